Source: an optimization exercise on an open RTL-to-GDS flow (aim: small area). Production flows keep margins and buffers that such runs may drop.
Only simulation tests tie the RTL to the original design; equivalence was not proved.
Runs are listed by start time; runs that overlapped did not see each other's results, and the first one shown may already differ from the original design.
Some runs may be left out. An edit can pass the tests and still lose a function that they never use.

==> run.sh <==
#!/bin/bash
# synth_recipe.tcl (not shown) runs the flow's synth.tcl, then flattens the netlist and writes it again
# the make line also repeats each setting of config.mk as NAME=value (left out here)
make -C /OpenROAD-flow-scripts/flow DESIGN_CONFIG=/design/flow/config.mk WORK_HOME=/design/flow/orfs CLKGATE_MAP_FILE= SYNTH_SCRIPT=/design/flow/synth_recipe.tcl finish
==> config.mk <==
export PLATFORM = sky130hd
export DESIGN_NAME = aia_ief
export DESIGN_NICKNAME = aia_ief
export VERILOG_FILES = /design/flow/design.v
export SDC_FILE = /design/flow/constraint.sdc
export NUM_CORES = 4
export LEC_CHECK = 0
export CAP_MARGIN = 20
export CORE_MARGIN = 2
export CORE_UTILIZATION = 40
export PLACE_DENSITY = 0.6
export SLEW_MARGIN = 20
==> constraint.sdc <==
create_clock -name core_clock -period 10.0 [get_ports {clk}]
set_input_delay 2.0000 -clock core_clock [delete_from_list [all_inputs] [get_ports {clk}]]
set_output_delay 2.0000 -clock core_clock [all_outputs]
set_load 0.01 [all_outputs]
==> design.v <==
module aia_ief (
    input  wire       clk,
    input  wire       rst,           
    input  wire [5:0] btn_n,         
    input  wire [3:0] enc,           
    input  wire       ir_in,         
    input  wire [2:0] host_op,       
    output reg  [7:0] host_rsp,      
    output wire       evt_pending    
);
    localparam integer T_LEAD_MIN = 2100;
    localparam integer T_LEAD_MAX = 2700;
    localparam integer T_ZERO_MIN = 450;
    localparam integer T_ZERO_MAX = 749;
    localparam integer T_ONE_MIN  = 900;
    localparam integer T_ONE_MAX  = 1499;
    localparam integer T_TIMEOUT  = 40000;
    localparam integer T_DEBOUNCE = 10000;
    localparam integer T_PRESS    = 10000;
    localparam integer T_SETTLE   = 2000;
    localparam integer T_DB_MAX   = 1000000;
    localparam integer T_EN_MAX   = 40000;
    localparam [4:0]   RX_ADDR    = 5'd1;
    localparam [2:0] OP_NOP   = 3'd0;
    localparam [2:0] OP_INIT  = 3'd1;
    localparam [2:0] OP_POP   = 3'd2;
    localparam [2:0] OP_PEEK  = 3'd3;
    localparam [2:0] OP_ISANY = 3'd4;
    localparam [2:0] IR_IDLE     = 3'd0;
    localparam [2:0] IR_SYNC_LOW = 3'd1;
    localparam [2:0] IR_SYNC_GAP = 3'd2;
    localparam [2:0] IR_BIT_GAP  = 3'd3;
    localparam [2:0] IR_BIT_LOW  = 3'd4;
    localparam [2:0] IR_REL      = 3'd5;
    localparam [1:0] PC_IDLE   = 2'd0;
    localparam [1:0] DB_QUAL   = 2'd1;
    localparam [1:0] DB_REL    = 2'd2;
    localparam [1:0] EN_SETTLE = 2'd3;
    localparam [7:0] EV_NONE     = 8'h00;
    localparam [7:0] EV_ENTER    = 8'h01;
    localparam [7:0] EV_BACK     = 8'h02;
    localparam [7:0] EV_VOL_UP   = 8'h04;
    localparam [7:0] EV_VOL_DN   = 8'h08;
    localparam [7:0] EV_SEL_LU   = 8'h10;
    localparam [7:0] EV_SEL_RD   = 8'h20;
    localparam [7:0] EV_DIR_UP   = 8'h40;
    localparam [7:0] EV_DIR_DN   = 8'h41;
    localparam [7:0] EV_DIR_LT   = 8'h42;
    localparam [7:0] EV_DIR_RT   = 8'h43;
    reg [15:0] tcnt;
    reg [15:0] icr;
    reg        ices;
    reg        icie;
    reg        ir_prev;
    reg [15:0] cap_start;
    reg [2:0]  ir_st;
    reg [15:0] ir_cnt;
    reg [3:0]  bit_idx;
    reg [11:0] pkt;
    reg        pcie;
    reg        pcif;
    reg [9:0]  pc_prev;
    reg [1:0]  pch_st;
    reg [5:0]  db_cand;
    reg [13:0] db_cnt;
    reg [19:0] db_tot;
    reg [3:0]  en_raw;
    reg [10:0] en_cnt;
    reg [15:0] en_tot;
    reg [1:0]  quad_a, quad_b;
    reg [2:0]  blips_a, blips_b;
    reg        init_a, init_b;
    reg [7:0]  evt;
    wire [5:0] m    = ~btn_n;
    wire [3:0] raw  = enc;
    wire [9:0] pins = {enc, btn_n};
    wire       fall = ir_prev & ~ir_in;
    wire       rise = ~ir_prev & ir_in;
    wire       chg  = (pins != pc_prev);
    assign evt_pending = (evt != EV_NONE);
    always @(*) begin
        host_rsp = 8'h00;
        if (!rst) begin
            case (host_op)
                OP_POP, OP_PEEK: host_rsp = evt;
                OP_ISANY:        host_rsp = {7'd0, (m != 6'd0) || (ir_st != IR_IDLE)};
                default:         host_rsp = 8'h00;
            endcase
        end
    end
    function [7:0] cmd_map;
        input [6:0] cmd;
        begin
            case (cmd)
                7'h12:   cmd_map = EV_VOL_UP;
                7'h13:   cmd_map = EV_VOL_DN;
                7'h65:   cmd_map = EV_ENTER;
                7'h63:   cmd_map = EV_BACK;
                7'h74:   cmd_map = EV_DIR_UP;
                7'h75:   cmd_map = EV_DIR_DN;
                7'h34:   cmd_map = EV_DIR_LT;
                7'h33:   cmd_map = EV_DIR_RT;
                default: cmd_map = EV_NONE;
            endcase
        end
    endfunction
    wire        cap    = icie && ((!ices && fall) || (ices && rise));
    wire [15:0] width  = tcnt - cap_start;
    wire        is_lead = (width >= T_LEAD_MIN) && (width <= T_LEAD_MAX);
    wire        is_zero = (width >= T_ZERO_MIN) && (width <= T_ZERO_MAX);
    wire        is_one  = (width >= T_ONE_MIN)  && (width <= T_ONE_MAX);
    wire [11:0] pkt_new = pkt | ({11'd0, is_one} << bit_idx);
    wire [7:0]  ir_code = cmd_map(pkt_new[6:0]);
    wire [15:0] ir_cnt_inc = ir_cnt + 16'd1;
    reg         post_ir;
    always @(posedge clk) begin
        if (rst) begin
            icr       <= 16'd0;
            ices      <= 1'b0;
            icie      <= 1'b0;
            cap_start <= 16'd0;
            ir_st     <= IR_IDLE;
            ir_cnt    <= 16'd0;
            bit_idx   <= 4'd0;
            pkt       <= 12'd0;
        end else if (host_op == OP_INIT) begin
            icie  <= 1'b1;
            ices  <= 1'b0;
            ir_st <= IR_IDLE;
        end else if (icie) begin
            if (cap) begin
                icr    <= tcnt;
                ices   <= ~ices;
                ir_cnt <= 16'd0;
                if (!ices)
                    cap_start <= tcnt;
                case (ir_st)
                    IR_IDLE, IR_SYNC_GAP:
                        ir_st <= IR_SYNC_LOW;
                    IR_SYNC_LOW:
                        if (is_lead) begin
                            bit_idx <= 4'd0;
                            pkt     <= 12'd0;
                            ir_st   <= IR_BIT_GAP;
                        end else begin
                            ir_st <= IR_SYNC_GAP;
                        end
                    IR_BIT_GAP:
                        ir_st <= IR_BIT_LOW;
                    IR_BIT_LOW:
                        if (!is_zero && !is_one) begin
                            ir_st <= IR_SYNC_GAP;                
                        end else begin
                            pkt <= pkt_new;
                            if (bit_idx == 4'd11) begin
                                if (pkt_new[11:7] != RX_ADDR)
                                    ir_st <= IR_SYNC_GAP;        
                                else
                                    ir_st <= IR_REL;
                            end else begin
                                bit_idx <= bit_idx + 4'd1;
                                ir_st   <= IR_BIT_GAP;
                            end
                        end
                    default: ;                                   
                endcase
            end else if (ir_st != IR_IDLE) begin
                ir_cnt <= ir_cnt_inc;
                if (ir_cnt_inc >= T_TIMEOUT) begin
                    ir_st <= IR_IDLE;
                    ices  <= 1'b0;
                end
            end
        end
    end
    always @(*) begin
        post_ir = 1'b0;
        if (!rst && host_op != OP_INIT && icie && cap && ir_st == IR_BIT_LOW &&
            (is_zero || is_one) && bit_idx == 4'd11 &&
            pkt_new[11:7] == RX_ADDR && ir_code != EV_NONE)
            post_ir = 1'b1;
    end
    reg        clr;
    reg        post_db;
    reg        post_a, post_b;
    reg [7:0]  code_a, code_b;
    reg [1:0]  pch_st_n;
    reg [5:0]  db_cand_n;
    reg [13:0] db_cnt_n;
    reg [19:0] db_tot_n;
    reg [3:0]  en_raw_n;
    reg [10:0] en_cnt_n;
    reg [15:0] en_tot_n;
    reg        sample;               
    reg [13:0] db_c;
    reg [10:0] en_c;
    always @(*) begin
        clr       = 1'b0;
        post_db   = 1'b0;
        sample    = 1'b0;
        pch_st_n  = pch_st;
        db_cand_n = db_cand;
        db_cnt_n  = db_cnt;
        db_tot_n  = db_tot;
        en_raw_n  = en_raw;
        en_cnt_n  = en_cnt;
        en_tot_n  = en_tot;
        db_c      = 14'd0;
        en_c      = 11'd0;
        if (pcie) begin
            case (pch_st)
                PC_IDLE: begin
                    if (pcif) begin
                        clr = 1'b1;
                        if (m != 6'd0) begin
                            db_cand_n = m;
                            db_tot_n  = 20'd0;
                            db_cnt_n  = 14'd1;
                            pch_st_n  = DB_QUAL;
                        end else begin
                            pch_st_n = EN_SETTLE;
                            en_raw_n = raw;
                            en_cnt_n = 11'd1;
                            en_tot_n = 16'd0;
                        end
                    end
                end
                DB_QUAL: begin
                    db_tot_n = db_tot + 20'd1;
                    if (m == db_cand) begin
                        db_c     = db_cnt + 14'd1;
                        db_cnt_n = db_c;
                        if (db_c >= T_PRESS) begin
                            pch_st_n = DB_REL;
                            db_cnt_n = 14'd0;
                        end else if (db_tot_n >= T_DB_MAX) begin
                            clr      = 1'b1;                
                            pch_st_n = EN_SETTLE;
                            en_raw_n = raw;
                            en_cnt_n = 11'd1;
                            en_tot_n = 16'd0;
                        end
                    end else if (m == 6'd0) begin
                        clr      = 1'b1;                    
                        pch_st_n = EN_SETTLE;
                        en_raw_n = raw;
                        en_cnt_n = 11'd1;
                        en_tot_n = 16'd0;
                    end else begin
                        db_cand_n = m;                      
                        db_cnt_n  = 14'd1;
                        if (db_tot_n >= T_DB_MAX) begin
                            clr      = 1'b1;                
                            pch_st_n = EN_SETTLE;
                            en_raw_n = raw;
                            en_cnt_n = 11'd1;
                            en_tot_n = 16'd0;
                        end
                    end
                end
                DB_REL: begin
                    db_tot_n = db_tot + 20'd1;
                    if (m != 6'd0)
                        db_c = 14'd0;
                    else
                        db_c = db_cnt + 14'd1;
                    db_cnt_n = db_c;
                    if (db_c >= T_DEBOUNCE) begin
                        post_db  = 1'b1;                    
                        clr      = 1'b1;
                        pch_st_n = EN_SETTLE;
                        en_raw_n = raw;
                        en_cnt_n = 11'd1;
                        en_tot_n = 16'd0;
                    end else if (db_tot_n >= T_DB_MAX) begin
                        clr      = 1'b1;                    
                        pch_st_n = EN_SETTLE;
                        en_raw_n = raw;
                        en_cnt_n = 11'd1;
                        en_tot_n = 16'd0;
                    end
                end
                default: begin                              
                    en_tot_n = en_tot + 16'd1;
                    if (raw == en_raw) begin
                        en_c = en_cnt + 11'd1;
                    end else begin
                        en_c     = 11'd1;
                        en_raw_n = raw;
                    end
                    en_cnt_n = en_c;
                    if (en_c >= T_SETTLE) begin
                        sample   = 1'b1;
                        pch_st_n = PC_IDLE;
                    end else if (en_tot_n >= T_EN_MAX) begin
                        pch_st_n = PC_IDLE;                 
                    end
                end
            endcase
        end
    end
    wire [1:0] q_a = {raw[1], raw[1] ^ raw[0]};
    wire [1:0] q_b = {raw[3], raw[3] ^ raw[2]};
    reg  [1:0] d_a, d_b;
    reg  [3:0] b_a, b_b;             
    reg  [2:0] blips_a_n, blips_b_n;
    always @(*) begin
        d_a    = q_a - quad_a;
        b_a    = {blips_a[2], blips_a};
        post_a = 1'b0;
        code_a = EV_NONE;
        if (d_a == 2'd1) b_a = b_a + 4'd1;
        if (d_a == 2'd3) b_a = b_a - 4'd1;
        if (b_a == 4'd4) begin
            post_a = 1'b1; code_a = EV_VOL_UP; b_a = 4'd0;
        end else if (b_a == 4'b1100) begin
            post_a = 1'b1; code_a = EV_VOL_DN; b_a = 4'd0;
        end
        if (q_a == 2'd0) b_a = 4'd0;
        blips_a_n = b_a[2:0];
        if (!init_a) post_a = 1'b0;
        d_b    = q_b - quad_b;
        b_b    = {blips_b[2], blips_b};
        post_b = 1'b0;
        code_b = EV_NONE;
        if (d_b == 2'd1) b_b = b_b + 4'd1;
        if (d_b == 2'd3) b_b = b_b - 4'd1;
        if (b_b == 4'd4) begin
            post_b = 1'b1; code_b = EV_SEL_RD; b_b = 4'd0;
        end else if (b_b == 4'b1100) begin
            post_b = 1'b1; code_b = EV_SEL_LU; b_b = 4'd0;
        end
        if (q_b == 2'd0) b_b = 4'd0;
        blips_b_n = b_b[2:0];
        if (!init_b) post_b = 1'b0;
    end
    wire step_pch = (host_op != OP_INIT);
    always @(posedge clk) begin
        if (rst) begin
            pcie    <= 1'b0;
            pcif    <= 1'b0;
            pch_st  <= PC_IDLE;
            db_cand <= 6'd0;
            db_cnt  <= 14'd0;
            db_tot  <= 20'd0;
            en_raw  <= 4'd0;
            en_cnt  <= 11'd0;
            en_tot  <= 16'd0;
            quad_a  <= 2'd0;
            quad_b  <= 2'd0;
            blips_a <= 3'd0;
            blips_b <= 3'd0;
            init_a  <= 1'b0;
            init_b  <= 1'b0;
        end else if (!step_pch) begin
            pcie   <= 1'b1;
            pcif   <= 1'b0;
            pch_st <= PC_IDLE;
        end else begin
            pcif    <= (pcif && !clr) || (pcie && chg);
            pch_st  <= pch_st_n;
            db_cand <= db_cand_n;
            db_cnt  <= db_cnt_n;
            db_tot  <= db_tot_n;
            en_raw  <= en_raw_n;
            en_cnt  <= en_cnt_n;
            en_tot  <= en_tot_n;
            if (sample) begin
                quad_a <= q_a;
                quad_b <= q_b;
                init_a <= 1'b1;
                init_b <= 1'b1;
                if (init_a) blips_a <= blips_a_n;
                if (init_b) blips_b <= blips_b_n;
            end
        end
    end
    reg [7:0] evt_n;
    always @(*) begin
        evt_n = (host_op == OP_POP) ? EV_NONE : evt;
        if (step_pch) begin
            if (post_db)          evt_n = {2'b00, db_cand};
            if (sample && post_a) evt_n = code_a;
            if (sample && post_b) evt_n = code_b;
            if (post_ir)          evt_n = ir_code;
        end
    end
    always @(posedge clk) begin
        if (rst) begin
            evt     <= EV_NONE;
            tcnt    <= 16'd0;
            pc_prev <= 10'h03F;
            ir_prev <= 1'b1;
        end else begin
            evt     <= evt_n;
            tcnt    <= tcnt + 16'd1;
            pc_prev <= pins;
            ir_prev <= ir_in;
        end
    end
endmodule
==> impl_metrics.py, run 1 <==
metrics = {
    "run_status": {
        "status": "finished clean",
    },
    "worst_setup_path": {
        "start_kind": "input pin",
        "crit_arrival_ns": 4.29,
        "reg2reg_slack_ns": 5.36,
        "crit_required_ns": 8.00,
        "end_kind": "output port",
        "reg2reg_to": "evt[4]",
        "crit_type": "input pin to output port",
        "reg2reg_from": "tcnt[0]",
        "cp_max_fo": 9,
        "reg2reg_depth": 15,
    },
    "logic_synthesis": {
        "synth_common_cells": "nor2_1 (195), dfxtp_1 (173), a21oi_1 (142)",
        "ys_seq_area_share_pct": 32.5,
        "yosysWarnings": 1,
        "synth-main-ff-cell": "dfxtp_1",
        "synthSimpleGateAreaFrac_pct": 29.1,
        "avgSynthCellArea_um2": 7.51,
        "synthTopCellsByArea": "dfxtp_1 (33%), nor2_1 (6.9%), a21oi_1 (6.7%)",
        "postSynthCellCount": 1419,
        "yosys.area.top_type_share_pct": 32.5,
        "synth-seq-cells": 173,
        "synthAdderAreaFrac_pct": 4.65,
        "synth_comb_area_leader": "simple AND/OR/NAND/NOR gates",
        "syn_area_um2": 10700,
        "muxShareOfSynthArea_pct": 1.33,
        "synth-edff-count": 0,
        "synth-xor-area-share_pct": 6.07,
        "yosysTopAreaCell": "dfxtp_1",
        "synth.distinct_cells": 82,
        "synth_compound_area_share_pct": 21.9,
        "ys_async_sr_fraction_pct": 0,
        "yosys.cell_count.top_type": "nor2_1",
        "synth_nets": 1474,
    },
    "worst_hold_path": {
        "hold_path.class": "flop to flop",
        "holdCritStartpoint": "cap_start[3]",
        "min_to": "cap_start[3]",
        "hold-path-cell-count": 2,
    },
    "grt": {
        "grt_max_degree": 78,
        "grt_pass1_wl_um": 43600,
        "grt_overflow_total": 0,
        "grt_usage_pct": 18.4,
        "antenna_found_initial": 1,
        "grt_pass1_vias": 8933,
    },
    "cells_and_area": {
        "seq_area_um2": 3460,
        "area_delta_synth_final_pct": 9.50,
        "finalNetCount": 1450,
        "multi_input_area_um2": 6750,
        "fillers": 2625,
        "drive_gt1_share_pct": 4.90,
        "stdcell_count": 1743,
    },
    "sta": {
        "max_slew_margin_pct": 30.9,
        "fin_crit_sh_pct": 62.9,
        "report.final.hold_viol_count": 0,
        "maxSlewViolCount": 0,
        "max_freq_ghz": 0.159,
        "clock-skew-final_ns": 0.0169,
        "finalSetupTns_ns": 0,
        "rsz0062_at_grt": "false",
        "setup_viol": 0,
        "period_minus_slack_ns": 6.29,
        "tightest_slew_ns": 1.03,
    },
    "routing": {
        "routed_wl_um": 25500,
        "route.detailed.drc": 0,
        "viasPerCell": 5.63,
        "postRouteAntennaNets": 0,
        "avgRoutedWirePerCell_um": 14.6,
        "vias": 9812,
        "drt_iter0_markers": 777,
        "dr.pass1.iters": 16,
    },
    "floorplanning": {
        "core_um2": 26100,
        "start_util_pct": 40.8,
        "die-width_um": 167,
        "die_area_um2": 27900,
        "die_h_um": 167,
        "ios": 25,
        "rows": 59,
    },
    "cts": {
        "post_cts_buffers": 0,
        "cts.reportedPaths.clkPinSlew_ns": 0.07,
        "numCtsBuffers": 17,
        "cts_root_buffer": "clkbuf_16",
        "ctsHoldBuffers": 0,
        "cts_buffer_depth": 2,
        "ctsResizeCount": 0,
        "cts.sinks": 173,
        "htreeDepth": 4,
        "cts_tree": "built",
        "insertion_delay_ns": 0.43,
    },
    "place": {
        "dp_hpwl_um": 17800,
        "portBuffers": 24,
        "placed_cells": 1711,
        "gp_congestion": 0.867,
    },
    "run": {
        "max-cap-violations": 0,
    },
}
-- cells in the final DEF, fill, tap and decap left out, drive strengths merged, types with 33 or more instances in the layout --
cell	instances
nand3	51
xor2	40
o21ai	90
a21oi	145
and3	47
nand2	140
xnor2	33
nor2	195
ha	38
dfxtp	173
inv	49
-- registers in the layout (all words and copies together), names as in the netlist, 10 cells and up --
signal     flops
en_tot        16
en_cnt        11
cap_start     16
db_tot        20
pkt           12
tcnt          16
ir_cnt        16
db_cnt        14
pc_prev       10
-- per-layer routing --
metal | wire (µm) | track usage [%] | vias up
li1 | - | - | 5036
met1 | 12100 | 23.9 | 4601
met2 | 12300 | 32.0 | 145
met3 | 763 | 2.67 | 30
met4 | 375 | 4.73 | 0
met5 | 0 | 0 | -
-- critical path, cell delays in order --
cell and delay, ns:
clkdlybuf4s50_1 0.60, nand4_1 0.13, nor2_1 0.64, nand2_1 0.19
nand3_1 0.14, a21oi_1 0.07, clkdlybuf4s50_1 0.52
-- metrics by stage --
stage	instance area [µm²]	hold WS [ns]	utilization [%]	worst slack, ns
global route	11700	0.470	44.6	3.59
CTS	11700	0.457	44.6	3.73
global placement	11100	0.443	42.3	3.78
finish	11700	0.455	44.6	3.71
floorplan	10700	0.436	-	4.79
detailed placement	11100	0.448	42.3	3.73
-- area by class of cell --
cell class | instances | share of cell area [%]
multi-input combinational | 1129 | 57.9
sequential | 173 | 29.7
clock buffer | 19 | 3.88
tap | 335 | 3.59
timing repair buffer | 28 | 2.30
inverter | 46 | 1.48
clock inverter | 12 | 1.17
antenna | 1 | 0.0215
-- cell families after synthesis --
group | Yosys count
mux | 14
buf+inv | 117
simple gates | 624
compound gates | 379
flops | 173
fa+ha+maj | 39
xor+xnor | 73
-- worst max-delay path by stage --
stage / start / to / slack, ns / cells after the start
after CTS: btn_n[5] / host_rsp[0] / 3.73 / 7
after detailed placement: btn_n[5] / host_rsp[0] / 3.73 / 7
after global routing: btn_n[5] / host_rsp[0] / 3.59 / 7
final: btn_n[5] / host_rsp[0] / 3.71 / 7
after floorplan: enc[1] / evt[6] / 4.79 / 19
after global placement: btn_n[5] / host_rsp[0] / 3.78 / 7
Power of run 1 is not shown: the default activity estimate is doubtful for this run.
==> inputs of run 2 (changes only) <==
==> design.v (replaced) <==
module aia_ief (
    input  wire       clk,
    input  wire       rst,           
    input  wire [5:0] btn_n,         
    input  wire [3:0] enc,           
    input  wire       ir_in,         
    input  wire [2:0] host_op,       
    output reg  [7:0] host_rsp,      
    output wire       evt_pending    
);
    localparam [2:0] OP_INIT  = 3'd1;
    localparam [2:0] OP_POP   = 3'd2;
    localparam [2:0] OP_PEEK  = 3'd3;
    localparam [2:0] OP_ISANY = 3'd4;
    localparam [1:0] IR_IDLE = 2'd0;
    localparam [1:0] IR_SYNC = 2'd1;
    localparam [1:0] IR_BIT  = 2'd2;
    localparam [1:0] IR_REL  = 2'd3;
    localparam [1:0] PC_IDLE   = 2'd0;
    localparam [1:0] DB_QUAL   = 2'd1;
    localparam [1:0] DB_REL    = 2'd2;
    localparam [1:0] EN_SETTLE = 2'd3;
    reg        ie;                   
    reg        ir_prev;
    reg [1:0]  ir_st;
    reg [15:0] ir_w;                 
    reg [11:0] sr;                   
    reg        pcif;
    reg [9:0]  pc_prev;
    reg [1:0]  st;
    reg [5:0]  cand;
    reg [13:0] cnt;                  
    reg [19:0] tot;                  
    reg [1:0]  quad_a, quad_b;
    reg [2:0]  blips_a, blips_b;
    reg        kinit;
    reg [6:0]  evt;
    wire       op_init = (host_op == OP_INIT);
    wire [5:0] m       = ~btn_n;
    wire       m_any   = (btn_n != 6'h3f);
    wire       btn_chg = (btn_n != pc_prev[5:0]);
    wire       enc_chg = (enc != pc_prev[9:6]);
    wire       chg     = btn_chg | enc_chg;
    assign evt_pending = (evt != 7'd0);
    wire ir_busy = (ir_st != IR_IDLE);
    always @(*) begin
        host_rsp = 8'h00;
        if (!rst) begin
            case (host_op)
                OP_POP, OP_PEEK: host_rsp = {1'b0, evt};
                OP_ISANY:        host_rsp = {7'd0, m_any | ir_busy};
                default:         host_rsp = 8'h00;
            endcase
        end
    end
    function [6:0] cmd_map;
        input [6:0] cmd;
        begin
            case (cmd)
                7'h12:   cmd_map = 7'h04;
                7'h13:   cmd_map = 7'h08;
                7'h65:   cmd_map = 7'h01;
                7'h63:   cmd_map = 7'h02;
                7'h74:   cmd_map = 7'h40;
                7'h75:   cmd_map = 7'h41;
                7'h34:   cmd_map = 7'h42;
                7'h33:   cmd_map = 7'h43;
                default: cmd_map = 7'h00;
            endcase
        end
    endfunction
    wire cap     = ie && !op_init && (ir_busy ? (ir_prev ^ ir_in) : (ir_prev & ~ir_in));
    wire is_lead = (ir_w >= 16'd2100) && (ir_w <= 16'd2700);
    wire is_zero = (ir_w >= 16'd450)  && (ir_w <= 16'd749);
    wire is_one  = (ir_w >= 16'd900)  && (ir_w <= 16'd1499);
    wire ir_tmo  = ir_w[15] & ir_w[12] & ir_w[11] & ir_w[10] & ir_w[6];
    wire last    = sr[0];
    wire [6:0] ir_code = cmd_map(sr[7:1]);
    wire addr_ok = !is_one && (sr[11:8] == 4'b0001);
    wire post_ir = cap && !ir_prev && (ir_st == IR_BIT) && is_zero && last &&
                   (sr[11:8] == 4'b0001) && (ir_code != 7'd0);
    always @(posedge clk) begin
        ir_prev <= ir_in;
        if (rst) begin
            ie    <= 1'b0;
            ir_st <= IR_IDLE;
        end else if (op_init) begin
            ie    <= 1'b1;
            ir_st <= IR_IDLE;
        end else if (ie) begin
            if (cap) begin
                ir_w <= 16'd1;
                case (ir_st)
                    IR_IDLE: ir_st <= IR_SYNC;
                    IR_SYNC:
                        if (!ir_prev && is_lead) begin
                            sr    <= 12'h800;
                            ir_st <= IR_BIT;
                        end
                    IR_BIT:
                        if (!ir_prev) begin
                            if (!is_zero && !is_one) begin
                                ir_st <= IR_SYNC;
                            end else begin
                                sr <= {is_one, sr[11:1]};
                                if (last)
                                    ir_st <= addr_ok ? IR_REL : IR_SYNC;
                            end
                        end
                    default: ;
                endcase
            end else if (ir_busy) begin
                ir_w <= ir_w + 16'd1;
                if (ir_tmo)
                    ir_st <= IR_IDLE;
            end
        end
    end
    wire cnt_db  = cnt[13] & cnt[10] & cnt[9] & cnt[8] & (&cnt[3:0]);         
    wire cnt_en  = (&cnt[10:6]) & (&cnt[3:0]);                               
    wire tot_db  = tot[19] & tot[18] & tot[17] & tot[16] & tot[14] & tot[9] &
                   ((&tot[5:0]) | tot[6]);                                   
    wire tot_en  = tot[15] & tot[12] & tot[11] & tot[10] & (&tot[5:0]);      
    reg        clr, post_db, sample;
    reg [1:0]  st_n;
    reg [13:0] cnt_n;
    reg [19:0] tot_n;
    always @(*) begin
        clr     = 1'b0;
        post_db = 1'b0;
        sample  = 1'b0;
        st_n    = st;
        cnt_n   = cnt + 14'd1;
        tot_n   = tot + 20'd1;
        case (st)
            PC_IDLE: begin
                cnt_n = 14'd1;
                tot_n = 20'd0;
                if (pcif) begin
                    clr  = 1'b1;
                    st_n = m_any ? DB_QUAL : EN_SETTLE;
                end
            end
            DB_QUAL: begin
                if (!btn_chg) begin
                    if (cnt_db) begin
                        st_n  = DB_REL;
                        cnt_n = 14'd0;
                    end else if (tot_db) begin
                        clr = 1'b1;
                    end
                end else begin
                    cnt_n = 14'd1;
                    if (!m_any || tot_db)
                        clr = 1'b1;
                end
            end
            DB_REL: begin
                if (m_any)
                    cnt_n = 14'd0;
                if (!m_any && cnt_db) begin
                    post_db = 1'b1;
                    clr     = 1'b1;
                end else if (tot_db) begin
                    clr = 1'b1;
                end
            end
            default: begin
                if (enc_chg)
                    cnt_n = 14'd1;
                if (!enc_chg && cnt_en) begin
                    sample = 1'b1;
                    st_n   = PC_IDLE;
                end else if (tot_en) begin
                    st_n = PC_IDLE;
                end
            end
        endcase
        if (clr && st != PC_IDLE) begin
            st_n  = EN_SETTLE;
            cnt_n = 14'd1;
            tot_n = 20'd0;
        end
    end
    wire [1:0] q_a = {enc[1], enc[1] ^ enc[0]};
    wire [1:0] q_b = {enc[3], enc[3] ^ enc[2]};
    reg  [1:0] d_a, d_b;
    reg  [3:0] b_a, b_b;
    reg  [2:0] blips_a_n, blips_b_n;
    reg        post_a, post_b;
    reg  [6:0] code_a, code_b;
    always @(*) begin
        d_a    = q_a - quad_a;
        b_a    = {blips_a[2], blips_a};
        post_a = 1'b0;
        code_a = 7'h04;
        if (d_a == 2'd1) b_a = b_a + 4'd1;
        if (d_a == 2'd3) b_a = b_a - 4'd1;
        if (b_a == 4'd4) begin
            post_a = 1'b1; code_a = 7'h04; b_a = 4'd0;
        end else if (b_a == 4'b1100) begin
            post_a = 1'b1; code_a = 7'h08; b_a = 4'd0;
        end
        if (q_a == 2'd0) b_a = 4'd0;
        blips_a_n = b_a[2:0];
        d_b    = q_b - quad_b;
        b_b    = {blips_b[2], blips_b};
        post_b = 1'b0;
        code_b = 7'h20;
        if (d_b == 2'd1) b_b = b_b + 4'd1;
        if (d_b == 2'd3) b_b = b_b - 4'd1;
        if (b_b == 4'd4) begin
            post_b = 1'b1; code_b = 7'h20; b_b = 4'd0;
        end else if (b_b == 4'b1100) begin
            post_b = 1'b1; code_b = 7'h10; b_b = 4'd0;
        end
        if (q_b == 2'd0) b_b = 4'd0;
        blips_b_n = b_b[2:0];
    end
    always @(posedge clk) begin
        pc_prev <= {enc, btn_n};
        if (st != DB_REL)
            cand <= m;
        if (rst) begin
            pcif    <= 1'b0;
            st      <= PC_IDLE;
            blips_a <= 3'd0;
            blips_b <= 3'd0;
            kinit   <= 1'b0;
        end else if (op_init) begin
            pcif <= 1'b0;
            st   <= PC_IDLE;
        end else begin
            pcif <= (pcif && !clr) || (ie && chg);
            st   <= st_n;
            cnt  <= cnt_n;
            tot  <= tot_n;
            if (sample) begin
                quad_a <= q_a;
                quad_b <= q_b;
                kinit  <= 1'b1;
                if (kinit) begin
                    blips_a <= blips_a_n;
                    blips_b <= blips_b_n;
                end
            end
        end
    end
    reg [6:0] evt_n;
    always @(*) begin
        evt_n = (host_op == OP_POP) ? 7'd0 : evt;
        if (!op_init) begin
            if (post_db)                   evt_n = {1'b0, cand};
            if (sample && kinit && post_a) evt_n = code_a;
            if (sample && kinit && post_b) evt_n = code_b;
            if (post_ir)                   evt_n = ir_code;
        end
    end
    always @(posedge clk) begin
        if (rst)
            evt <= 7'd0;
        else
            evt <= evt_n;
    end
endmodule
==> run 2 against run 1 <==
Against the previous run:
- clock skew decreased by 0.0073 ns
- first-iteration DRC count decreased by 62%
- wire length is 49% lower
- non-clock buffer count down 3
- die area decreased by 42%
- sequential share of layout area increased by 11 points
- cell area fell by 42%
- core utilization grew 0.33 points
- global-route usage is 1.7 points lower
- maximum frequency shrank 0.38%
- flip-flop and latch count fell by 70
- critical path type unchanged
- critical endpoint unchanged
==> impl_metrics.py, run 2 <==
metrics = {
    "floorplanning": {
        "start_util_pct": 40.5,
        "ios": 25,
        "rows": 45,
        "die_h_um": 127,
        "core_um2": 15000,
        "die_area_um2": 16200,
        "die-width_um": 127,
    },
    "cells_and_area": {
        "multi_input_area_um2": 3030,
        "final_cell_mix": "edfxtp_1 (72), nor2_1 (65), nand2_1 (42), inv_1 (41), xor2_1 (34)",
        "seq_area_um2": 2780,
        "top_register": "tot",
        "diodes": 0,
        "finalNetCount": 671,
        "final_cell_area_um2": 6760,
        "area_delta_synth_final_pct": 11.1,
        "top_regs": "tot x20, ir_w x16, cnt x14",
        "mostFrequentLayoutCell": "edfxtp_1",
        "stdcell_count": 830,
        "fillers": 1427,
        "drive_gt1_share_pct": 5.14,
        "largest_reg_flops": 20,
    },
    "sta": {
        "fin_crit_sh_pct": 63.2,
        "clock-skew-final_ns": 0.00959,
        "period_minus_slack_ns": 6.32,
        "rsz0062_at_grt": "false",
        "report.final.hold_viol_count": 0,
        "setup_viol": 0,
        "max_freq_ghz": 0.158,
        "tightest_slew_ns": 0.983,
        "setup_slack_ns": 3.68,
        "maxSlewViolCount": 0,
        "finalSetupTns_ns": 0,
        "max_slew_margin_pct": 33.9,
    },
    "logic_synthesis": {
        "yosys.cell_count.top_type": "edfxtp_1",
        "synth_common_cells": "edfxtp_1 (72), nor2_1 (65), nand2_1 (42)",
        "yosys.area.top_type_share_pct": 35.5,
        "ys_async_sr_fraction_pct": 0,
        "synthTopCellsByArea": "edfxtp_1 (36%), dfxtp_1 (10%), xor2_1 (4.9%)",
        "synth-edff-count": 72,
        "yosysTopAreaCell": "edfxtp_1",
        "synth-main-ff-cell": "edfxtp_1",
        "avgSynthCellArea_um2": 9.70,
        "synth.distinct_cells": 81,
        "synth-seq-cells": 103,
        "ys_seq_area_share_pct": 45.7,
        "postSynthCellCount": 627,
        "synth_nets": 661,
        "syn_area_um2": 6080,
        "yosysWarnings": 1,
    },
    "cts": {
        "cts_root_buffer": "clkbuf_16",
        "cts_buffer_depth": 2,
        "ctsHoldBuffers": 0,
        "insertion_delay_ns": 0.35,
        "cts.reportedPaths.clkPinSlew_ns": 0.06,
        "htreeDepth": 3,
        "ctsResizeCount": 0,
        "cts.sinks": 103,
        "post_cts_buffers": 0,
        "cts_tree": "built",
        "numCtsBuffers": 9,
    },
    "routing": {
        "vias": 4583,
        "routed_wl_um": 13000,
        "avgRoutedWirePerCell_um": 15.6,
        "route.detailed.drc": 0,
        "viasPerCell": 5.52,
        "drt_iter0_markers": 299,
        "dr.pass1.iters": 5,
        "postRouteAntennaNets": 0,
    },
    "place": {
        "gp_congestion": 0.866,
        "placed_area_um2": 6440,
        "placed_cells": 814,
        "dp_slack_ns": 3.62,
        "portBuffers": 23,
        "dp_hpwl_um": 9410,
    },
    "worst_setup_path": {
        "reg2reg_slack_ns": 6.83,
        "end_kind": "output port",
        "cp_max_fo": 9,
        "start_kind": "input pin",
        "crit_arrival_ns": 4.32,
        "crit_required_ns": 8.00,
        "crit_type": "input pin to output port",
    },
    "grt": {
        "grt_overflow_total": 0,
        "grt_max_degree": 42,
        "grt_pass1_wl_um": 21900,
        "grt_usage_pct": 16.7,
        "grt_pass1_vias": 4412,
        "antenna_found_initial": 0,
    },
    "run_status": {
        "status": "finished clean",
    },
    "worst_hold_path": {
        "hold_path.class": "flop to flop",
    },
    "run": {
        "max-cap-violations": 0,
    },
}
[run 2: cell count changes after synthesis, sizes merged, moves of 20 or more]
| cell | previous run | this run |
|---|---|---|
| clkbuf | 58 | 17 |
| o21ai | 90 | 18 |
| dfxtp | 173 | 31 |
| nand2 | 140 | 42 |
| nor2 | 195 | 65 |
| edfxtp | 0 | 72 |
| a21oi | 145 | 22 |
| nand3 | 51 | 28 |
| ha | 38 | 18 |
| and3 | 47 | 17 |
[run 2: worst max-delay path: stages]
cell             delay, ns
clkdlybuf4s50_1       0.54
nand4_1               0.11
nor3_1                0.76
nand2_1               0.15
a31oi_1               0.19
nor2_1                0.06
clkdlybuf4s50_1       0.50
[run 2: logic make-up after synthesis]
group,share of synthesized area (%)
compound gates,11.9
buf+inv,4.61
fa+ha+maj,3.70
mux,2.02
flops,45.7
other cells,0.0616
xor+xnor,8.43
simple gates,23.6
[run 2: through the flow]
stage               utilization, %  hold WS (ns)
detailed placement            42.9         0.487
global placement              42.9         0.465
CTS                           44.9         0.496
finish                        45.0         0.493
global route                  45.0         0.541
floorplan                        -         0.449
[run 2: final cells by class]
| type | count | share of cell area (%) |
|---|---|---|
| sequential | 103 | 41.2 |
| tap | 188 | 3.48 |
| inverter | 42 | 2.33 |
| timing repair buffer | 25 | 3.63 |
| clock inverter | 3 | 0.574 |
| multi-input combinational | 456 | 44.8 |
| clock buffer | 13 | 4.02 |
[run 2: worst paths after layout]
kind	depth (start not counted)	start	end
max reg2reg	7	ir_st[0]	sr[0]
min	2	ir_st[0]	ir_st[0]
max	7	btn_n[5]	host_rsp[0]
min reg2reg	2	ir_st[0]	ir_st[0]
[run 2: per-layer routing]
| layer | GRT usage (%) | up-vias | wire, µm |
|---|---|---|---|
| met2 | 26.2 | 75 | 5900 |
| met5 | 0 | - | 0 |
| met4 | 6.14 | 0 | 215 |
| met3 | 2.89 | 12 | 474 |
| li1 | - | 2287 | - |
| met1 | 23.3 | 2209 | 6360 |
Power of run 2 is not shown: the default activity estimate is doubtful for this run.
==> inputs of run 3 (changes only) <==
==> design.v (replaced) <==
module aia_ief (
    input  wire       clk,
    input  wire       rst,           
    input  wire [5:0] btn_n,         
    input  wire [3:0] enc,           
    input  wire       ir_in,         
    input  wire [2:0] host_op,       
    output reg  [7:0] host_rsp,      
    output wire       evt_pending    
);
    localparam [2:0] OP_INIT  = 3'd1;
    localparam [2:0] OP_POP   = 3'd2;
    localparam [2:0] OP_PEEK  = 3'd3;
    localparam [2:0] OP_ISANY = 3'd4;
    localparam [1:0] IR_IDLE = 2'd0;
    localparam [1:0] IR_SYNC = 2'd1;
    localparam [1:0] IR_BIT  = 2'd2;
    localparam [1:0] IR_REL  = 2'd3;
    localparam [1:0] PC_IDLE   = 2'd0;
    localparam [1:0] DB_QUAL   = 2'd1;
    localparam [1:0] DB_REL    = 2'd2;
    localparam [1:0] EN_SETTLE = 2'd3;
    localparam [5:0]  L_49     = 6'b001001;
    localparam [13:0] CNT_1999 = 14'b00111100101000;
    localparam [13:0] CNT_9999 = 14'b00110000100101;
    localparam [19:0] TOT_39999  = 20'b11001011000000110011;
    localparam [19:0] TOT_999999 = 20'b11000011101011110101;
    localparam [13:0] CNT_P = 14'h2aaa;
    localparam [19:0] TOT_P = 20'haaaaa;
    reg        ie;                   
    reg        ir_prev;
    reg [1:0]  ir_st;
    reg [5:0]  ir_l;                 
    reg [9:0]  ir_h;
    reg [11:0] sr;                   
    reg        pcif;
    reg [9:0]  pc_prev;
    reg [1:0]  st;
    reg [5:0]  cand;
    reg [13:0] cnt_r;                
    reg [19:0] tot_r;                
    reg        tot_hi;               
    reg [1:0]  quad_a, quad_b;
    reg [2:0]  blips_a, blips_b;
    reg        kinit;
    reg [6:0]  evt;
    wire       op_init = (host_op == OP_INIT);
    wire [5:0] m       = ~btn_n;
    wire       m_any   = (btn_n != 6'h3f);
    wire       btn_chg = (btn_n != pc_prev[5:0]);
    wire       enc_chg = (enc != pc_prev[9:6]);
    wire       chg     = btn_chg | enc_chg;
    assign evt_pending = (evt != 7'd0);
    wire ir_busy = (ir_st != IR_IDLE);
    always @(*) begin
        host_rsp = 8'h00;
        if (!rst) begin
            case (host_op)
                OP_POP, OP_PEEK: host_rsp = {1'b0, evt};
                OP_ISANY:        host_rsp = {7'd0, m_any | ir_busy};
                default:         host_rsp = 8'h00;
            endcase
        end
    end
    function [6:0] cmd_map;
        input [6:0] cmd;
        begin
            case (cmd)
                7'h12:   cmd_map = 7'h04;
                7'h13:   cmd_map = 7'h08;
                7'h65:   cmd_map = 7'h01;
                7'h63:   cmd_map = 7'h02;
                7'h74:   cmd_map = 7'h40;
                7'h75:   cmd_map = 7'h41;
                7'h34:   cmd_map = 7'h42;
                7'h33:   cmd_map = 7'h43;
                default: cmd_map = 7'h00;
            endcase
        end
    endfunction
    function [2:0] h_class;              
        input [5:0] hv;
        begin
            case (hv)
                6'd9, 6'd10, 6'd11, 6'd12, 6'd13, 6'd14:
                    h_class = 3'b001;
                6'd18, 6'd19, 6'd20, 6'd21, 6'd22, 6'd23,
                6'd24, 6'd25, 6'd26, 6'd27, 6'd28, 6'd29:
                    h_class = 3'b010;
                6'd42, 6'd43, 6'd44, 6'd45, 6'd46, 6'd47,
                6'd48, 6'd49, 6'd50, 6'd51, 6'd52, 6'd53:
                    h_class = 3'b100;
                default:
                    h_class = 3'b000;
            endcase
        end
    endfunction
    wire cap     = ie && !op_init && (ir_busy ? (ir_prev ^ ir_in) : (ir_prev & ~ir_in));
    wire ir_l0   = (ir_l == 6'd0);
    wire ir_lw   = (ir_l == L_49);
    wire ir_hs   = (ir_h[9:6] == 4'd0);
    wire [2:0] hc = h_class(ir_h[5:0]);
    wire is_zero = ir_hs && hc[0];                                   
    wire is_one  = ir_hs && hc[1];                                   
    wire is_lead = ir_hs && (hc[2] || (ir_h[5:0] == 6'd54 && ir_l0));  
    wire ir_tmo  = ir_h[9] & ir_h[8] & ir_h[5];                      
    wire last    = sr[0];
    wire [6:0] ir_code = cmd_map(sr[7:1]);
    wire addr_ok = !is_one && (sr[11:8] == 4'b0001);
    wire post_ir = cap && !ir_prev && (ir_st == IR_BIT) && is_zero && last &&
                   (sr[11:8] == 4'b0001) && (ir_code != 7'd0);
    always @(posedge clk) begin
        ir_prev <= ir_in;
        if (cap) begin
            ir_l <= 6'd1;
            ir_h <= 10'd0;
        end else if (ir_lw) begin
            ir_l <= 6'd0;
            ir_h <= ir_h + 10'd1;
        end else begin
            ir_l <= {ir_l[4:0], ~(ir_l[5] ^ ir_l[4])};
        end
        if (rst) begin
            ie    <= 1'b0;
            ir_st <= IR_IDLE;
        end else if (op_init) begin
            ie    <= 1'b1;
            ir_st <= IR_IDLE;
        end else if (cap) begin
            case (ir_st)
                IR_IDLE: ir_st <= IR_SYNC;
                IR_SYNC:
                    if (!ir_prev && is_lead) begin
                        sr    <= 12'h800;
                        ir_st <= IR_BIT;
                    end
                IR_BIT:
                    if (!ir_prev) begin
                        if (!is_zero && !is_one) begin
                            ir_st <= IR_SYNC;
                        end else begin
                            sr <= {is_one, sr[11:1]};
                            if (last)
                                ir_st <= addr_ok ? IR_REL : IR_SYNC;
                        end
                    end
                default: ;
            endcase
        end else if (ir_busy && ir_tmo) begin
            ir_st <= IR_IDLE;
        end
    end
    wire [13:0] cnt    = cnt_r ^ CNT_P;
    wire [19:0] tot    = tot_r ^ TOT_P;
    wire [13:0] cnt_sh = {cnt[12:0], ~(cnt[13] ^ cnt[12])};
    wire [19:0] tot_sh = {tot[18:0], ~(tot[19] ^ tot[16])};
    wire cnt_db  = (cnt == CNT_9999);
    wire cnt_en  = (cnt == CNT_1999);
    wire tot_db1 = (tot == TOT_999999);
    wire tot_db  = tot_db1 || tot_hi;        
    wire tot_en  = (tot == TOT_39999);
    reg        clr, post_db, sample;
    reg [1:0]  st_n;
    reg [13:0] cnt_n;
    reg [19:0] tot_n;
    always @(*) begin
        clr     = 1'b0;
        post_db = 1'b0;
        sample  = 1'b0;
        st_n    = st;
        cnt_n   = cnt_sh;
        tot_n   = tot_sh;
        case (st)
            PC_IDLE: begin
                cnt_n = 14'd1;
                tot_n = 20'd0;
                if (pcif) begin
                    clr  = 1'b1;
                    st_n = m_any ? DB_QUAL : EN_SETTLE;
                end
            end
            DB_QUAL: begin
                if (!btn_chg) begin
                    if (cnt_db) begin
                        st_n  = DB_REL;
                        cnt_n = 14'd0;
                    end else if (tot_db1) begin
                        clr = 1'b1;
                    end
                end else begin
                    cnt_n = 14'd1;
                    if (!m_any || tot_db1)
                        clr = 1'b1;
                end
            end
            DB_REL: begin
                if (m_any)
                    cnt_n = 14'd0;
                if (!m_any && cnt_db) begin
                    post_db = 1'b1;
                    clr     = 1'b1;
                end else if (tot_db) begin
                    clr = 1'b1;
                end
            end
            default: begin
                if (enc_chg)
                    cnt_n = 14'd1;
                if (!enc_chg && cnt_en) begin
                    sample = 1'b1;
                    st_n   = PC_IDLE;
                end else if (tot_en) begin
                    st_n = PC_IDLE;
                end
            end
        endcase
        if (clr && st != PC_IDLE) begin
            st_n  = EN_SETTLE;
            cnt_n = 14'd1;
            tot_n = 20'd0;
        end
    end
    function [4:0] knob;
        input [1:0] q;
        input [1:0] qp;
        input [2:0] b;
        reg   [1:0] d;
        begin
            d = q - qp;
            knob = {2'b00, b};
            if (d == 2'd1) begin
                if (b == 3'd3) knob = 5'b10_000;
                else           knob = {2'b00, b + 3'd1};
            end else if (d == 2'd3) begin
                if (b == 3'b101) knob = 5'b01_000;
                else             knob = {2'b00, b - 3'd1};
            end
            if (q == 2'd0) knob[2:0] = 3'd0;
        end
    endfunction
    wire [1:0] q_a = {enc[1], enc[1] ^ enc[0]};
    wire [1:0] q_b = {enc[3], enc[3] ^ enc[2]};
    wire [4:0] k_a = knob(q_a, quad_a, blips_a);
    wire [4:0] k_b = knob(q_b, quad_b, blips_b);
    always @(posedge clk) begin
        pc_prev <= {enc, btn_n};
        if (st != DB_REL)
            cand <= m;
        cnt_r  <= cnt_n ^ CNT_P;
        tot_r  <= tot_n ^ TOT_P;
        tot_hi <= (st == DB_QUAL) && !btn_chg && cnt_db && tot_db1;
        if (rst) begin
            pcif    <= 1'b0;
            st      <= PC_IDLE;
            blips_a <= 3'd0;
            blips_b <= 3'd0;
            kinit   <= 1'b0;
        end else if (op_init) begin
            pcif <= 1'b0;
            st   <= PC_IDLE;
        end else begin
            pcif <= (pcif && !clr) || (ie && chg);
            st   <= st_n;
            if (sample) begin
                quad_a <= q_a;
                quad_b <= q_b;
                kinit  <= 1'b1;
                if (kinit) begin
                    blips_a <= k_a[2:0];
                    blips_b <= k_b[2:0];
                end
            end
        end
    end
    reg [6:0] evt_n;
    always @(*) begin
        evt_n = (host_op == OP_POP) ? 7'd0 : evt;
        if (!op_init) begin
            if (post_db)
                evt_n = {1'b0, cand};
            if (sample && kinit && k_a[4]) evt_n = 7'h04;
            if (sample && kinit && k_a[3]) evt_n = 7'h08;
            if (sample && kinit && k_b[4]) evt_n = 7'h20;
            if (sample && kinit && k_b[3]) evt_n = 7'h10;
            if (post_ir)
                evt_n = ir_code;
        end
    end
    always @(posedge clk) begin
        if (rst)
            evt <= 7'd0;
        else
            evt <= evt_n;
    end
endmodule
==> run 3 against run 2 <==
Against the previous run:
- clock skew shrank 0.0031 ns
- setup slack gained 0.28 ns
- die area shrank 16%
- global-route usage grew 0.15 points
- wire length shrank 17%
- sequential share of layout area shrank 0.055 points
- via count shrank 16%
==> impl_metrics.py, run 3 <==
metrics = {
    "logic_synthesis": {
        "synth_nets": 567,
        "synth.distinct_cells": 71,
        "yosysWarnings": 1,
        "synthTopCellsByArea": "dfxtp_1 (33%), edfxtp_1 (13%), ha_1 (4.4%)",
        "yosys.area.top_type_share_pct": 33.3,
        "ys_async_sr_fraction_pct": 0,
        "synth-edff-count": 22,
        "yosys.cell_count.top_type": "dfxtp_1",
        "yosysTopAreaCell": "dfxtp_1",
        "postSynthCellCount": 533,
        "ys_seq_area_share_pct": 46.3,
        "synth-seq-cells": 107,
        "synth-main-ff-cell": "dfxtp_1",
        "avgSynthCellArea_um2": 9.58,
        "syn_area_um2": 5110,
        "synth_common_cells": "dfxtp_1 (85), nand2_1 (49), nor2_1 (49)",
    },
    "grt": {
        "grt_use_met2_pct": 27.1,
        "grt_use_met3_pct": 3.45,
        "grt_pass1_vias": 3735,
        "grt_max_degree": 21,
        "use_met1_pct": 21.6,
        "grt_usage_pct": 16.9,
        "grt_overflow_total": 0,
        "antenna_found_initial": 0,
        "grt_pass1_wl_um": 17900,
        "busiest_layer": "met2",
    },
    "cts": {
        "ctsResizeCount": 0,
        "post_cts_buffers": 0,
        "insertion_delay_ns": 0.35,
        "cts_root_buffer": "clkbuf_16",
        "ctsHoldBuffers": 0,
        "cts_buffer_depth": 2,
        "cts.reportedPaths.clkPinSlew_ns": 0.06,
        "numCtsBuffers": 9,
        "htreeDepth": 3,
        "cts.sinks": 107,
        "cts_tree": "built",
    },
    "worst_setup_path": {
        "crit_required_ns": 8.00,
        "start_kind": "input pin",
        "timing.critical_path.buf_inv": 2,
        "crit_arrival_ns": 4.03,
        "end_kind": "output port",
        "critPathSlowestCell": "clkdlybuf4s50_1",
        "crit_type": "input pin to output port",
        "cp_slowest_stage_delay_ns": 0.65,
        "crit_path_cell_trace": "clkdlybuf4s50_1 -> nor3b_1 -> and2_1 -> clkdlybuf4s50_1",
        "crit_path_frequent_cell": "clkdlybuf4s50_1",
        "cp_max_fo": 14,
        "path_delay_family": "buffers and inverters",
    },
    "sta": {
        "finalSetupTns_ns": 0,
        "maxSlewViolCount": 0,
        "rsz0062_at_grt": "false",
        "report.final.hold_viol_count": 0,
        "period_minus_slack_ns": 6.03,
        "tightest_slew_ns": 0.900,
        "max_slew_margin_pct": 39.9,
        "setup_viol": 0,
        "max_freq_ghz": 0.166,
        "fin_crit_sh_pct": 60.3,
        "clock-skew-final_ns": 0.00645,
    },
    "routing": {
        "route.detailed.drc": 0,
        "routed_wl_um": 10700,
        "drt_iter0_markers": 205,
        "vias": 3850,
        "viasPerCell": 5.27,
        "avgRoutedWirePerCell_um": 14.7,
        "postRouteAntennaNets": 0,
        "dr.pass1.iters": 4,
    },
    "cells_and_area": {
        "top_regs": "tot_r x20, cnt_r x14, sr x12",
        "largest_reg_flops": 20,
        "seq_area_um2": 2360,
        "diodes": 0,
        "top_register": "tot_r",
        "drive_gt1_share_pct": 7.16,
        "mostFrequentLayoutCell": "dfxtp_1",
        "area_delta_synth_final_pct": 12.5,
        "fillers": 1230,
        "finalNetCount": 588,
        "final_cell_mix": "dfxtp_1 (85), nand2_1 (49), nor2_1 (49), inv_1 (34), and2_1 (27)",
        "multi_input_area_um2": 2540,
    },
    "floorplanning": {
        "start_util_pct": 40.8,
        "die-width_um": 117,
        "die_h_um": 117,
        "rows": 41,
        "ios": 25,
        "core_um2": 12500,
        "die_area_um2": 13700,
    },
    "place": {
        "gp_congestion": 0.820,
        "dp_hpwl_um": 7950,
        "portBuffers": 23,
    },
    "worst_hold_path": {
        "hold_path.class": "flop to flop",
    },
    "run": {
        "max-cap-violations": 0,
    },
    "run_status": {
        "status": "finished clean",
    },
}
[run 3: worst paths after layout]
kind | from | to | slack (ns) | depth (start not counted)
hold / removal | tot_r[8] | tot_r[9] | 0.38 | 1
hold reg to reg | tot_r[8] | tot_r[9] | 0.38 | 1
setup / recovery | rst | host_rsp[4] | 3.97 | 4
setup reg to reg | ir_st[1] | evt[6] | 7.38 | 8
[run 3: layout make-up]
type                    instances  share of cell area, %
clock buffers                  11                   4.05
clock inverters                 5                  0.523
inverters                      34                   2.22
multi-input cells             378                   44.2
flip-flops and latches        107                   41.1
well taps                     172                   3.75
repair buffers                 24                   4.14
[run 3: cell families after synthesis]
family | Yosys count | share of synthesized area (%)
compound gates | 86 | 11.6
xor+xnor | 24 | 5.24
fa+ha+maj | 18 | 4.41
mux | 4 | 0.784
flops | 107 | 46.3
buf+inv | 48 | 4.09
other cells | 1 | 0.0734
simple gates | 245 | 27.5
[run 3: per-layer routing]
metal | vias up | routed length [µm]
li1 | 1931 | -
met1 | 1811 | 5130
met2 | 86 | 4990
met3 | 22 | 346
met4 | 0 | 281
met5 | - | 0
[run 3: metrics by stage]
| step | setup WS (ns) | cell area [µm²] | utilization (%) | hold WS (ns) | std cells |
|---|---|---|---|---|---|
| global route | 3.77 | 5750 | 45.9 | 0.392 | 731 |
| finish | 3.97 | 5750 | 45.9 | 0.379 | 731 |
| global placement | 3.95 | 5480 | 43.8 | 0.362 | 715 |
| detailed placement | 3.92 | 5480 | 43.8 | 0.364 | 715 |
| floorplan | 5.36 | 5110 | - | 0.353 | 533 |
| CTS | 3.91 | 5750 | 45.9 | 0.384 | 731 |
[run 3: worst reg2reg max path: stages, from the launching register on]
cell	delay, ns
dfxtp_1	0.33
inv_1	0.08
ha_1	0.24
and2_1	0.15
o211a_1	0.59
nand4_1	0.32
a31o_2	0.37
or3_1	0.37
o211ai_1	0.09
Power of run 3 is not shown: the default activity estimate is doubtful for this run.
==> inputs of run 4 (changes only) <==
--- a/design.v
+++ b/design.v
@@ -78,31 +78,15 @@
             endcase
         end
     endfunction
-    function [2:0] h_class;              
-        input [5:0] hv;
-        begin
-            case (hv)
-                6'd9, 6'd10, 6'd11, 6'd12, 6'd13, 6'd14:
-                    h_class = 3'b001;
-                6'd18, 6'd19, 6'd20, 6'd21, 6'd22, 6'd23,
-                6'd24, 6'd25, 6'd26, 6'd27, 6'd28, 6'd29:
-                    h_class = 3'b010;
-                6'd42, 6'd43, 6'd44, 6'd45, 6'd46, 6'd47,
-                6'd48, 6'd49, 6'd50, 6'd51, 6'd52, 6'd53:
-                    h_class = 3'b100;
-                default:
-                    h_class = 3'b000;
-            endcase
-        end
-    endfunction
     wire cap     = ie && !op_init && (ir_busy ? (ir_prev ^ ir_in) : (ir_prev & ~ir_in));
     wire ir_l0   = (ir_l == 6'd0);
     wire ir_lw   = (ir_l == L_49);
     wire ir_hs   = (ir_h[9:6] == 4'd0);
-    wire [2:0] hc = h_class(ir_h[5:0]);
-    wire is_zero = ir_hs && hc[0];                                   
-    wire is_one  = ir_hs && hc[1];                                   
-    wire is_lead = ir_hs && (hc[2] || (ir_h[5:0] == 6'd54 && ir_l0));  
+    wire [5:0] h = ir_h[5:0];
+    wire is_zero = ir_hs && (h >= 6'd9)  && (h <= 6'd14);            
+    wire is_one  = ir_hs && (h >= 6'd18) && (h <= 6'd29);            
+    wire is_lead = ir_hs && (((h >= 6'd42) && (h <= 6'd53)) ||
+                             ((h == 6'd54) && ir_l0));               
     wire ir_tmo  = ir_h[9] & ir_h[8] & ir_h[5];                      
     wire last    = sr[0];
     wire [6:0] ir_code = cmd_map(sr[7:1]);
==> flow/run.sh (new file) <==
#!/bin/bash
# Layout flow: the standard ORFS flow (standard.sh's make call and
# synth_recipe.tcl) with three changes that only affect area:
#  * synthesis maps the logic with an area-oriented ABC script (area.abc)
#    and without full/half-adder extraction (ADDER_MAP_FILE empty); the
#    registers are mapped before ABC and are the same as in the standard
#    synthesis;
#  * the port buffers use the smallest buffer cell (buf_1);
#  * the clock tree uses clkbuf_8 and no dummy loads.
# Logs: flow_make.log (ORFS make, with per-step logs in orfs/logs/),
# write_def.log (final DEF export).
set -euo pipefail
W=$(pwd)
F=$W/flow

# synthesis script: synth_recipe.tcl with the abc call pointed at area.abc
{
  printf 'proc abc {args} {\n'
  printf '  set i [lsearch -exact $args -script]\n'
  printf '  if {$i >= 0} { lset args [expr {$i + 1}] $::env(AREA_ABC_SCRIPT) }\n'
  printf '  yosys abc {*}$args\n'
  printf '}\n'
  cat "$W/synth_recipe.tcl"
} > "$W/area_synth.tcl"
export AREA_ABC_SCRIPT="$F/area.abc"

# standard.sh's make call, with our synthesis script and settings
MAKELINE=$(grep '^make -C' "$W/standard.sh" | sed -e 's/ "\${@:-finish}"$//' \
  -e "s|SYNTH_SCRIPT=[^ ]*|SYNTH_SCRIPT=$W/area_synth.tcl|")
eval "$MAKELINE" ADDER_MAP_FILE= \
  '"BUFFER_PORTS_ARGS=-buffer_cell sky130_fd_sc_hd__buf_1"' \
  '"CTS_ARGS=-sink_clustering_enable -repair_clock_nets -buf_list sky130_fd_sc_hd__clkbuf_8 -dont_use_dummy_load"' \
  finish > "$W/flow_make.log" 2>&1

# final DEF, as standard.sh writes it
R=$(ls -d "$W"/orfs/results/*/aia_ief/base)
: # left out here: write the final layout as DEF
==> flow/area.abc (new file) <==
strash
&get -n
&deepsyn -I 10 -J 50
&put
dch -f
map -a
strash
dch -f
map -a
strash
dch -f
map -a
strash
dch -f
map -a
strash
dch -f
map -a
topo
==> standard.sh (new file) <==
#!/bin/bash
# synth_recipe.tcl (not shown) runs the flow's synth.tcl, then flattens the netlist and writes it again
# the make line also repeats each setting of config.mk as NAME=value (left out here)
make -C /OpenROAD-flow-scripts/flow DESIGN_CONFIG=/design/flow/config.mk WORK_HOME=/design/flow/orfs CLKGATE_MAP_FILE= SYNTH_SCRIPT=/design/flow/synth_recipe.tcl "${@:-finish}"
removed: run.sh
==> run 4 against run 3 <==
Against the previous run:
- non-clock buffer count up 1
- count of clock-buffer cells in the layout down 2
- hold slack better by 0.0062 ns
- flip-flop and latch count down 3
- via count down 15%
- synthesized cell count down 5.6%
- setup slack better by 0.82 ns
- maximum frequency up 16%
- global-route usage down 1.1 points
- critical endpoint is now host_rsp[0]
- highest routed layer unchanged
==> impl_metrics.py, run 4 <==
metrics = {
    "run_status": {
        "status": "finished clean",
    },
    "floorplanning": {
        "ios": 25,
        "core_um2": 10200,
        "die_area_um2": 11200,
        "rows": 37,
        "die_h_um": 106,
        "start_util_pct": 40.8,
        "die-width_um": 106,
    },
    "sta": {
        "period_minus_slack_ns": 5.21,
        "rsz0062_at_grt": "false",
        "maxSlewViolCount": 0,
        "setup_viol": 0,
        "report.final.hold_viol_count": 0,
        "clock-skew-final_ns": 0.0234,
        "finalSetupTns_ns": 0,
        "setup_slack_ns": 4.79,
        "max_freq_ghz": 0.192,
        "max_slew_margin_pct": 40.6,
        "fin_hold_ws_ns": 0.386,
        "tightest_slew_ns": 0.884,
        "fin_crit_sh_pct": 52.1,
    },
    "worst_hold_path": {
        "hold_path.class": "flop to flop",
    },
    "cells_and_area": {
        "final_util_pct": 44.7,
        "multi_input_area_um2": 1510,
        "area_delta_synth_final_pct": 9.49,
        "drive_gt1_share_pct": 2.61,
        "final_cell_mix": "nor2_1 (96), clkinv_1 (90), dfxtp_1 (82), nand2_1 (63), o21ai_0 (26)",
        "fillers": 1040,
        "top_register": "tot_r",
        "mostFrequentLayoutCell": "nor2_1",
        "seq_area_um2": 2300,
        "largest_reg_flops": 20,
        "diodes": 0,
        "top_regs": "tot_r x20, cnt_r x14, sr x12",
        "finalNetCount": 554,
    },
    "routing": {
        "drt_iter0_markers": 163,
        "routed_wl_um": 8100,
        "wl_met1_um": 4160,
        "vias": 3260,
        "wl_met2_um": 3620,
        "postRouteAntennaNets": 0,
        "dr.pass1.iters": 4,
        "avgRoutedWirePerCell_um": 12.1,
        "highest_layer": "met4",
        "route.detailed.drc": 0,
        "route.met3.wl_um": 280,
        "viasPerCell": 4.85,
    },
    "logic_synthesis": {
        "synthTopCellsByArea": "dfxtp_1 (40%), edfxtp_1 (16%), nor2_1 (8.7%)",
        "yosys.cell_count.top_type": "nor2_1",
        "synth_nets": 519,
        "avgSynthCellArea_um2": 8.26,
        "synth-edff-count": 22,
        "synth-seq-cells": 104,
        "synth.distinct_cells": 29,
        "yosysTopAreaCell": "dfxtp_1",
        "yosys.area.top_type_share_pct": 39.5,
        "ys_async_sr_fraction_pct": 0,
        "ys_seq_area_share_pct": 55.4,
        "syn_area_um2": 4160,
        "synth_common_cells": "nor2_1 (96), clkinv_1 (90), dfxtp_1 (82)",
        "synth-main-ff-cell": "dfxtp_1",
        "yosysWarnings": 1,
        "postSynthCellCount": 503,
    },
    "worst_setup_path": {
        "crit_type": "input pin to output port",
        "crit_required_ns": 8.00,
        "path_delay_family": "simple AND/OR/NAND/NOR gates",
        "end_kind": "output port",
        "crit_path_frequent_cell": "buf_1",
        "timing.critical_path.buf_inv": 3,
        "critPathSlowestCell": "nor3_1",
        "cp_max_fo": 4,
        "crit_arrival_ns": 3.21,
        "cp_slowest_stage_delay_ns": 0.31,
        "crit_path_cell_trace": "buf_1 -> nand4_1 -> nor3_1 -> clkinv_1 -> nor2_1 -> o22ai_1 -> buf_1",
        "start_kind": "input pin",
    },
    "cts": {
        "numCtsBuffers": 9,
        "ctsHoldBuffers": 0,
        "cts.reportedPaths.clkPinSlew_ns": 0.10,
        "cts.sinks": 104,
        "cts_root_buffer": "clkbuf_8",
        "htreeDepth": 3,
        "ctsResizeCount": 0,
        "cts_tree": "built",
        "cts_buffer_depth": 2,
        "insertion_delay_ns": 0.36,
        "post_cts_buffers": 0,
    },
    "grt": {
        "grt_max_degree": 17,
        "grt_pass1_wl_um": 14200,
        "grt_pass1_vias": 3107,
        "grt_overflow_total": 0,
        "grt_usage_pct": 15.7,
        "antenna_found_initial": 0,
    },
    "place": {
        "portBuffers": 23,
        "gp_congestion": 0.832,
        "dp_slack_ns": 4.76,
        "dp_hpwl_um": 6160,
    },
    "run": {
        "max-cap-violations": 0,
    },
}
[run 4: cell types whose count changed after synthesis, moves of 14 or more]
cell	before	now
clkinv_1	0	90
nor2_1	49	96
inv_1	34	0
and2_1	27	0
ha_1	18	0
nand2_1	49	63
[run 4: final cells by class]
cell class / count / share of cell area, %
clock buffers: 9 / 2.72
inverters: 90 / 7.43
multi-input cells: 308 / 33.3
flip-flops and latches: 104 / 50.6
well taps: 136 / 3.74
repair buffers: 25 / 2.23
[run 4: logic make-up (layout without fill, tap and decap cells)]
group | count (synthesis) | count (layout) | share of synthesized area, %
AND/OR/NAND/NOR | 219 | 219 | 22.8
flip-flops | 104 | 104 | 55.4
buffers and inverters | 91 | 124 | 8.31
AO/OA/AOI/OAI | 70 | 70 | 9.58
XOR/XNOR | 18 | 18 | 3.79
other | 1 | 1 | 0.0902
[run 4: stage by stage]
stage,instances,cell area (µm²)
final,672,4550
after global routing,672,4550
after CTS,672,4550
after detailed placement,663,4430
after global placement,663,4430
after floorplan,503,4160
[run 4: metal layers]
metal	global-route usage (%)	vias up
met5	0	-
met4	5.73	0
met3	3.68	4
met2	24.1	49
met1	21.8	1488
li1	-	1719
[run 4: worst paths after layout]
kind | from | end | slack (ns) | cells past startpoint
setup / recovery | btn_n[4] | host_rsp[0] | 4.79 | 7
hold / removal | tot_r[8] | tot_r[9] | 0.39 | 1
setup reg to reg | pc_prev[3] | cnt_r[0] | 6.82 | 14
hold reg to reg | tot_r[8] | tot_r[9] | 0.39 | 1
Power of run 4 is not shown: the default activity estimate is doubtful for this run.
==> inputs of run 5 (changes only) <==
--- a/design.v
+++ b/design.v
@@ -41,8 +41,7 @@
     reg [19:0] tot_r;                
     reg        tot_hi;               
     reg [1:0]  quad_a, quad_b;
-    reg [2:0]  blips_a, blips_b;
-    reg        kinit;
+    reg [2:0]  blips_a, blips_b;     
     reg [6:0]  evt;
     wire       op_init = (host_op == OP_INIT);
     wire [5:0] m       = ~btn_n;
@@ -224,6 +223,7 @@
     endfunction
     wire [1:0] q_a = {enc[1], enc[1] ^ enc[0]};
     wire [1:0] q_b = {enc[3], enc[3] ^ enc[2]};
+    wire       kinit = (blips_a != 3'b100);   
     wire [4:0] k_a = knob(q_a, quad_a, blips_a);
     wire [4:0] k_b = knob(q_b, quad_b, blips_b);
     always @(posedge clk) begin
@@ -236,9 +236,8 @@
         if (rst) begin
             pcif    <= 1'b0;
             st      <= PC_IDLE;
-            blips_a <= 3'd0;
+            blips_a <= 3'b100;
             blips_b <= 3'd0;
-            kinit   <= 1'b0;
         end else if (op_init) begin
             pcif <= 1'b0;
             st   <= PC_IDLE;
@@ -248,10 +247,11 @@
             if (sample) begin
                 quad_a <= q_a;
                 quad_b <= q_b;
-                kinit  <= 1'b1;
                 if (kinit) begin
                     blips_a <= k_a[2:0];
                     blips_b <= k_b[2:0];
+                end else begin
+                    blips_a <= 3'd0;
                 end
             end
         end
==> flow/area.abc (replaced) <==
strash
&get -n
&deepsyn -I 10 -J 50
&put
dc2
dch -f
map -a
strash
dc2
dch -f
map -a
strash
dc2
dch -f
map -a
strash
dc2
dch -f
map -a
strash
dch -f
map -a
topo
==> run 5 against run 4 <==
Against the previous run:
- maximum frequency shrank 4.9%
- flip-flop and latch count fell by 1
- sequential share of layout area rose by 0.46 points
- hold slack lost 0.0041 ns
- cell area fell by 1.8%
- die area shrank 1.4%
- core utilization is 0.64 points higher
- setup slack got worse by 0.27 ns
- via count shrank 1.4%
- synthesized area fell by 1.5%
- wire length fell by 2.8%
- critical path type unchanged
==> impl_metrics.py, run 5 <==
metrics = {
    "run_status": {
        "status": "finished clean",
    },
    "cells_and_area": {
        "stdcell_count": 662,
        "largest_reg_flops": 20,
        "seq_area_um2": 2280,
        "fillers": 966,
        "drive_gt1_share_pct": 3.02,
        "diodes": 0,
        "area_delta_synth_final_pct": 9.20,
        "final_util_pct": 45.3,
        "mostFrequentLayoutCell": "nor2_1",
        "top_regs": "tot_r x20, cnt_r x14, sr x12",
        "finalNetCount": 547,
        "multi_input_area_um2": 1510,
        "final_cell_mix": "nor2_1 (98), dfxtp_1 (81), clkinv_1 (79), nand2_1 (72), o21ai_0 (26)",
        "top_register": "tot_r",
    },
    "logic_synthesis": {
        "synth-edff-count": 22,
        "yosys.cell_count.top_type": "nor2_1",
        "ys_async_sr_fraction_pct": 0,
        "yosysWarnings": 1,
        "synth_nets": 513,
        "synth_common_cells": "nor2_1 (98), dfxtp_1 (81), clkinv_1 (79)",
        "ys_seq_area_share_pct": 55.8,
        "synth-main-ff-cell": "dfxtp_1",
        "synth.distinct_cells": 31,
        "avgSynthCellArea_um2": 8.23,
        "yosys.area.top_type_share_pct": 39.6,
        "yosysTopAreaCell": "dfxtp_1",
        "synthTopCellsByArea": "dfxtp_1 (40%), edfxtp_1 (16%), nor2_1 (9.0%)",
        "postSynthCellCount": 497,
        "syn_area_um2": 4090,
        "synth-seq-cells": 103,
    },
    "worst_setup_path": {
        "crit_arrival_ns": 3.48,
        "start_kind": "input pin",
        "end_kind": "output port",
        "crit_required_ns": 8.00,
        "reg2reg_slack_ns": 6.45,
        "timing.critical_path.buf_inv": 4,
        "crit_path_cell_trace": "buf_1 -> clkinv_1 -> nor4_1 -> clkinv_1 -> nor3_1 -> o32ai_1 -> buf_1",
        "critPathSlowestCell": "nor4_1",
        "crit_type": "input pin to output port",
        "reg2reg_from": "cnt_r[5]",
        "startpoint": "btn_n[2]",
        "path_delay_family": "simple AND/OR/NAND/NOR gates",
        "cp_max_fo": 4,
        "cp_slowest_stage_delay_ns": 0.50,
    },
    "cts": {
        "ctsResizeCount": 0,
        "numCtsBuffers": 9,
        "cts.sinks": 103,
        "ctsHoldBuffers": 0,
        "htreeDepth": 3,
        "cts_buffer_depth": 2,
        "cts.reportedPaths.clkPinSlew_ns": 0.09,
        "insertion_delay_ns": 0.35,
        "post_cts_buffers": 0,
        "cts_root_buffer": "clkbuf_8",
        "cts_tree": "built",
    },
    "sta": {
        "period_minus_slack_ns": 5.48,
        "max_slew_margin_pct": 35.6,
        "tightest_slew_ns": 0.963,
        "setup_slack_ns": 4.52,
        "setup_viol": 0,
        "max_freq_ghz": 0.182,
        "fin_crit_sh_pct": 54.8,
        "maxSlewViolCount": 0,
        "report.final.hold_viol_count": 0,
        "clock-skew-final_ns": 0.0169,
        "rsz0062_at_grt": "false",
        "finalSetupTns_ns": 0,
    },
    "grt": {
        "antenna_found_initial": 0,
        "grt_pass1_wl_um": 13700,
        "grt_overflow_total": 0,
        "grt_pass1_vias": 2981,
        "grt_max_degree": 16,
        "grt_usage_pct": 15.3,
    },
    "place": {
        "dp_hpwl_um": 5980,
        "gp_congestion": 0.933,
        "placed_cells": 653,
        "portBuffers": 23,
        "dp_slack_ns": 4.53,
    },
    "floorplanning": {
        "core_um2": 9860,
        "die_h_um": 105,
        "die_area_um2": 11100,
        "rows": 36,
        "ios": 25,
        "die-width_um": 105,
        "start_util_pct": 41.5,
    },
    "routing": {
        "viasPerCell": 4.85,
        "avgRoutedWirePerCell_um": 11.9,
        "routed_wl_um": 7870,
        "postRouteAntennaNets": 0,
        "vias": 3214,
        "dr.pass1.iters": 4,
        "route.detailed.drc": 0,
        "drt_iter0_markers": 206,
    },
    "worst_hold_path": {
        "hold_path.class": "flop to flop",
        "holdCritStartpoint": "cnt_r[10]",
    },
    "run": {
        "max-cap-violations": 0,
    },
}
[run 5: cell count changes after synthesis, sizes merged, moves of 2 or more]
cell / before / now
a22oi: 0 / 5
nor2: 96 / 98
o31ai: 2 / 0
nand3: 8 / 19
nand3b: 5 / 1
a21oi: 24 / 19
nand2: 63 / 72
o221ai: 2 / 0
clkinv: 90 / 79
xnor2: 10 / 7
nand4: 14 / 7
[run 5: path summary, 6_finish.rpt]
kind / endpoint / depth (start not counted)
worst max-delay path: host_rsp[0] / 7
worst min-delay path: cnt_r[11] / 1
worst max register to register: evt[6] / 14
worst min register to register: cnt_r[11] / 1
[run 5: layer usage]
metal  up-vias  track usage, %  part of all wire (%)  wire length (µm)
met1      1463            19.6                    48              3800
met4         0            5.90                   1.1                87
met3         7            2.99                   3.2               255
met5         -               0                     0                 0
met2        48            25.2                    47              3730
li1       1696               -                     -                 -
[run 5: through the flow]
stage,cell area (µm²),hold WS (ns)
finish,4470,0.382
global route,4470,0.397
CTS,4470,0.385
detailed placement,4350,0.374
global placement,4350,0.370
floorplan,4090,0.362
[run 5: worst register-to-register path, cell delays in order, from the launching register on]
cell	delay [ns]
dfxtp_1	0.32
or3b_2	0.48
nor4_1	0.40
nand4_1	0.20
nor3_1	0.34
clkinv_1	0.19
nor2_1	0.15
clkinv_1	0.09
nor2_1	0.15
nand2_1	0.16
nor3_1	0.30
nand2_1	0.09
nand3b_1	0.12
o22ai_1	0.19
a22o_2	0.27
[run 5: layout make-up]
class                   instances  share of cell area [%]
clock buffers                   9                    2.77
inverters                      79                    6.63
multi-input cells             314                    33.7
flip-flops and latches        103                    51.1
well taps                     133                    3.72
repair buffers                 24                    2.10
[run 5: cells by family (layout without fill, tap and decap cells)]
kind of cell,count (synthesis),in the layout,share of synthesized area [%]
flops,103,103,55.8
other cells,1,1,0.0916
simple gates,232,232,24.2
buf+inv,80,112,7.43
compound gates,67,67,9.51
xor+xnor,14,14,3.00
Power of run 5 is not shown: the default activity estimate is doubtful for this run.
==> inputs of run 6 (changes only) <==
==> flow/area.abc (replaced) <==
strash
&get -n
&deepsyn -I 10 -J 50
&put
dch -f
amap
strash
dch -f
amap
topo
==> run 6 against run 5 <==
Against the previous run:
- die area fell by 0.70%
- setup slack got worse by 0.063 ns
- flip-flop and latch count did not move
- clock skew rose by 0.0031 ns
- critical path depth did not move
==> impl_metrics.py, run 6 <==
metrics = {
    "routing": {
        "vias": 3116,
        "drt_iter0_markers": 222,
        "dr.pass1.iters": 5,
        "postRouteAntennaNets": 0,
        "viasPerCell": 4.99,
        "routed_wl_um": 7900,
        "avgRoutedWirePerCell_um": 12.7,
        "route.detailed.drc": 0,
    },
    "sta": {
        "max_freq_ghz": 0.180,
        "max_slew_margin_pct": 56.0,
        "finalSetupTns_ns": 0,
        "maxSlewViolCount": 0,
        "rsz0062_at_grt": "false",
        "clock-skew-final_ns": 0.0200,
        "tightest_slew_ns": 0.643,
        "fin_crit_sh_pct": 55.4,
        "setup_viol": 0,
        "period_minus_slack_ns": 5.54,
        "report.final.hold_viol_count": 0,
    },
    "worst_setup_path": {
        "timing.critical_path.buf_inv": 3,
        "end_kind": "output port",
        "start_kind": "input pin",
        "cp_max_fo": 5,
        "reg2reg_depth": 14,
        "critPathSlowestCell": "o311ai_0",
        "cp_slowest_stage_delay_ns": 0.52,
        "crit_path_cell_trace": "buf_1 -> clkinv_1 -> nor3_1 -> nand4_1 -> o311ai_0 -> o21ai_0 -> buf_1",
        "crit_path_frequent_cell": "buf_1",
        "path_delay_family": "compound AO/OA/AOI/OAI gates",
        "crit_arrival_ns": 3.54,
        "crit_type": "input pin to output port",
        "cp_num_cells": 7,
        "crit_required_ns": 8.00,
    },
    "cts": {
        "cts_buffer_depth": 2,
        "numCtsBuffers": 9,
        "post_cts_buffers": 0,
        "cts_tree": "built",
        "cts.sinks": 103,
        "insertion_delay_ns": 0.36,
        "cts.reportedPaths.clkPinSlew_ns": 0.09,
        "ctsHoldBuffers": 0,
        "ctsResizeCount": 0,
        "htreeDepth": 3,
        "cts_root_buffer": "clkbuf_8",
    },
    "logic_synthesis": {
        "syn_area_um2": 4060,
        "synthTopCellsByArea": "dfxtp_1 (40%), edfxtp_1 (16%), nor2_1 (7.7%)",
        "synth_common_cells": "nor2_1 (83), dfxtp_1 (81), clkinv_1 (67)",
        "yosys.cell_count.top_type": "nor2_1",
        "yosys.area.top_type_share_pct": 39.9,
        "synth-seq-cells": 103,
        "postSynthCellCount": 457,
        "synth_nets": 473,
        "avgSynthCellArea_um2": 8.89,
        "synth.distinct_cells": 43,
        "yosysTopAreaCell": "dfxtp_1",
        "synth-main-ff-cell": "dfxtp_1",
        "ys_async_sr_fraction_pct": 0,
        "ys_seq_area_share_pct": 56.2,
        "yosysWarnings": 1,
        "synth-edff-count": 22,
    },
    "worst_hold_path": {
        "hold_path.class": "flop to flop",
        "hold-path-cell-count": 1,
    },
    "grt": {
        "grt_usage_pct": 15.6,
        "grt_pass1_wl_um": 13800,
        "grt_max_degree": 22,
        "antenna_found_initial": 0,
        "grt_overflow_total": 0,
        "grt_pass1_vias": 2926,
    },
    "place": {
        "dp_hpwl_um": 5960,
        "portBuffers": 23,
        "gp_congestion": 0.851,
    },
    "cells_and_area": {
        "final_cell_mix": "nor2_1 (83), dfxtp_1 (81), clkinv_1 (67), o21ai_0 (26), nor3_1 (24)",
        "fillers": 987,
        "top_regs": "tot_r x20, cnt_r x14, sr x12",
        "largest_reg_flops": 20,
        "area_delta_synth_final_pct": 9.64,
        "final_util_pct": 45.4,
        "diodes": 0,
        "finalNetCount": 509,
        "mostFrequentLayoutCell": "nor2_1",
        "drive_gt1_share_pct": 2.44,
        "top_register": "tot_r",
    },
    "floorplanning": {
        "rows": 36,
        "start_util_pct": 41.4,
        "die_area_um2": 11000,
        "core_um2": 9820,
        "die_h_um": 105,
        "ios": 25,
        "die-width_um": 105,
    },
    "run_status": {
        "status": "finished clean",
    },
    "run": {
        "max-cap-violations": 0,
    },
}
## run 6: final cells by class
type,count,area [µm²],area share (%)
sequential,103,2280,51.2
multi-input combinational,286,1520,34.2
inverter,67,251,5.65
tap,133,166,3.74
clock buffer,9,124,2.78
timing repair buffer,26,109,2.44
## run 6: path summary, 6_finish.rpt
check                  start          end  slack, ns
setup / recovery    btn_n[0]  host_rsp[0]       4.46
setup reg to reg  pc_prev[9]       evt[3]       6.13
hold / removal     tot_r[10]    tot_r[11]       0.40
hold reg to reg    tot_r[10]    tot_r[11]       0.40
## run 6: layer usage
metal | routed length [µm] | vias up | track usage (%)
met3 | 344 | 7 | 4.43
met1 | 3920 | 1397 | 21.6
met4 | 96 | 0 | 4.86
met2 | 3550 | 58 | 23.6
met5 | 0 | - | 0
li1 | - | 1654 | -
## run 6: through the flow
step | cell area, µm² | hold slack, ns | instances | setup slack, ns
2_1_floorplan | 4060 | 0.365 | 457 | 4.83
3_3_place_gp | 4330 | 0.374 | 615 | 4.35
3_5_place_dp | 4330 | 0.378 | 615 | 4.11
4_1_cts | 4450 | 0.400 | 624 | 4.47
5_1_grt | 4450 | 0.419 | 624 | 4.04
6_report | 4450 | 0.397 | 624 | 4.46
## run 6: cell families (layout without fill, tap and decap cells)
| logic type | count (synthesis) | in the layout | share of synthesized area, % |
|---|---|---|---|
| compound gates | 87 | 87 | 14.0 |
| flops | 103 | 103 | 56.2 |
| buf+inv | 68 | 102 | 6.38 |
| xor+xnor | 1 | 1 | 0.216 |
| simple gates | 197 | 197 | 23.1 |
| other cells | 1 | 1 | 0.0923 |
Power of run 6 is not shown: the default activity estimate is doubtful for this run.

==> re-timing with driven ports <==
No port has a modelled driver above. Below, the same layouts with a new extraction and two added sets of constraints.
Step 1: set_driving_cell puts a clkbuf_16 on clk and a buf_2 on each other input, an assumption about the parent block.
Step 2 moves the port delays by t, midway between the first and last clock arrival at a register: inputs arrive t later, outputs are due t later. That takes back most of the time a late clock gives input paths.
Three values: ideal ports, drivers, drivers and shift; two values: the first two.
run	t, ns	setup WS [ns]	slew at the worst register clock pin (ns)	worst slew at a driven data input, ns	pins driven straight from the clock port
run 1	0.473	3.705 / 3.683 / 3.683	0.07 / 0.07	0.07	1
run 2	0.395	3.681 / 3.658 / 3.658	0.07 / 0.07	0.04	1
run 3	0.389	3.966 / 3.944 / 3.944	0.07 / 0.07	0.05	1
run 4	0.382	4.786 / 4.765 / 4.675	0.10 / 0.10	0.03	1
run 5	0.374	4.518 / 4.461 / 4.461	0.09 / 0.09	0.06	1
run 6	0.379	4.456 / 4.432 / 4.133	0.09 / 0.09	0.04	1
After both steps every run listed still meets setup and hold. For run 6, which loses most, drivers alone change the setup slack by -0.024 ns; drivers and shift together by -0.323 ns.
